From an optimization exercise on the open Yosys and OpenROAD flow, aimed at small area; shortcuts taken in it are not production practice.
Where RTL was checked, it was by simulation tests only, not by an equivalence proof against the original.
The runs stand in the order in which they began. Some may have run side by side, so a run need not build on the results above it, and the first need not be the original design.
The series may have gaps, and a smaller design here may also do less where the tests do not look.
Function not checked in runs 2 and 3: the RTL went through the layout flow alone.

==> design.v <==
module noc_router (
    input  wire         clk,
    input  wire         rst,              
    input  wire [7:0]   cfg_mesh_size,    
    input  wire [13:0]  cfg_cur_addr,     
    input  wire [3:0]   cfg_conn,         
    input  wire [7:0]   cfg_route,        
    input  wire [4:0]   in_valid,         
    input  wire [159:0] in_flit,          
    input  wire [3:0]   credit_in,        
    input  wire         end_req,          
    output reg  [4:0]   out_valid,        
    output reg  [31:0]  out_flit,         
    output reg  [4:0]   credit_out,       
    output reg  [15:0]  overflow_count,   
    output reg          halted
);
    localparam [2:0] DIR_N = 3'd0, DIR_E = 3'd1, DIR_W = 3'd2, DIR_S = 3'd3,
                     DIR_L = 3'd4, IDLE  = 3'd7;
    localparam [2:0] TAG_HEADER = 3'b001, TAG_TAIL = 3'b100;
    reg [31:0] slot0 [0:4];      
    reg [31:0] slot1 [0:4];
    reg [31:0] slot2 [0:4];
    reg [1:0]  count [0:4];      
    reg [2:0]  req   [0:4];      
    reg [4:0]  grant;            
    reg [1:0]  credit [0:3];     
    wire [13:0] mesh  = {6'd0, cfg_mesh_size};
    wire [13:0] cur_x = cfg_cur_addr % mesh;
    wire [13:0] cur_y = cfg_cur_addr / mesh;
    wire pref_ne = cfg_route[0], pref_nw = cfg_route[1];
    wire pref_en = cfg_route[2], pref_es = cfg_route[3];
    wire pref_wn = cfg_route[4], pref_ws = cfg_route[5];
    wire pref_se = cfg_route[6], pref_sw = cfg_route[7];
    reg [2:0] first_dir [0:4];
    reg [4:0] is_header;
    reg [4:0] is_tail;
    genvar g;
    generate
        for (g = 0; g < 5; g = g + 1) begin : route
            /*verilator lint_off UNUSEDSIGNAL*/
            wire [31:0] front = slot0[g];
            /*verilator lint_on UNUSEDSIGNAL*/
            wire [13:0] dest  = front[28:15];
            wire [13:0] dst_x = dest % mesh;
            wire [13:0] dst_y = dest / mesh;
            wire n = dst_y < cur_y;
            wire s = cur_y < dst_y;
            wire e = cur_x < dst_x;
            wire w = dst_x < cur_x;
            wire go_n = (n && !e && !w) || (n && e && pref_ne) || (n && w && pref_nw);
            wire go_e = (e && !n && !s) || (e && n && pref_en) || (e && s && pref_es);
            wire go_w = (w && !n && !s) || (w && n && pref_wn) || (w && s && pref_ws);
            wire go_s = (s && !e && !w) || (s && e && pref_se) || (s && w && pref_sw);
            always @* begin
                is_header[g] = (front[31:29] == TAG_HEADER);
                is_tail[g]   = (front[31:29] == TAG_TAIL);
                if (go_n)      first_dir[g] = DIR_N;
                else if (go_e) first_dir[g] = DIR_E;
                else if (go_w) first_dir[g] = DIR_W;
                else if (go_s) first_dir[g] = DIR_S;
                else           first_dir[g] = DIR_L;
            end
        end
    endgenerate
    reg [2:0] req_nx   [0:4];
    reg [4:0] grant_nx;
    reg [1:0] cred_tick [0:3];
    reg [4:0] pop;
    reg       done;
    reg [2:0] r;
    reg [2:0] fd;
    integer   i;
    always @* begin
        grant_nx   = grant;
        pop        = 5'd0;
        done       = 1'b0;
        out_valid  = 5'd0;
        out_flit   = slot0[0];
        credit_out = 5'd0;
        r          = IDLE;
        fd         = IDLE;
        for (i = 0; i < 5; i = i + 1) req_nx[i] = req[i];
        for (i = 0; i < 4; i = i + 1) cred_tick[i] = credit[i];
        if (!halted) begin
            for (i = 0; i < 5; i = i + 1) begin
                if (!done && count[i] != 2'd0) begin
                    r = req[i];
                    if (is_header[i] && r == IDLE) begin
                        fd = first_dir[i];
                        if ((fd == DIR_L || cfg_conn[fd[1:0]]) && !grant_nx[fd]) begin
                            grant_nx[fd] = 1'b1;
                            req_nx[i]    = fd;
                            r            = fd;
                        end
                    end
                    if (r != IDLE && (r == DIR_L || cred_tick[r[1:0]] != 2'd0)) begin
                        done          = 1'b1;
                        pop[i]        = 1'b1;
                        out_valid[r]  = 1'b1;
                        out_flit      = slot0[i];
                        credit_out[i] = 1'b1;
                        if (r != DIR_L)
                            cred_tick[r[1:0]] = cred_tick[r[1:0]] - 2'd1;
                        if (is_tail[i]) begin
                            grant_nx[r] = 1'b0;
                            req_nx[i]   = IDLE;
                        end
                    end
                end
            end
        end
    end
    reg [1:0] count_left [0:4];
    reg [2:0] drops;
    always @* begin
        drops = 3'd0;
        for (i = 0; i < 5; i = i + 1) begin
            count_left[i] = count[i] - {1'b0, pop[i]};
            if (in_valid[i] && count_left[i] == 2'd3)
                drops = drops + 3'd1;
        end
    end
    always @(posedge clk) begin
        if (rst) begin
            grant          <= 5'd0;
            overflow_count <= 16'd0;
            halted         <= 1'b0;
            for (i = 0; i < 5; i = i + 1) begin
                count[i] <= 2'd0;
                req[i]   <= IDLE;
            end
            for (i = 0; i < 4; i = i + 1)
                credit[i] <= 2'd3;
        end else if (!halted) begin
            grant          <= grant_nx;
            overflow_count <= overflow_count + {13'd0, drops};
            halted         <= end_req;
            for (i = 0; i < 4; i = i + 1) begin
                if (credit_in[i] && cred_tick[i] != 2'd3)
                    credit[i] <= cred_tick[i] + 2'd1;
                else
                    credit[i] <= cred_tick[i];
            end
            for (i = 0; i < 5; i = i + 1) begin
                req[i] <= req_nx[i];
                count[i] <= count_left[i];
                if (in_valid[i] && count_left[i] != 2'd3)
                    count[i] <= count_left[i] + 2'd1;
            end
        end
    end
    always @(posedge clk) begin
        if (!rst && !halted) begin
            for (i = 0; i < 5; i = i + 1) begin
                if (pop[i]) begin
                    slot0[i] <= slot1[i];
                    slot1[i] <= slot2[i];
                end
                if (in_valid[i]) begin
                    case (count_left[i])
                        2'd0: slot0[i] <= in_flit[32*i +: 32];
                        2'd1: slot1[i] <= in_flit[32*i +: 32];
                        2'd2: slot2[i] <= in_flit[32*i +: 32];
                        default: ;
                    endcase
                end
            end
        end
    end
endmodule
==> run.sh <==
#!/bin/bash
# synth_recipe.tcl (not shown) runs the flow's synth.tcl, then flattens the netlist and writes it again
# the make line also repeats each setting of config.mk as NAME=value (left out here)
make -C /OpenROAD-flow-scripts/flow DESIGN_CONFIG=/design/flow/config.mk WORK_HOME=/design/flow/orfs CLKGATE_MAP_FILE= SYNTH_SCRIPT=/design/flow/synth_recipe.tcl finish
==> config.mk <==
export PLATFORM = sky130hd
export DESIGN_NAME = noc_router
export DESIGN_NICKNAME = noc_router
export VERILOG_FILES = /design/flow/design.v
export SDC_FILE = /design/flow/constraint.sdc
export NUM_CORES = 4
export LEC_CHECK = 0
export CAP_MARGIN = 20
export CORE_MARGIN = 2
export CORE_UTILIZATION = 40
export SLEW_MARGIN = 20
==> constraint.sdc <==
create_clock -name core_clock -period 100.0 [get_ports {clk}]
set_input_delay 20.0000 -clock core_clock [delete_from_list [all_inputs] [get_ports {clk}]]
set_output_delay 20.0000 -clock core_clock [all_outputs]
set_load 0.01 [all_outputs]
==> metrics.sh, run 1 <==
POST_DRT_VIA_CELL_RATIO=6.03
RELSLEWSLACK=0.222
FINAL_NET_COUNT=8428
GRT_OVERFLOW=0
DETAIL_ROUTE.FIRST_PASS.ITERATIONS=9
YOSYSMOSTFREQUENTCELL='sky130_fd_sc_hd__nand2_1'
WIRE_LENGTH_OF_THE_FIRST_GLOBAL_ROUTING_PASS_UM=333000
CRITICAL_PATH.ENDPOINT_TYPE='output pin'
CTS_TREE='done'
H-TREE-DEPTH=2
ROWS=144
CLK_LATENCY_NS=0.61
PLACE_AREA_SQ_UM=66900
YS_ASYNC_SR_FRACTION=0
VIA_COUNT=57691
COUNT_OF_PINS_OVER_THEIR_SLEW_LIMIT=0
TIGHTESTPINTRANSITION_NS=1.16
DESIGN_AREA_SQ_UM=68500
POST-ROUTE-PERIOD-UTIL=0.936
FIRST_GLOBAL_VIAS=54554
GR-USAGE-ALL-LAYERS=0.269
DRC_ERRORS=0
DRT-WIRELENGTH-PER-CELL_UM=23.1
FP.DIEH_UM=398
FIN_SETUP_TNS_NS=0
CTS-BUFFERS-INSERTED=48
CTS_SETUP_BUFFERS=0
FINALWIRELENGTH_UM=221000
FIN_WORST_SKEW_NS=0.0309
POST_SYNTH_MAIN_AREA_CONTRIBUTORS='sky130_fd_sc_hd__edfxtp_1, sky130_fd_sc_hd__ha_1, sky130_fd_sc_hd__mux2i_1'
MAXCAPVIOLCOUNT=0
PORT_BUFFERS=264
SYNTHDOMINANTAREACELLTYPE='sky130_fd_sc_hd__edfxtp_1'
WORST_PATH_MAX_DELAY_CELL='sky130_fd_sc_hd__nand2b_2'
ANT_NETS=0
SYNTH_ENABLE_FLOP_CELLS=480
AVGSYNTHCELLAREA_SQ_UM=8.43
POSTCTSRESIZEDCELLS=0
DRT_ITER0_MARKERS=5100
FINALWORSTPATHREQUIREDPERIOD_NS=93.58
LAYOUT-DRIVE-GT1-SHARE=0.0676
SYNTHESIS_TO_LAYOUT_AREA_GROWTH_PCT=10.4
DOMINANTREGCELLSYNTH='sky130_fd_sc_hd__edfxtp_1'
STATUS='no timing/DRC/antenna violations'
SYNTH_TOP_AREA_FRAC=0.232
SYNTHDISTINCTLIBCELLS=136
DIEWIDTH_UM=398
HOLD_VIOL_FINAL=0
RSZ0062_AT_GRT='no'
CP_MAX_FO=62
CLK_PIN_SLEW_NS=0.07
GRT_ANTENNA_BEFORE_REPAIR=49
IO-PIN-COUNT=265
TOP_POST_SYNTHESIS_CELLS_BY_COUNT='sky130_fd_sc_hd__nand2_1, sky130_fd_sc_hd__ha_1, sky130_fd_sc_hd__o21ai_0'
NETLIST_AREA_SQ_UM=62000
FLOORPLAN.INITIALDENSITY=0.403
POSTSYNTHNETCOUNT=8304
PLACE.DETAILED.HPWL_UM=173000
GRT_MAX_DEGREE=87
CRITICAL_PATH.MOST_COMMON_CELL='sky130_fd_sc_hd__ha_1'
CTS.ROOT.BUFFER_CELL='sky130_fd_sc_hd__clkbuf_16'
HOLD_WC_PATH_TYPE='register to register'
GPL.FINAL_WEIGHTED_CONGESTION=0.982
YOSYS_WARNINGS=11
POSTCTSHOLDBUFS=0
SYNTH-SEQ-AREA-SHARE=0.250
CRITPATHMAXSTAGEDELAY_NS=0.95
SETUP_VIOLATIONS=0
CP_DATA_REQUIRED_TIME_NS=80.00
DIE-AREA_SQ_UM=158000
CLOCK_PATH_BUFFERS=3
CTS.SINKS=535
NETLIST_INSTANCES=7354
MAXCLOCKFREQUENCY_GHz=0.0107
CRITICALPATHCATEGORY='input pin to output pin'
FLOP_AND_LATCH_COUNT_OUT_OF_SYNTHESIS=535
WORST-ENDPOINT-ARRIVAL_NS=73.58
CRITPATHLAUNCHTYPE='input pin'
COREAREA_SQ_UM=154000
[per-layer routing]
metal,routed length [um],vias up,GRT usage
met5,398,-,0
met4,8510,60,0.0913
met3,16500,369,0.0475
met2,98800,1902,0.439
met1,96800,27479,0.358
li1,-,27881,-
[final timing paths]
kind	startpoint	endpoint	slack [ns]	depth (start not counted)
worst max-delay path	cfg_mesh_size[7]	out_flit[15]	6.42	208
worst max register to register	slot0[0][28]	overflow_count[14]	49.07	212
worst min register to register	count[2][0]	count[2][0]	0.48	2
worst min-delay path	count[2][0]	count[2][0]	0.48	2
[critical path: cells and delay by family]
family | cells | cell delay (ns)
buffers and inverters | 29 | 6.58
AOI/OAI and AO/OA | 91 | 24.22
adders and majority gates | 26 | 7.05
muxes | 5 | 1.63
and+or+nand+nor | 57 | 13.82
[layout by cell type, fill, tap and decap left out, drive strengths merged, types with 21 or more instances in the layout]
master / netlist / routed
a211o: 26 / 26
a211oi: 53 / 53
a21o: 152 / 152
a21oi: 311 / 311
a221oi: 22 / 22
a31oi: 45 / 45
and2: 70 / 70
and3: 46 / 46
buf: 72 / 102
clkbuf: 216 / 61
clkdlybuf4s50: 0 / 264
clkinv: 4 / 25
dfxtp: 55 / 55
edfxtp: 480 / 480
ha: 737 / 737
inv: 288 / 290
mux2: 149 / 149
mux2i: 484 / 484
nand2: 832 / 832
nand2b: 101 / 101
nand3: 87 / 87
nand4: 73 / 73
nor2: 537 / 537
nor2b: 88 / 88
nor3: 323 / 323
nor4: 47 / 47
nor4b: 21 / 21
o211ai: 61 / 61
o21a: 279 / 279
o21ai: 789 / 789
o22ai: 26 / 26
o31ai: 114 / 114
or2: 45 / 45
or3: 43 / 43
or4: 22 / 22
xnor2: 158 / 158
xor2: 93 / 93
[final cells by class]
| class | instances | area (sq um) |
|---|---|---|
| Timing Repair Buffer | 366 | 3430 |
| Inverter | 292 | 1110 |
| Sequential cell | 535 | 15500 |
| Clock inverter | 28 | 279 |
| Tap cell | 2044 | 2560 |
| Antenna cell | 9 | 22.5 |
| Multi-Input combinational cell | 6235 | 44300 |
| Fill cell | 15072 | 85600 |
| Clock buffer | 61 | 1260 |
[logic make-up after synthesis]
logic type,after synthesis,synth area share
DFF,535,0.250
and+or+nand+nor,2415,0.186
buffers and inverters,584,0.0378
AOI/OAI and AO/OA,2182,0.232
muxes,635,0.106
xor gates and xnor gates,252,0.0359
adders and majority gates,751,0.152
[flip-flops by register name (all words and copies together) (netlist names)]
name,cells
slot1,160
overflow_count,16
halted,1
count,10
req,15
credit,8
slot2,160
slot0,160
grant,5
[through the flow]
step / instances / utilization / hold WS (ns) / setup slack (ns)
after global placement: 9472 / 0.434 / 0.466 / 8.33
after floorplan: 7354 / - / 0.451 / 16.64
after CTS: 9561 / 0.444 / 0.480 / 7.03
final: 9570 / 0.444 / 0.479 / 6.42
after global routing: 9562 / 0.444 / 0.500 / 2.15
after detailed placement: 9472 / 0.434 / 0.469 / 7.24
Power of run 1 is not shown: default switching activity piles up to over one toggle a cycle in this logic, so the estimate is an artifact.
==> inputs of run 2 (changes only) <==
--- a/design.v
+++ b/design.v
@@ -17,8 +17,47 @@
 );
-    localparam [2:0] DIR_N = 3'd0, DIR_E = 3'd1, DIR_W = 3'd2, DIR_S = 3'd3,
-                     DIR_L = 3'd4, IDLE  = 3'd7;
-    localparam [2:0] TAG_HEADER = 3'b001, TAG_TAIL = 3'b100;
-    reg [31:0] slot0 [0:4];      
-    reg [31:0] slot1 [0:4];
-    reg [31:0] slot2 [0:4];
+    localparam [2:0] DIR_L = 3'd4, IDLE = 3'd7;
+    function [6:0] mod_m;
+        input [13:0] a;
+        input [7:0]  m;
+        reg   [7:0]  p, d;
+        reg   [6:0]  r;
+        reg          b;
+        integer      k, j;
+        begin
+            r = 7'd0;
+            for (k = 13; k >= 0; k = k - 1) begin
+                p = {r, a[k]};
+                b = 1'b0;
+                for (j = 0; j < 8; j = j + 1) begin
+                    d[j] = p[j] ^ m[j] ^ b;
+                    b = (~p[j] & m[j]) | (~(p[j] ^ m[j]) & b);
+                end
+                r = b ? p[6:0] : d[6:0];
+                if (14 - k < 7) r = r & ((7'd1 << (14 - k)) - 7'd1);
+            end
+            mod_m = r;
+        end
+    endfunction
+    function lt15;
+        input [14:0] a;
+        input [14:0] b;
+        integer      j;
+        begin
+            lt15 = 1'b0;
+            for (j = 0; j < 15; j = j + 1)
+                lt15 = (~a[j] & b[j]) | (~a[j] & lt15) | (b[j] & lt15);
+        end
+    endfunction
+    function lt7;
+        input [6:0] a;
+        input [6:0] b;
+        integer     j;
+        begin
+            lt7 = 1'b0;
+            for (j = 0; j < 7; j = j + 1)
+                lt7 = (~a[j] & b[j]) | (~a[j] & lt7) | (b[j] & lt7);
+        end
+    endfunction
+    reg [31:0] slot [0:14];      
+    reg [1:0]  rd    [0:4];      
     reg [1:0]  count [0:4];      
@@ -27,5 +66,6 @@
     reg [1:0]  credit [0:3];     
-    wire [13:0] mesh  = {6'd0, cfg_mesh_size};
-    wire [13:0] cur_x = cfg_cur_addr % mesh;
-    wire [13:0] cur_y = cfg_cur_addr / mesh;
+    reg [6:0]  cur_x;            
+    reg        rst_q;            
+    wire [13:0] row_lo  = cfg_cur_addr - {7'd0, cur_x};           
+    wire [14:0] row_hi  = {1'b0, row_lo} + {7'd0, cfg_mesh_size};  
     wire pref_ne = cfg_route[0], pref_nw = cfg_route[1];
@@ -34,5 +74,8 @@
     wire pref_se = cfg_route[6], pref_sw = cfg_route[7];
-    reg [2:0] first_dir [0:4];
-    reg [4:0] is_header;
-    reg [4:0] is_tail;
+    reg [2:0]  first_dir [0:4];
+    reg [4:0]  is_header;
+    reg [4:0]  is_tail;
+    reg [31:0] front [0:4];
+    wire [6:0] unit0_x;
+    integer i;
     genvar g;
@@ -40,12 +83,21 @@
         for (g = 0; g < 5; g = g + 1) begin : route
-            /*verilator lint_off UNUSEDSIGNAL*/
-            wire [31:0] front = slot0[g];
-            /*verilator lint_on UNUSEDSIGNAL*/
-            wire [13:0] dest  = front[28:15];
-            wire [13:0] dst_x = dest % mesh;
-            wire [13:0] dst_y = dest / mesh;
-            wire n = dst_y < cur_y;
-            wire s = cur_y < dst_y;
-            wire e = cur_x < dst_x;
-            wire w = dst_x < cur_x;
+            always @* begin
+                case (rd[g])
+                    2'd1:    front[g] = slot[3*g+1];
+                    2'd2:    front[g] = slot[3*g+2];
+                    default: front[g] = slot[3*g];
+                endcase
+            end
+            wire [13:0] dest  = front[g][28:15];
+            wire [6:0]  dst_x;
+            if (g == 0) begin : shared
+                assign dst_x   = mod_m(rst_q ? cfg_cur_addr : dest, cfg_mesh_size);
+                assign unit0_x = dst_x;
+            end else begin : plain
+                assign dst_x   = mod_m(dest, cfg_mesh_size);
+            end
+            wire n = lt15({1'b0, dest}, {1'b0, row_lo});
+            wire s = !lt15({1'b0, dest}, row_hi);
+            wire e = lt7(cur_x, dst_x);
+            wire w = lt7(dst_x, cur_x);
             wire go_n = (n && !e && !w) || (n && e && pref_ne) || (n && w && pref_nw);
@@ -55,8 +107,8 @@
             always @* begin
-                is_header[g] = (front[31:29] == TAG_HEADER);
-                is_tail[g]   = (front[31:29] == TAG_TAIL);
-                if (go_n)      first_dir[g] = DIR_N;
-                else if (go_e) first_dir[g] = DIR_E;
-                else if (go_w) first_dir[g] = DIR_W;
-                else if (go_s) first_dir[g] = DIR_S;
+                is_header[g] = (front[g][31:29] == 3'b001);
+                is_tail[g]   = (front[g][31:29] == 3'b100);
+                if (go_n)      first_dir[g] = 3'd0;
+                else if (go_e) first_dir[g] = 3'd1;
+                else if (go_w) first_dir[g] = 3'd2;
+                else if (go_s) first_dir[g] = 3'd3;
                 else           first_dir[g] = DIR_L;
@@ -72,3 +124,2 @@
     reg [2:0] fd;
-    integer   i;
     always @* begin
@@ -78,3 +129,2 @@
         out_valid  = 5'd0;
-        out_flit   = slot0[0];
         credit_out = 5'd0;
@@ -96,3 +146,3 @@
                     end
-                    if (r != IDLE && (r == DIR_L || cred_tick[r[1:0]] != 2'd0)) begin
+                    if (r != IDLE && (r == DIR_L || credit[r[1:0]] != 2'd0)) begin
                         done          = 1'b1;
@@ -100,6 +150,5 @@
                         out_valid[r]  = 1'b1;
-                        out_flit      = slot0[i];
                         credit_out[i] = 1'b1;
                         if (r != DIR_L)
-                            cred_tick[r[1:0]] = cred_tick[r[1:0]] - 2'd1;
+                            cred_tick[r[1:0]] = credit[r[1:0]] - 2'd1;
                         if (is_tail[i]) begin
@@ -113,4 +162,10 @@
     end
-    reg [1:0] count_left [0:4];
+    always @* begin
+        out_flit = 32'd0;
+        for (i = 0; i < 5; i = i + 1)
+            if (pop[i]) out_flit = out_flit | front[i];
+    end
+    reg [4:0] full;
     reg [2:0] drops;
+    reg [1:0] wp [0:4];
     always @* begin
@@ -118,5 +173,11 @@
         for (i = 0; i < 5; i = i + 1) begin
-            count_left[i] = count[i] - {1'b0, pop[i]};
-            if (in_valid[i] && count_left[i] == 2'd3)
+            full[i] = (count[i] == 2'd3) && !pop[i];
+            if (in_valid[i] && full[i])
                 drops = drops + 3'd1;
+            case (count[i])
+                2'd0:    wp[i] = rd[i];
+                2'd1:    wp[i] = (rd[i] == 2'd2) ? 2'd0 : rd[i] + 2'd1;
+                2'd2:    wp[i] = (rd[i] == 2'd0) ? 2'd2 : rd[i] - 2'd1;
+                default: wp[i] = rd[i];
+            endcase
         end
@@ -130,2 +191,3 @@
                 count[i] <= 2'd0;
+                rd[i]    <= 2'd0;
                 req[i]   <= IDLE;
@@ -146,7 +208,15 @@
                 req[i] <= req_nx[i];
-                count[i] <= count_left[i];
-                if (in_valid[i] && count_left[i] != 2'd3)
-                    count[i] <= count_left[i] + 2'd1;
-            end
-        end
+                if (pop[i])
+                    rd[i] <= (rd[i] == 2'd2) ? 2'd0 : rd[i] + 2'd1;
+                if (in_valid[i] && !full[i])
+                    count[i] <= count[i] - {1'b0, pop[i]} + 2'd1;
+                else
+                    count[i] <= count[i] - {1'b0, pop[i]};
+            end
+        end
+    end
+    always @(posedge clk) begin
+        rst_q <= rst;
+        if (rst_q)
+            cur_x <= unit0_x;
     end
@@ -155,12 +225,7 @@
             for (i = 0; i < 5; i = i + 1) begin
-                if (pop[i]) begin
-                    slot0[i] <= slot1[i];
-                    slot1[i] <= slot2[i];
-                end
-                if (in_valid[i]) begin
-                    case (count_left[i])
-                        2'd0: slot0[i] <= in_flit[32*i +: 32];
-                        2'd1: slot1[i] <= in_flit[32*i +: 32];
-                        2'd2: slot2[i] <= in_flit[32*i +: 32];
-                        default: ;
+                if (in_valid[i] && !full[i]) begin
+                    case (wp[i])
+                        2'd1:    slot[3*i+1] <= in_flit[32*i +: 32];
+                        2'd2:    slot[3*i+2] <= in_flit[32*i +: 32];
+                        default: slot[3*i]   <= in_flit[32*i +: 32];
                     endcase
==> flow/run.sh (new file) <==
#!/bin/bash
# Own layout flow: the standard synthesis, then the combinational logic of
# its netlist is mapped again with an area-oriented ABC script (flip-flops
# are kept as they are, same cells and names), then the standard layout.
set -euo pipefail
HERE=$(pwd)
RES=$HERE/orfs/results/$FLOW_PLATFORM/noc_router/base
LIB=$FLOW_HOME/platforms/$FLOW_PLATFORM/lib/sky130_fd_sc_hd__tt_025C_1v80.lib

bash standard.sh synth > synth_standard.log 2>&1
cp $RES/1_2_yosys.v $HERE/netlist_standard.v

# flip-flop cell types stay black boxes: ABC only sees the logic between them
FFS=$(grep -o 'sky130_fd_sc_hd__[a-z]*df[a-z0-9_]*' $HERE/netlist_standard.v | sort -u | tr '\n' ' ')
DU=$(grep -o 'dont_use [^ ]*' $HERE/orfs/logs/$FLOW_PLATFORM/noc_router/base/1_2_yosys.log | sort -u | sed 's/^/-/' | tr '\n' ' ')
cat > $HERE/reabc.ys <<YS
read_liberty -ignore_miss_func $LIB
read_verilog $HERE/netlist_standard.v
hierarchy -top $FLOW_TOP
blackbox $FFS
flatten
opt_clean -purge
tee -o $HERE/reabc_stat_before.txt stat -liberty $LIB
abc -liberty $LIB $DU -script $HERE/flow/abc_area_deep.script
read_liberty -lib -overwrite $LIB
opt_clean -purge
splitnets
opt_clean -purge
hilomap -singleton -hicell sky130_fd_sc_hd__conb_1 HI -locell sky130_fd_sc_hd__conb_1 LO
insbuf -buf sky130_fd_sc_hd__buf_4 A X
check -assert -mapped
tee -o $HERE/reabc_stat.txt stat -liberty $LIB
write_verilog -noattr -nohex -nodec $HERE/netlist_reabc.v
YS
yosys -s $HERE/reabc.ys > reabc.log 2>&1
cp $HERE/netlist_reabc.v $RES/1_2_yosys.v
touch $RES/1_2_yosys.v

bash standard.sh > layout.log 2>&1
==> flow/abc_area_deep.script (new file) <==
strash
&get -n
&st
&deepsyn -T 60
&dch -f
&nf -a
&put
topo
==> standard.sh (new file) <==
#!/bin/bash
# synth_recipe.tcl (not shown) runs the flow's synth.tcl, then flattens the netlist and writes it again
# the make line also repeats each setting of config.mk as NAME=value (left out here)
make -C /OpenROAD-flow-scripts/flow DESIGN_CONFIG=/design/flow/config.mk WORK_HOME=/design/flow/orfs CLKGATE_MAP_FILE= SYNTH_SCRIPT=/design/flow/synth_recipe.tcl "${@:-finish}"
removed: run.sh
==> metrics.sh, run 2 <==
WORST_PATH_MAX_DELAY_CELL='sky130_fd_sc_hd__o311ai_0'
NETLIST_AREA_SQ_UM=40400  # -35%
POSTLAYOUTSETUPSLACKWORST_NS=15.90  # +9.48 ns
CLK_PIN_SLEW_NS=0.06  # about the same
CP_DATA_REQUIRED_TIME_NS=80.00  # about the same
FLOORPLAN.INITIALDENSITY=0.403  # +0.000805
CTS.ROOT.BUFFER_CELL='sky130_fd_sc_hd__clkbuf_16'
ANT_NETS=0  # unchanged
CP_MAX_FO=24  # -61%
SYNTHESIS_TO_LAYOUT_AREA_GROWTH_PCT=17.2
HOLD_WC_PATH_TYPE='register to register'
DIE-AREA_SQ_UM=104000  # -35%
FIRST_GLOBAL_VIAS=35064  # -36%
GRT_MAX_DEGREE=95  # +9.2%
RELSLEWSLACK=0.242  # +0.0194
TIGHTESTPINTRANSITION_NS=1.14  # -0.0184 ns
MOSTFREQUENTLAYOUTCELL='sky130_fd_sc_hd__edfxtp_1'
SETUP_VIOLATIONS=0  # unchanged
BIGGESTREGSBYFLOPS='slot x480, overflow_count x16, req x15'
FINAL_NET_COUNT=5003  # -41%
CTS_SETUP_BUFFERS=0  # unchanged
DRT-WIRELENGTH-PER-CELL_UM=24.9  # +7.9%
REGISTERS.TOP_BY_FF_COUNT='slot'
LAYOUT-DRIVE-GT1-SHARE=0.0541  # -0.0135
MIN_FROM='overflow_count[11]'
PORT_BUFFERS=264  # unchanged
ROWS=116  # -19%
DRT_ITER0_MARKERS=4270  # -16%
CRITICALPATHCATEGORY='input pin to output pin'
NETLIST_INSTANCES=4387  # -40%
DIEWIDTH_UM=322  # -19%
POSTCTSHOLDBUFS=0  # unchanged
WORST-ENDPOINT-ARRIVAL_NS=64.10  # -9.48 ns
IO-PIN-COUNT=265  # unchanged
CRITICAL_PATH.MOST_COMMON_CELL='sky130_fd_sc_hd__maj3_1'
GPL.FINAL_WEIGHTED_CONGESTION=1.01  # +3.0%
MAXCAPVIOLCOUNT=0  # unchanged
RSZ0062_AT_GRT='no'
CRITPATHLAUNCHTYPE='input pin'
CRITICAL_PATH.STARTPOINT='cfg_mesh_size[5]'
PLACE.DETAILED.HPWL_UM=114000  # -34%
FINALWORSTPATHREQUIREDPERIOD_NS=84.10  # -9.48 ns
GRT_ANTENNA_BEFORE_REPAIR=18  # -63%
FP.DIEH_UM=322  # -19%
GR-USAGE-ALL-LAYERS=0.287  # +0.0176
POST_DRT_VIA_CELL_RATIO=6.22  # +3.1%
VIA_COUNT=38208  # -34%
LARGEST_REG_FLOPS=480
FIN_WORST_SKEW_NS=0.0467  # +0.0157 ns
N_FILL_CELL=9472  # -37%
DRC_ERRORS=0  # unchanged
R2R-START='rd[0][0]'
POST-ROUTE-PERIOD-UTIL=0.841  # -0.0948
COUNT_OF_PINS_OVER_THEIR_SLEW_LIMIT=0  # unchanged
POSTSYNTHNETCOUNT=4593  # -45%
CTS-BUFFERS-INSERTED=54  # +13%
CLOCK_PATH_BUFFERS=3  # unchanged
DETAIL_ROUTE.FIRST_PASS.ITERATIONS=9  # unchanged
POSTCTSRESIZEDCELLS=0  # unchanged
CLK_LATENCY_NS=0.64  # +0.03 ns
WIRE_LENGTH_OF_THE_FIRST_GLOBAL_ROUTING_PASS_UM=225000  # -32%
YOSYS_WARNINGS=11  # unchanged
FINALWIRELENGTH_UM=153000  # -31%
CRITPATHMAXSTAGEDELAY_NS=0.86  # -0.09 ns
HOLD_VIOL_FINAL=0  # unchanged
CRITICAL_PATH.ENDPOINT_TYPE='output pin'
H-TREE-DEPTH=2  # unchanged
STATUS='no timing/DRC/antenna violations'
PLACE_WORST_SETUP_SLACK_NS=16.88  # +9.64 ns
CTS.SINKS=553  # +3.4%
GRT_OVERFLOW=0  # unchanged
LAYOUT_CELLS_EXCL_FILL=6145  # -36%
DP_CELLS=6039  # -36%
CTS_TREE='done'
AVGSYNTHCELLAREA_SQ_UM=9.21  # +9.2%
FIN_SETUP_TNS_NS=0  # unchanged
COREAREA_SQ_UM=100000  # -35%
MAXCLOCKFREQUENCY_GHz=0.0119  # +11%
MOSTFREQUENTLAYOUTCELLS='sky130_fd_sc_hd__edfxtp_1, sky130_fd_sc_hd__nand2_1, sky130_fd_sc_hd__nor2_1'
==> run 2: metrics by stage <==
step	instance area (sq um)	utilization	hold slack [ns]
4_1_cts	47300	0.472	0.495
3_3_place_gp	45400	0.454	0.484
5_1_grt	47300	0.472	0.515
3_5_place_dp	45400	0.454	0.486
6_report	47300	0.473	0.502
2_1_floorplan	40400	-	0.430
==> run 2: critical path: cells and delay by family <==
| kind | cells | cell delay (ns) |
|---|---|---|
| compound gates | 74 | 25.63 |
| buf+inv | 6 | 1.86 |
| xor+xnor | 1 | 0.18 |
| fa+ha+maj | 16 | 6.19 |
| mux | 3 | 1.42 |
| simple gates | 28 | 8.77 |
==> run 2: worst paths after layout <==
check	to	slack [ns]	cells after the start
max	out_flit[2]	15.90	128
min reg2reg	overflow_count[11]	0.50	2
max reg2reg	overflow_count[15]	54.05	134
min	overflow_count[11]	0.50	2
==> run 2: layout make-up <==
| type | instances | area (sq um) | share of cell area |
|---|---|---|---|
| Tap cell | 1298 | 1620 | 0.0343 |
| Clock inverter | 33 | 448 | 0.00947 |
| Antenna cell | 4 | 10.0 | 0.000212 |
| Clock buffer | 69 | 1430 | 0.0302 |
| Multi-Input combinational cell | 3622 | 23600 | 0.498 |
| Inverter | 154 | 578 | 0.0122 |
| Timing Repair Buffer | 412 | 3730 | 0.0788 |
| Sequential cell | 553 | 15900 | 0.337 |
==> run 2: metal layers <==
metal / routed length [um] / GRT usage / vias up
li1: - / - / 17839
met5: 147 / 0 / -
met2: 69400 / 0.470 / 1747
met1: 64400 / 0.385 / 18296
met3: 13500 / 0.0474 / 304
met4: 5670 / 0.0922 / 22
Power of run 2 is left out for the same reason.
==> inputs of run 3 (changes only) <==
--- a/design.v
+++ b/design.v
@@ -64,3 +64,2 @@
     reg [2:0]  req   [0:4];      
-    reg [4:0]  grant;            
     reg [1:0]  credit [0:3];     
@@ -74,3 +73,3 @@
     wire pref_se = cfg_route[6], pref_sw = cfg_route[7];
-    reg [2:0]  first_dir [0:4];
+    reg [4:0]  fd_oh [0:4];      
     reg [4:0]  is_header;
@@ -109,7 +108,7 @@
                 is_tail[g]   = (front[g][31:29] == 3'b100);
-                if (go_n)      first_dir[g] = 3'd0;
-                else if (go_e) first_dir[g] = 3'd1;
-                else if (go_w) first_dir[g] = 3'd2;
-                else if (go_s) first_dir[g] = 3'd3;
-                else           first_dir[g] = DIR_L;
+                fd_oh[g][0]  = go_n;
+                fd_oh[g][1]  = !go_n && go_e;
+                fd_oh[g][2]  = !go_n && !go_e && go_w;
+                fd_oh[g][3]  = !go_n && !go_e && !go_w && go_s;
+                fd_oh[g][4]  = !go_n && !go_e && !go_w && !go_s;
             end
@@ -117,11 +116,23 @@
     endgenerate
-    reg [2:0] req_nx   [0:4];
-    reg [4:0] grant_nx;
-    reg [1:0] cred_tick [0:3];
+    reg [4:0] req_oh [0:4];      
+    reg [4:0] r_oh;
+    reg [4:0] taken;             
+    reg [4:0] okdir;             
+    reg [4:0] sendable;          
+    reg [4:0] req_set;           
+    reg [4:0] req_clr;           
     reg [4:0] pop;
     reg       done;
-    reg [2:0] r;
-    reg [2:0] fd;
-    always @* begin
-        grant_nx   = grant;
+    reg       ok;
+    always @* begin
+        for (i = 0; i < 5; i = i + 1) begin
+            req_oh[i] = 5'd0;
+            if (req[i] != IDLE) req_oh[i][req[i]] = 1'b1;
+        end
+        okdir    = {1'b1, cfg_conn};
+        sendable = {1'b1, credit[3] != 2'd0, credit[2] != 2'd0,
+                    credit[1] != 2'd0, credit[0] != 2'd0};
+    end
+    always @* begin
+        taken      = req_oh[0] | req_oh[1] | req_oh[2] | req_oh[3] | req_oh[4];
         pop        = 5'd0;
@@ -130,6 +141,4 @@
         credit_out = 5'd0;
-        r          = IDLE;
-        fd         = IDLE;
-        for (i = 0; i < 5; i = i + 1) req_nx[i] = req[i];
-        for (i = 0; i < 4; i = i + 1) cred_tick[i] = credit[i];
+        req_set    = 5'd0;
+        req_clr    = 5'd0;
         if (!halted) begin
@@ -137,22 +146,16 @@
                 if (!done && count[i] != 2'd0) begin
-                    r = req[i];
-                    if (is_header[i] && r == IDLE) begin
-                        fd = first_dir[i];
-                        if ((fd == DIR_L || cfg_conn[fd[1:0]]) && !grant_nx[fd]) begin
-                            grant_nx[fd] = 1'b1;
-                            req_nx[i]    = fd;
-                            r            = fd;
-                        end
+                    r_oh = req_oh[i];
+                    ok   = is_header[i] && req[i] == IDLE &&
+                           (fd_oh[i] & okdir & ~taken) != 5'd0;
+                    if (ok) begin
+                        taken      = taken | fd_oh[i];
+                        req_set[i] = 1'b1;
+                        r_oh       = fd_oh[i];
                     end
-                    if (r != IDLE && (r == DIR_L || credit[r[1:0]] != 2'd0)) begin
+                    if ((r_oh & sendable) != 5'd0) begin
                         done          = 1'b1;
                         pop[i]        = 1'b1;
-                        out_valid[r]  = 1'b1;
+                        out_valid     = r_oh;
                         credit_out[i] = 1'b1;
-                        if (r != DIR_L)
-                            cred_tick[r[1:0]] = credit[r[1:0]] - 2'd1;
-                        if (is_tail[i]) begin
-                            grant_nx[r] = 1'b0;
-                            req_nx[i]   = IDLE;
-                        end
+                        req_clr[i]    = is_tail[i];
                     end
@@ -170,2 +173,3 @@
     reg [1:0] wp [0:4];
+    reg [2:0] fd_enc [0:4];
     always @* begin
@@ -182,2 +186,4 @@
             endcase
+            fd_enc[i] = {fd_oh[i][4], fd_oh[i][3] | fd_oh[i][2],
+                         fd_oh[i][3] | fd_oh[i][1]};
         end
@@ -186,3 +192,2 @@
         if (rst) begin
-            grant          <= 5'd0;
             overflow_count <= 16'd0;
@@ -197,3 +202,2 @@
         end else if (!halted) begin
-            grant          <= grant_nx;
             overflow_count <= overflow_count + {13'd0, drops};
@@ -201,9 +205,12 @@
             for (i = 0; i < 4; i = i + 1) begin
-                if (credit_in[i] && cred_tick[i] != 2'd3)
-                    credit[i] <= cred_tick[i] + 2'd1;
-                else
-                    credit[i] <= cred_tick[i];
-            end
-            for (i = 0; i < 5; i = i + 1) begin
-                req[i] <= req_nx[i];
+                if (out_valid[i] && !credit_in[i])
+                    credit[i] <= credit[i] - 2'd1;
+                else if (!out_valid[i] && credit_in[i] && credit[i] != 2'd3)
+                    credit[i] <= credit[i] + 2'd1;
+            end
+            for (i = 0; i < 5; i = i + 1) begin
+                if (req_clr[i])
+                    req[i] <= IDLE;
+                else if (req_set[i])
+                    req[i] <= fd_enc[i];
                 if (pop[i])
--- a/flow/run.sh
+++ b/flow/run.sh
@@ -4,2 +4,3 @@
 # are kept as they are, same cells and names), then the standard layout.
+# Each tool's output goes to a log file of its own in this folder.
 set -euo pipefail
@@ -38,2 +39,6 @@
 
+# the standard layout, with smaller port buffers (one buf_1 on every port)
+# and a clock tree of smaller buffers without dummy loads
+export BUFFER_PORTS_ARGS="-buffer_cell sky130_fd_sc_hd__buf_1"
+export CTS_ARGS="-sink_clustering_enable -repair_clock_nets -dont_use_dummy_load -buf_list {sky130_fd_sc_hd__clkbuf_4 sky130_fd_sc_hd__clkbuf_8}"
 bash standard.sh > layout.log 2>&1
--- a/config.mk
+++ b/config.mk
@@ -9,3 +9,5 @@
 export CORE_MARGIN = 2
-export CORE_UTILIZATION = 40
+export CORE_UTILIZATION = 65
+export GPL_TIMING_DRIVEN = 0
+export PLACE_DENSITY = 0.75
 export SLEW_MARGIN = 20
==> metrics.sh, run 3 <==
STATUS='no timing/DRC/antenna violations'
MAXCAPVIOLCOUNT=0  # unchanged
R2R-START='rd[0][0]'
POSTCTSRESIZEDCELLS=0  # unchanged
CRITICAL_PATH.STARTPOINT='cfg_mesh_size[0]'
YOSYS_WARNINGS=11  # unchanged
WORST-R2R-CELL-COUNT=106  # -21%
CPLARGESTDELAYFAMILY='compound AO/OA/AOI/OAI gates'
TIMING.CRITICAL_PATH.DEPTH=103  # -20%
CLK_LATENCY_NS=0.70  # +0.06 ns
MOSTFREQUENTLAYOUTCELLS='sky130_fd_sc_hd__edfxtp_1, sky130_fd_sc_hd__nand2_1, sky130_fd_sc_hd__nor2_1'
DIEWIDTH_UM=252  # -22%
CP_MAX_FO=46  # +92%
NETLIST_INSTANCES=4313  # -1.7%
CLK_PIN_SLEW_NS=0.06  # about the same
CLOCK_PATH_BUFFERS=3  # unchanged
GR-USAGE-ALL-LAYERS=0.404  # +0.117
CTS.ROOT.BUFFER_CELL='sky130_fd_sc_hd__clkbuf_8'
FLOORPLAN.INITIALDENSITY=0.659  # +0.256
DRT_ITER0_MARKERS=4282  # +0.28%
COUNT_OF_PINS_OVER_THEIR_SLEW_LIMIT=0  # unchanged
FIN_WORST_SKEW_NS=0.103  # +0.0558 ns
RR_ENDPOINT='overflow_count[15]'
MOSTFREQUENTLAYOUTCELL='sky130_fd_sc_hd__edfxtp_1'
POST-ROUTE-PERIOD-UTIL=0.771  # -0.0698
POST_DRT_VIA_CELL_RATIO=6.95  # +12%
MAXCLOCKFREQUENCY_GHz=0.0130  # +9.0%
LAYOUT-DRIVE-GT1-SHARE=0.0611  # +0.00700
POSTCTSHOLDBUFS=0  # unchanged
FINALWIRELENGTH_UM=132000  # -14%
DRT-WIRELENGTH-PER-CELL_UM=23.8  # -4.3%
RRSETUPSLACK_NS=60.51  # +6.46 ns
WIRE_LENGTH_OF_THE_FIRST_GLOBAL_ROUTING_PASS_UM=198000  # -12%
LAYOUT_CELLS_EXCL_FILL=5528  # -10%
GRT_OVERFLOW=0  # unchanged
CTS_SETUP_BUFFERS=0  # unchanged
CTS-BUFFERS-INSERTED=83  # +54%
FIRST_GLOBAL_VIAS=35200  # +0.39%
CP_DATA_REQUIRED_TIME_NS=80.00  # about the same
CRITICALPATHCATEGORY='input pin to output pin'
TIGHTESTPINTRANSITION_NS=1.26  # +0.127 ns
CRITPATHLAUNCHTYPE='input pin'
CRITICAL_PATH_BUF_INV_COUNT=6  # unchanged
FIN_SETUP_TNS_NS=0  # unchanged
AVGSYNTHCELLAREA_SQ_UM=9.26  # +0.55%
CTS_TREE='done'
IO-PIN-COUNT=265  # unchanged
PLACE_WORST_SETUP_SLACK_NS=24.01  # +7.13 ns
CRITPATHMAXSTAGEDELAY_NS=0.93  # +0.07 ns
COREAREA_SQ_UM=60600  # -40%
HOLD_WC_PATH_TYPE='register to register'
CTS.SINKS=548  # -0.90%
BIGGESTREGSBYFLOPS='slot x480, overflow_count x16, req x15'
DETAIL_ROUTE.FIRST_PASS.ITERATIONS=6  # -3
SETUP_VIOLATIONS=0  # unchanged
CRITICAL_PATH.ENDPOINT_TYPE='output pin'
CRITICAL_PATH.MOST_COMMON_CELL='sky130_fd_sc_hd__maj3_1'
ROWS=90  # -22%
FINAL.HOLD.WORST_SLACK_NS=0.504  # +0.00172 ns
GRT_MAX_DEGREE=72  # -24%
WORST_SETUP_PATH_ENDPOINT='out_flit[11]'
POSTSYNTHNETCOUNT=4519  # -1.6%
PLACE.DETAILED.HPWL_UM=97500  # -14%
REGISTERS.TOP_BY_FF_COUNT='slot'
HOLD_VIOL_FINAL=0  # unchanged
WORST-ENDPOINT-ARRIVAL_NS=57.13  # -6.97 ns
RELSLEWSLACK=0.157  # -0.0847
FINAL_NET_COUNT=4938  # -1.3%
DP_CELLS=5429  # -10%
FP.DIEH_UM=252  # -22%
GPL.FINAL_WEIGHTED_CONGESTION=1.00  # -0.74%
VIA_COUNT=38424  # +0.57%
LARGEST_REG_FLOPS=480  # unchanged
POSTLAYOUTSETUPSLACKWORST_NS=22.87  # +6.98 ns
WORST_PATH_MAX_DELAY_CELL='sky130_fd_sc_hd__o311ai_1'
ANT_NETS=0  # unchanged
SYNTHESIS_TO_LAYOUT_AREA_GROWTH_PCT=11.6
NETLIST_AREA_SQ_UM=39900  # -1.1%
GRT_ANTENNA_BEFORE_REPAIR=19  # +1
PORT_BUFFERS=264  # unchanged
RSZ0062_AT_GRT='no'
DIE-AREA_SQ_UM=63400  # -39%
DRC_ERRORS=0  # unchanged
H-TREE-DEPTH=3  # +1
FINALWORSTPATHREQUIREDPERIOD_NS=77.13  # -6.98 ns
==> run 3: layout make-up <==
| cell class | count | area (sq um) |
|---|---|---|
| Antenna cell | 16 | 40.0 |
| Buffer | 58 | 435 |
| Clock buffer | 83 | 1140 |
| Fill cell | 4564 | 16000 |
| Inverter | 187 | 714 |
| Multi-Input combinational cell | 3520 | 23300 |
| Sequential cell | 548 | 15800 |
| Tap cell | 782 | 978 |
| Timing Repair Buffer | 334 | 2150 |
==> run 3: worst register-to-register path, delay by kind of cell, from the launching register on <==
kind | cells | cell delay [ns]
AOI/OAI and AO/OA | 70 | 25.76
adders and majority gates | 15 | 5.91
and+or+nand+nor | 16 | 5.29
buffers and inverters | 2 | 0.94
xor gates and xnor gates | 3 | 0.77
DFF | 1 | 0.69
==> run 3: how the worst min path moves through the flow <==
stage / startpoint / to / depth (start not counted)
CTS: overflow_count[0] / overflow_count[0] / 1
detailed placement: overflow_count[7] / overflow_count[7] / 1
floorplan: overflow_count[0] / overflow_count[0] / 1
finish: overflow_count[7] / overflow_count[7] / 1
global route: overflow_count[7] / overflow_count[7] / 1
global placement: overflow_count[0] / overflow_count[0] / 1
==> run 3: per-layer routing <==
layer / share of wire / wire [um] / track usage
met1: 0.37 / 49100 / 0.497
met2: 0.46 / 61000 / 0.665
met3: 0.10 / 13500 / 0.0819
met4: 0.061 / 8080 / 0.230
met5: 0.00056 / 74 / 0
==> run 3: metrics by stage <==
stage | area [sq um] | util
final | 44600 | 0.736
after floorplan | 39900 | -
after global routing | 44600 | 0.736
after CTS | 44500 | 0.735
after detailed placement | 43400 | 0.716
after global placement | 41900 | 0.692
Power of run 3 is left out for the same reason.
==> inputs of run 4 (changes only) <==
--- a/design.v
+++ b/design.v
@@ -24,3 +24,3 @@
         reg          b;
-        integer      k, j;
+        integer      k, j, w;
         begin
@@ -28,2 +28,3 @@
             for (k = 13; k >= 0; k = k - 1) begin
+                w = (14 - k < 8) ? 14 - k : 8;      
                 p = {r, a[k]};
@@ -31,7 +32,12 @@
                 for (j = 0; j < 8; j = j + 1) begin
-                    d[j] = p[j] ^ m[j] ^ b;
-                    b = (~p[j] & m[j]) | (~(p[j] ^ m[j]) & b);
+                    if (j < w) begin
+                        d[j] = p[j] ^ m[j] ^ b;
+                        b = (~p[j] & m[j]) | (~p[j] & b) | (m[j] & b);
+                    end else begin
+                        d[j] = 1'b0;
+                        b = b | m[j];
+                    end
                 end
-                r = b ? p[6:0] : d[6:0];
-                if (14 - k < 7) r = r & ((7'd1 << (14 - k)) - 7'd1);
+                for (j = 0; j < 7; j = j + 1)
+                    r[j] = (j < w) ? (b ? p[j] : d[j]) : 1'b0;
             end
--- a/flow/run.sh
+++ b/flow/run.sh
@@ -16,3 +16,9 @@
 DU=$(grep -o 'dont_use [^ ]*' $HERE/orfs/logs/$FLOW_PLATFORM/noc_router/base/1_2_yosys.log | sort -u | sed 's/^/-/' | tr '\n' ' ')
-cat > $HERE/reabc.ys <<YS
+
+# one area-oriented ABC run per seed of its AIG optimisation; the smallest
+# mapped netlist is kept
+remap() {
+  local S=$1
+  sed "s/@SEED@/$S/" $HERE/flow/abc_area_deep.script > $HERE/abc_s$S.script
+  cat > $HERE/reabc_s$S.ys <<YS
 read_liberty -ignore_miss_func $LIB
@@ -23,4 +29,3 @@
 opt_clean -purge
-tee -o $HERE/reabc_stat_before.txt stat -liberty $LIB
-abc -liberty $LIB $DU -script $HERE/flow/abc_area_deep.script
+abc -liberty $LIB $DU -script $HERE/abc_s$S.script
 read_liberty -lib -overwrite $LIB
@@ -32,7 +37,26 @@
 check -assert -mapped
-tee -o $HERE/reabc_stat.txt stat -liberty $LIB
-write_verilog -noattr -nohex -nodec $HERE/netlist_reabc.v
+tee -o $HERE/reabc_stat_s$S.txt stat -liberty $LIB
+write_verilog -noattr -nohex -nodec $HERE/netlist_reabc_s$S.v
 YS
-yosys -s $HERE/reabc.ys > reabc.log 2>&1
-cp $HERE/netlist_reabc.v $RES/1_2_yosys.v
+  yosys -s $HERE/reabc_s$S.ys > $HERE/reabc_s$S.log 2>&1 || true
+}
+SEEDS="0 1 3 4 5 7 8 9"
+set -- $SEEDS
+while [ $# -gt 0 ]; do
+  for k in 1 2 3 4; do
+    [ $# -gt 0 ] || break
+    remap $1 &
+    shift
+  done
+  wait
+done
+best=""; bestarea=""
+for S in $SEEDS; do
+  [ -f $HERE/reabc_stat_s$S.txt ] && [ -f $HERE/netlist_reabc_s$S.v ] || continue
+  a=$(grep "Chip area" $HERE/reabc_stat_s$S.txt | awk '{print $NF}')
+  echo "seed $S area $a" >> $HERE/reabc_choice.txt
+  if [ -z "$best" ] || awk "BEGIN{exit !($a < $bestarea)}"; then best=$S; bestarea=$a; fi
+done
+echo "chosen seed $best area $bestarea" >> $HERE/reabc_choice.txt
+cp $HERE/netlist_reabc_s$best.v $RES/1_2_yosys.v
 touch $RES/1_2_yosys.v
==> flow/abc_area_deep.script (replaced) <==
strash
&get -n
&st
&deepsyn -T 15 -S @SEED@
&dch -f
&nf -a
&put
topo
==> metrics.sh, run 4 <==
STATUS='no timing/DRC/antenna violations'
RELSLEWSLACK=0.194  # +0.0371
DRT-WIRELENGTH-PER-CELL_UM=23.4  # -2.1%
WORST-ENDPOINT-ARRIVAL_NS=56.98  # -0.15 ns
WORST-R2R-CELL-COUNT=113  # +6.6%
DIE-AREA_SQ_UM=60400  # -4.8%
LARGEST_REG_FLOPS=480  # unchanged
GR-MAX-USAGE-LAYER='met2'
H-TREE-DEPTH=3  # unchanged
MOSTFREQUENTLAYOUTCELL='sky130_fd_sc_hd__edfxtp_1'
AVGSYNTHCELLAREA_SQ_UM=9.57  # +3.4%
DRT_ITER0_MARKERS=3584  # -16%
DIEWIDTH_UM=246  # -2.4%
FP.DIEH_UM=246  # -2.4%
LAYOUT-DRIVE-GT1-SHARE=0.0628  # +0.00173
ANT_NETS=0  # unchanged
RR_ENDPOINT='overflow_count[15]'
SYNTHESIS_TO_LAYOUT_AREA_GROWTH_PCT=11.8
FIN_WORST_SKEW_NS=0.106  # +0.00338 ns
CP_MAX_FO=30  # -35%
BIGGESTREGSBYFLOPS='slot x480, overflow_count x16, req x15'
FINALWIRELENGTH_UM=121000  # -8.5%
WIRE_LENGTH_OF_THE_FIRST_GLOBAL_ROUTING_PASS_UM=180000  # -8.7%
GRT_ANTENNA_BEFORE_REPAIR=24  # +5
IO-PIN-COUNT=265  # unchanged
CLK_PIN_SLEW_NS=0.05  # about the same
COREAREA_SQ_UM=57700  # -4.8%
POSTCTSRESIZEDCELLS=0  # unchanged
TIGHTESTPINTRANSITION_NS=1.21  # -0.0557 ns
NETLIST_INSTANCES=3967  # -8.0%
RSZ0062_AT_GRT='no'
CTS.SINKS=548  # unchanged
CLK_LATENCY_NS=0.70  # about the same
GRT_UTIL_MET3=0.0857  # +0.00376
YOSYS_WARNINGS=11  # unchanged
NETLIST_AREA_SQ_UM=38000  # -4.9%
FINALWORSTPATHREQUIREDPERIOD_NS=76.98  # -0.148 ns
MAXCLOCKFREQUENCY_GHz=0.0130  # +0.19%
GPL.FINAL_WEIGHTED_CONGESTION=0.972  # -3.2%
SETUP_VIOLATIONS=0  # unchanged
FIN_SETUP_TNS_NS=0  # unchanged
CTS_SETUP_BUFFERS=0  # unchanged
RRSETUPSLACK_NS=62.57  # +2.06 ns
VIA_COUNT=34513  # -10%
MAXCAPVIOLCOUNT=0  # unchanged
MOSTFREQUENTLAYOUTCELLS='sky130_fd_sc_hd__edfxtp_1, sky130_fd_sc_hd__xnor2_1, sky130_fd_sc_hd__nand2_1'
CTS.ROOT.BUFFER_CELL='sky130_fd_sc_hd__clkbuf_8'
CRITICAL_PATH.MOST_COMMON_CELL='sky130_fd_sc_hd__maj3_1'
WORSTHOLDPATHCELLS=2  # +1
DETAIL_ROUTE.FIRST_PASS.ITERATIONS=7  # +1
CRITICAL_PATH.ENDPOINT_TYPE='output pin'
HOLD_VIOL_FINAL=0  # unchanged
GR-USAGE-ALL-LAYERS=0.390  # -0.0136
POSTCTSHOLDBUFS=0  # unchanged
HOLD_WC_PATH_TYPE='register to register'
FINAL_NET_COUNT=4585  # -7.1%
POST_DRT_VIA_CELL_RATIO=6.68  # -3.8%
CRITICALPATHCATEGORY='input pin to output pin'
HOLDPATHEND='req[1][1]'
POSTSYNTHNETCOUNT=4173  # -7.7%
PLACE.DETAILED.HPWL_UM=89100  # -8.6%
GRT_OVERFLOW=0  # unchanged
COUNT_OF_PINS_OVER_THEIR_SLEW_LIMIT=0  # unchanged
DRC_ERRORS=0  # unchanged
CP_DATA_REQUIRED_TIME_NS=80.00  # about the same
PORT_BUFFERS=264  # unchanged
CTS_TREE='done'
POST-ROUTE-PERIOD-UTIL=0.770  # -0.00148
CRITPATHMAXSTAGEDELAY_NS=0.82  # -0.11 ns
FLOORPLAN.INITIALDENSITY=0.658  # -0.000822
FIRST_GLOBAL_VIAS=31573  # -10%
CRITPATHLAUNCHTYPE='input pin'
MIN_FROM='req[1][1]'
R2R-START='rd[2][1]'
GRT_MAX_DEGREE=74  # +2.8%
CLOCK_PATH_BUFFERS=3  # unchanged
ROWS=88  # -2.2%
GLOBALROUTEMET1UTIL=0.481  # -0.0152
REGISTERS.TOP_BY_FF_COUNT='slot'
USE_MET2=0.633  # -0.0326
CTS-BUFFERS-INSERTED=85  # +2.4%
WORST_PATH_MAX_DELAY_CELL='sky130_fd_sc_hd__nor4b_1'
==> run 4: cell type report <==
type / instances / area, sq um
Buffer: 58 / 435
Antenna cell: 22 / 55.1
Multi-Input combinational cell: 3229 / 21500
Clock buffer: 85 / 1170
Tap cell: 765 / 957
Fill cell: 4313 / 15200
Inverter: 132 / 508
Sequential cell: 548 / 15800
Timing Repair Buffer: 325 / 2030
==> run 4: through the flow <==
stage | utilization | setup slack, ns | hold slack (ns) | area, sq um | cells
after CTS | 0.734 | 23.68 | 0.499 | 42300 | 5138
after global placement | 0.692 | 9.89 | 0.469 | 39900 | 4996
final | 0.736 | 23.02 | 0.501 | 42500 | 5164
after global routing | 0.736 | 20.70 | 0.529 | 42400 | 5154
after detailed placement | 0.713 | 23.82 | 0.486 | 41200 | 5053
after floorplan | - | 27.37 | 0.452 | 38000 | 3967
==> run 4: worst max path at each step <==
| stage | startpoint | endpoint | slack, ns |
|---|---|---|---|
| floorplan | cfg_mesh_size[0] | out_flit[7] | 27.37 |
| global placement | cfg_mesh_size[0] | out_flit[5] | 9.89 |
| detailed placement | cfg_mesh_size[5] | out_flit[7] | 23.82 |
| CTS | cfg_mesh_size[5] | out_flit[7] | 23.68 |
| global route | cfg_mesh_size[1] | out_flit[7] | 20.70 |
| finish | cfg_mesh_size[5] | out_flit[7] | 23.02 |
==> run 4: routing by layer <==
layer	routed length [um]	share of wire	vias to the layer above
li1	-	-	15970
met2	55900	0.46	1773
met5	92	0.00076	-
met4	7300	0.061	14
met3	11800	0.098	369
met1	45500	0.38	16387
==> run 4: worst max-delay path, delay by kind of cell <==
family                   cells  cell delay, ns
AO/OA/AOI/OAI               38           10.63
buffers and inverters        6            1.16
adder cells (fa/ha/maj)     40           15.44
XOR/XNOR                     7            1.46
AND/OR/NAND/NOR             20            8.23
Power of run 4 is left out for the same reason.
==> inputs of run 5 (changes only) <==
--- a/config.mk
+++ b/config.mk
@@ -7,3 +7,3 @@
 export LEC_CHECK = 0
-export CAP_MARGIN = 20
+export CAP_MARGIN = 5
 export CORE_MARGIN = 2
@@ -12,2 +12,2 @@
 export PLACE_DENSITY = 0.75
-export SLEW_MARGIN = 20
+export SLEW_MARGIN = 5
==> metrics.sh, run 5 <==
CTS-BUFFERS-INSERTED=86  # +1.2%
DIEWIDTH_UM=246  # unchanged
WIRE_LENGTH_OF_THE_FIRST_GLOBAL_ROUTING_PASS_UM=182000  # +0.75%
CP_MAX_FO=30  # unchanged
DRT_ITER0_MARKERS=3587  # +0.084%
DETAIL_ROUTE.FIRST_PASS.ITERATIONS=7  # unchanged
PORT_BUFFERS=264  # unchanged
WORST_SETUP_PATH_ENDPOINT='out_flit[7]'
NETLIST_AREA_SQ_UM=38000  # unchanged
CRITPATHMAXSTAGEDELAY_NS=1.13  # +0.31 ns
HOLD_WC_PATH_TYPE='register to register'
VIA_COUNT=34386  # -0.37%
MOSTFREQUENTLAYOUTCELLS='sky130_fd_sc_hd__edfxtp_1, sky130_fd_sc_hd__xnor2_1, sky130_fd_sc_hd__nand2_1'
FP.DIEH_UM=246  # unchanged
COUNT_OF_PINS_OVER_THEIR_SLEW_LIMIT=0  # unchanged
BIGGESTREGSBYFLOPS='slot x480, overflow_count x16, req x15'
SYNTHESIS_TO_LAYOUT_AREA_GROWTH_PCT=11.2
WORST-ENDPOINT-ARRIVAL_NS=57.50  # +0.52 ns
FIRST_GLOBAL_VIAS=31955  # +1.2%
RRSETUPSLACK_NS=62.65  # +0.08 ns
CRITPATHLAUNCHTYPE='input pin'
POST-ROUTE-PERIOD-UTIL=0.775  # +0.00526
FLOORPLAN.INITIALDENSITY=0.658  # unchanged
FIN_WORST_SKEW_NS=0.121  # +0.0149 ns
GPL.FINAL_WEIGHTED_CONGESTION=0.972  # unchanged
DIE-AREA_SQ_UM=60400  # unchanged
FINALWIRELENGTH_UM=121000  # about the same
RR_ENDPOINT='overflow_count[15]'
FINALWORSTPATHREQUIREDPERIOD_NS=77.50  # +0.526 ns
WORST-R2R-CELL-COUNT=113  # unchanged
RSZ0062_AT_GRT='no'
YOSYS_WARNINGS=11  # unchanged
GRT_MAX_DEGREE=44  # -41%
CRITICAL_PATH_BUF_INV_COUNT=7  # +1
R2R-START='rd[0][0]'
WORST_PATH_MAX_DELAY_CELL='sky130_fd_sc_hd__nor2_1'
CLK_PIN_SLEW_NS=0.05  # about the same
CTS_SETUP_BUFFERS=0  # unchanged
REGISTERS.TOP_BY_FF_COUNT='slot'
FIN_SETUP_TNS_NS=0  # unchanged
CP_DATA_REQUIRED_TIME_NS=80.00  # about the same
PLACE.DETAILED.HPWL_UM=88500  # -0.62%
POSTCTSRESIZEDCELLS=0  # unchanged
CRITICAL_PATH.MOST_COMMON_CELL='sky130_fd_sc_hd__maj3_1'
COREAREA_SQ_UM=57700  # unchanged
CRITICALPATHCATEGORY='input pin to output pin'
CRITICAL_PATH.STARTPOINT='cfg_mesh_size[1]'
GRT_ANTENNA_BEFORE_REPAIR=24  # unchanged
NETLIST_INSTANCES=3967  # unchanged
CRITICAL_PATH.ENDPOINT_TYPE='output pin'
N_FILL_CELL=4348  # +0.81%
AVGSYNTHCELLAREA_SQ_UM=9.57  # unchanged
CLOCK_PATH_BUFFERS=3  # unchanged
CLK_LATENCY_NS=0.71  # about the same
LAYOUT-DRIVE-GT1-SHARE=0.0551  # -0.00768
GRT_OVERFLOW=0  # unchanged
FINAL.HOLD.WORST_SLACK_NS=0.491  # -0.00932 ns
DRT-WIRELENGTH-PER-CELL_UM=23.4  # +0.12%
LARGEST_REG_FLOPS=480  # unchanged
ROWS=88  # unchanged
ANT_NETS=0  # unchanged
CPLARGESTDELAYFAMILY='compound AO/OA/AOI/OAI gates'
STATUS='no timing/DRC/antenna violations'
CTS.SINKS=548  # unchanged
IO-PIN-COUNT=265  # unchanged
CTS.ROOT.BUFFER_CELL='sky130_fd_sc_hd__clkbuf_8'
TIMING.CRITICAL_PATH.DEPTH=111  # unchanged
POST_DRT_VIA_CELL_RATIO=6.67  # -0.17%
POSTCTSHOLDBUFS=0  # unchanged
HOLD_VIOL_FINAL=0  # unchanged
MAXCAPVIOLCOUNT=0  # unchanged
SETUP_VIOLATIONS=0  # unchanged
MAXCLOCKFREQUENCY_GHz=0.0129  # -0.68%
DRC_ERRORS=0  # unchanged
RELSLEWSLACK=0.0792  # -0.115
MOSTFREQUENTLAYOUTCELL='sky130_fd_sc_hd__edfxtp_1'
TIGHTESTPINTRANSITION_NS=1.37  # +0.164 ns
H-TREE-DEPTH=3  # unchanged
WORSTHOLDPATHCELLS=1  # -1
POSTSYNTHNETCOUNT=4173  # unchanged
FINAL_NET_COUNT=4578  # -0.15%
GR-USAGE-ALL-LAYERS=0.393  # +0.00220
CTS_TREE='done'
## run 5: cell count changes in the layout (fill, tap and decap cells not counted), moves of 4 or more
cell / before / now
sky130_fd_sc_hd__a21oi_1: 249 / 254
sky130_fd_sc_hd__a21oi_2: 6 / 1
sky130_fd_sc_hd__buf_16: 15 / 7
sky130_fd_sc_hd__buf_4: 71 / 67
sky130_fd_sc_hd__nor2_1: 349 / 356
sky130_fd_sc_hd__nor2_2: 10 / 3
sky130_fd_sc_hd__o21ai_0: 174 / 179
sky130_fd_sc_hd__o21ai_1: 12 / 7
sky130_fd_sc_hd__xnor2_1: 369 / 374
sky130_fd_sc_hd__xnor2_2: 6 / 1
## run 5: area by class of cell
type                            count  area, sq um  area share
Multi-Input combinational cell   3229        21400       0.506
Sequential cell                   548        15800       0.375
Timing Repair Buffer              317         1880      0.0445
Clock buffer                       86         1180      0.0280
Tap cell                          765          957      0.0227
Inverter                          132          500      0.0119
Buffer                             58          435      0.0103
Antenna cell                       19         47.5     0.00113
## run 5: per-stage QoR
| stage | setup slack [ns] | instances | utilization | instance area [sq um] |
|---|---|---|---|---|
| after floorplan | 27.37 | 3967 | - | 38000 |
| after global placement | 9.89 | 4996 | 0.692 | 39900 |
| after detailed placement | 22.57 | 5045 | 0.710 | 40900 |
| after CTS | 22.43 | 5131 | 0.730 | 42100 |
| after global routing | 19.91 | 5146 | 0.731 | 42200 |
| final | 22.50 | 5154 | 0.732 | 42200 |
## run 5: worst register-to-register path, delay by kind of cell (launching register included)
| family | cells | cell delay (ns) |
|---|---|---|
| xor gates and xnor gates | 8 | 2.88 |
| muxes | 1 | 0.34 |
| and+or+nand+nor | 18 | 5.52 |
| DFF | 1 | 0.48 |
| AOI/OAI and AO/OA | 59 | 18.31 |
| buffers and inverters | 3 | 0.37 |
| adders and majority gates | 24 | 9.40 |
## run 5: metal layers
| metal | GRT usage | part of all wire | vias up |
|---|---|---|---|
| met5 | 0 | 0.00074 | - |
| met4 | 0.243 | 0.068 | 14 |
| met3 | 0.0968 | 0.099 | 425 |
| met2 | 0.634 | 0.46 | 1768 |
| met1 | 0.473 | 0.38 | 16230 |
| li1 | - | - | 15949 |
## run 5: worst min path at each step
| stage | start | to |
|---|---|---|
| 2_1_floorplan | overflow_count[5] | overflow_count[5] |
| 3_3_place_gp | overflow_count[5] | overflow_count[5] |
| 3_5_place_dp | overflow_count[5] | overflow_count[5] |
| 5_1_grt | overflow_count[5] | overflow_count[5] |
| 4_1_cts | overflow_count[5] | overflow_count[5] |
| 6_report | overflow_count[5] | overflow_count[5] |
Power of run 5 is left out for the same reason.
==> inputs of run 6 (changes only) <==
--- a/flow/run.sh
+++ b/flow/run.sh
@@ -66,3 +66,3 @@
 export BUFFER_PORTS_ARGS="-buffer_cell sky130_fd_sc_hd__buf_1"
-export CTS_ARGS="-sink_clustering_enable -repair_clock_nets -dont_use_dummy_load -buf_list {sky130_fd_sc_hd__clkbuf_4 sky130_fd_sc_hd__clkbuf_8}"
+export CTS_ARGS="-sink_clustering_enable -repair_clock_nets -dont_use_dummy_load -buf_list {sky130_fd_sc_hd__clkbuf_8} -sink_clustering_size 16 -sink_clustering_max_diameter 60"
 bash standard.sh > layout.log 2>&1
==> flow/abc_area_deep.script (replaced) <==
strash
&get -n
&st
&deepsyn -T 20 -S @SEED@
&dch -f
&nf -R 1000 -p -F 16 -A 16 -C 32
&put
topo
==> metrics.sh, run 6 <==
STATUS='finished with violations'
SO.VIOLATIONS='max-capacitance violations, max-slew violations'
RRSETUPSLACK_NS=60.69  # -1.96 ns
DETAIL_ROUTE.FIRST_PASS.ITERATIONS=7  # unchanged
RELSLEWSLACK=-0.0117  # -0.0909
BIGGESTREGSBYFLOPS='slot x480, overflow_count x16, req x15'
CP_DATA_REQUIRED_TIME_NS=80.00  # about the same
MET1WIRELENGTH_UM=42000  # -7.3%
POST-ROUTE-PERIOD-UTIL=0.791  # +0.0160
MET3ROUTEDLENGTH_UM=10900  # -8.2%
FIN_SETUP_TNS_NS=0  # unchanged
NETLIST_AREA_SQ_UM=35700  # -6.0%
CPLARGESTDELAYFAMILY='simple AND/OR/NAND/NOR gates'
YOSYS_WARNINGS=11  # unchanged
FP.DIEH_UM=238  # -3.0%
PLACE.DETAILED.HPWL_UM=81600  # -7.8%
DRC_ERRORS=0  # unchanged
CLOCK_PATH_BUFFERS=3  # unchanged
GPL.FINAL_WEIGHTED_CONGESTION=0.995  # +2.4%
FLOORPLAN.INITIALDENSITY=0.661  # +0.00275
LAYOUT-DRIVE-GT1-SHARE=0.0560  # +0.000876
GRT_MAX_DEGREE=54  # +23%
FINAL_NET_COUNT=4474  # -2.3%
AVGSYNTHCELLAREA_SQ_UM=9.23  # -3.6%
TIGHTESTPINTRANSITION_NS=1.52  # +0.145 ns
HOLD_WC_PATH_TYPE='register to register'
ANT_NETS=0  # unchanged
CRITICALPATHCATEGORY='input pin to output pin'
CP_MAX_FO=42  # +40%
FINALWIRELENGTH_UM=110000  # -9.1%
CTS.SINKS=548  # unchanged
DESIGN_AREA_SQ_UM=39500  # -6.4%
WIRE_LENGTH_OF_THE_FIRST_GLOBAL_ROUTING_PASS_UM=166000  # -8.7%
MAXCLOCKFREQUENCY_GHz=0.0126  # -2.0%
GRT_OVERFLOW=0  # unchanged
NETLIST_INSTANCES=3868  # -2.5%
DRT-WIRELENGTH-PER-CELL_UM=22.0  # -5.8%
N_FILL_CELL=4115  # -5.4%
CLK_PIN_SLEW_NS=0.09  # +0.04 ns
CLK_LATENCY_NS=0.67  # -0.04 ns
WORST-ENDPOINT-ARRIVAL_NS=59.11  # +1.61 ns
DIE-AREA_SQ_UM=56800  # -5.9%
UPPERMOST_METAL_LAYER_OCCUPIED_BY_SIGNAL_NETS='met5'
CTS-BUFFERS-INSERTED=43  # -50%
POSTSYNTHNETCOUNT=4074  # -2.4%
CTS_SETUP_BUFFERS=0  # unchanged
MET2_LENGTH_UM=50200  # -8.9%
MIN_FROM='overflow_count[12]'
HOLD_VIOL_FINAL=0  # unchanged
CRITICAL_PATH_BUF_INV_COUNT=3  # -4
RSZ0062_AT_GRT='no'
WORST_PATH_MAX_DELAY_CELL='sky130_fd_sc_hd__nor2_1'
MAXCAPVIOLCOUNT=1  # +1
HOLDPATHEND='overflow_count[12]'
CTS_TREE='done'
DIEWIDTH_UM=238  # -3.0%
POST-ROUTE-UTIL=0.731  # about the same
LARGEST_REG_FLOPS=480  # unchanged
ROWS=85  # -3.4%
COUNT_OF_PINS_OVER_THEIR_SLEW_LIMIT=6  # +6
FIN_WORST_SKEW_NS=0.0930  # -0.0278 ns
CRITPATHLAUNCHTYPE='input pin'
CRITICAL_PATH.ENDPOINT_TYPE='output pin'
IO-PIN-COUNT=265  # unchanged
R2R-START='rd[0][0]'
GRT_ANTENNA_BEFORE_REPAIR=21  # -13%
REGISTERS.TOP_BY_FF_COUNT='slot'
H-TREE-DEPTH=2  # -1
GR-USAGE-ALL-LAYERS=0.378  # -0.0149
CTS.ROOT.BUFFER_CELL='sky130_fd_sc_hd__clkbuf_8'
POSTCTSRESIZEDCELLS=0  # unchanged
PORT_BUFFERS=264  # unchanged
SETUP_VIOLATIONS=0  # unchanged
POST_DRT_VIA_CELL_RATIO=6.56  # -1.6%
SYNTHESIS_TO_LAYOUT_AREA_GROWTH_PCT=10.6
WORST-R2R-CELL-COUNT=189  # +67%
MOSTFREQUENTLAYOUTCELL='sky130_fd_sc_hd__nor2_1'
MOSTFREQUENTLAYOUTCELLS='sky130_fd_sc_hd__nor2_1, sky130_fd_sc_hd__edfxtp_1, sky130_fd_sc_hd__nand2_1'
CRITICAL_PATH.MOST_COMMON_CELL='sky130_fd_sc_hd__nor2_1'
FINALWORSTPATHREQUIREDPERIOD_NS=79.11  # +1.60 ns
FIRST_GLOBAL_VIAS=29681  # -7.1%
CRITICAL_PATH.STARTPOINT='cfg_mesh_size[6]'
PLACE_AREA_SQ_UM=38800  # -5.2%
WORSTHOLDPATHCELLS=1  # unchanged
CRITPATHMAXSTAGEDELAY_NS=1.10  # -0.03 ns
RR_ENDPOINT='overflow_count[15]'
POSTCTSHOLDBUFS=0  # unchanged
VIA_COUNT=32674  # -5.0%
DRT_ITER0_MARKERS=4020  # +12%
COREAREA_SQ_UM=54000  # -6.4%
run 6: area by class of cell:
class / instances / area, sq um / share of cell area
well taps: 696 / 871 / 0.0220
clock buffers: 43 / 592 / 0.0150
diodes: 15 / 37.5 / 0.000950
repair buffers: 355 / 2090 / 0.0530
plain buffers: 58 / 435 / 0.0110
multi-input cells: 3182 / 19300 / 0.489
flip-flops and latches: 548 / 15800 / 0.401
inverters: 80 / 302 / 0.00763
run 6: routing by layer:
| metal | global-route usage | vias up |
|---|---|---|
| met5 | 0 | - |
| li1 | - | 15288 |
| met3 | 0.0640 | 311 |
| met4 | 0.201 | 20 |
| met2 | 0.614 | 1738 |
| met1 | 0.486 | 15317 |
run 6: how the worst max path moves through the flow:
stage,end,cells after the start
2_1_floorplan,out_flit[31],175
3_3_place_gp,out_flit[3],180
3_5_place_dp,out_flit[31],185
4_1_cts,out_flit[31],185
5_1_grt,out_flit[31],185
6_report,out_flit[31],184
run 6: stage by stage:
step	std cells	hold slack [ns]	worst slack [ns]
after floorplan	3868	0.452	30.91
after global placement	4828	0.473	13.29
after detailed placement	4914	0.482	21.85
after CTS	4957	0.504	21.74
after global routing	4973	0.519	17.45
final	4977	0.508	20.89
Power of run 6 is left out for the same reason.
==> inputs of run 7 (changes only) <==
--- a/config.mk
+++ b/config.mk
@@ -7,3 +7,3 @@
 export LEC_CHECK = 0
-export CAP_MARGIN = 5
+export CAP_MARGIN = 20
 export CORE_MARGIN = 2
@@ -12,2 +12,2 @@
 export PLACE_DENSITY = 0.75
-export SLEW_MARGIN = 5
+export SLEW_MARGIN = 20
==> metrics.sh, run 7 <==
STATUS='no timing/DRC/antenna violations'
TIGHTESTPINTRANSITION_NS=1.21  # -0.309 ns
WORSTHOLDPATHCELLS=1  # unchanged
MAXCLOCKFREQUENCY_GHz=0.0128  # +1.0%
WORST_PATH_MAX_DELAY_CELL='sky130_fd_sc_hd__nor2_2'
AVGSYNTHCELLAREA_SQ_UM=9.23  # unchanged
HOLD_VIOL_FINAL=0  # unchanged
NETLIST_INSTANCES=3868  # unchanged
GRT_MAX_DEGREE=56  # +3.7%
IO-PIN-COUNT=265  # unchanged
POSTSYNTHNETCOUNT=4074  # unchanged
VIA_COUNT=32573  # -0.31%
SETUP_VIOLATIONS=0  # unchanged
POSTCTSRESIZEDCELLS=0  # unchanged
HOLDPATHEND='overflow_count[12]'
RELSLEWSLACK=0.194  # +0.206
DIEWIDTH_UM=238  # unchanged
CLK_LATENCY_NS=0.66  # about the same
MAXCAPVIOLCOUNT=0  # -1
FINALWIRELENGTH_UM=109000  # -0.32%
FIN_SETUP_TNS_NS=0  # unchanged
DRC_ERRORS=0  # unchanged
WORST-R2R-CELL-COUNT=188  # -0.53%
HOLD_WC_PATH_TYPE='register to register'
MOSTFREQUENTLAYOUTCELLS='sky130_fd_sc_hd__nor2_1, sky130_fd_sc_hd__edfxtp_1, sky130_fd_sc_hd__nand2_1'
RR_ENDPOINT='overflow_count[15]'
FINAL_NET_COUNT=4493  # +0.42%
DRT-WIRELENGTH-PER-CELL_UM=21.9  # -0.66%
H-TREE-DEPTH=2  # unchanged
ANT_NETS=0  # unchanged
FIN_WORST_SKEW_NS=0.0877  # -0.00530 ns
CTS.SINKS=548  # unchanged
DIE-AREA_SQ_UM=56800  # unchanged
RSZ0062_AT_GRT='no'
MET3ROUTEDLENGTH_UM=11100  # +1.6%
CRITICAL_PATH.ENDPOINT_TYPE='output pin'
WORST-ENDPOINT-ARRIVAL_NS=58.31  # -0.80 ns
UPPERMOST_METAL_LAYER_OCCUPIED_BY_SIGNAL_NETS='met5'
CP_MAX_FO=29  # -31%
DETAIL_ROUTE.FIRST_PASS.ITERATIONS=9  # +2
MIN_FROM='overflow_count[12]'
POST-ROUTE-PERIOD-UTIL=0.783  # -0.00802
DRT_ITER0_MARKERS=3769  # -6.2%
COUNT_OF_PINS_OVER_THEIR_SLEW_LIMIT=0  # -6
GRT_ANTENNA_BEFORE_REPAIR=22  # +4.8%
NETLIST_AREA_SQ_UM=35700  # unchanged
COREAREA_SQ_UM=54000  # unchanged
GR-USAGE-ALL-LAYERS=0.378  # +0.000458
WIRE_LENGTH_OF_THE_FIRST_GLOBAL_ROUTING_PASS_UM=166000  # +0.17%
CRITICAL_PATH.MOST_COMMON_CELL='sky130_fd_sc_hd__nor2_1'
CRITPATHLAUNCHTYPE='input pin'
CP_DATA_REQUIRED_TIME_NS=80.00  # about the same
MET2_LENGTH_UM=50100  # -0.21%
PORT_BUFFERS=264  # unchanged
FLOORPLAN.INITIALDENSITY=0.661  # unchanged
MOSTFREQUENTLAYOUTCELL='sky130_fd_sc_hd__nor2_1'
RRSETUPSLACK_NS=61.04  # +0.35 ns
GPL.FINAL_WEIGHTED_CONGESTION=0.995  # unchanged
MET1WIRELENGTH_UM=41600  # -0.80%
CTS_TREE='done'
CLK_PIN_SLEW_NS=0.08  # about the same
FIRST_GLOBAL_VIAS=29795  # +0.38%
CTS_SETUP_BUFFERS=0  # unchanged
FP.DIEH_UM=238  # unchanged
POST_DRT_VIA_CELL_RATIO=6.52  # -0.65%
CLOCK_PATH_BUFFERS=3  # unchanged
SYNTHESIS_TO_LAYOUT_AREA_GROWTH_PCT=11.3
CTS.ROOT.BUFFER_CELL='sky130_fd_sc_hd__clkbuf_8'
PLACE.DETAILED.HPWL_UM=81800  # +0.26%
LAYOUT-DRIVE-GT1-SHARE=0.0632  # +0.00722
CTS-BUFFERS-INSERTED=43  # unchanged
YOSYS_WARNINGS=11  # unchanged
BIGGESTREGSBYFLOPS='slot x480, overflow_count x16, req x15'
POSTCTSHOLDBUFS=0  # unchanged
R2R-START='rd[0][0]'
GRT_OVERFLOW=0  # unchanged
CRITPATHMAXSTAGEDELAY_NS=0.94  # -0.16 ns
ROWS=85  # unchanged
REGISTERS.TOP_BY_FF_COUNT='slot'
FINALWORSTPATHREQUIREDPERIOD_NS=78.31  # -0.802 ns
CRITICALPATHCATEGORY='input pin to output pin'
LARGEST_REG_FLOPS=480  # unchanged
run 7: changes by cell type in the layout (fill, tap and decap cells not counted), moves of 2 or more:
cell,delta
sky130_fd_sc_hd__nor2_1,-4
sky130_fd_sc_hd__clkdlybuf4s18_2,+4
sky130_fd_sc_hd__buf_4,-5
sky130_fd_sc_hd__buf_16,+5
sky130_fd_sc_hd__buf_2,+15
sky130_fd_sc_hd__xnor2_1,-2
sky130_fd_sc_hd__diode_2,-2
sky130_fd_sc_hd__o21ai_0,-2
sky130_fd_sc_hd__buf_12,-3
sky130_fd_sc_hd__buf_6,+5
sky130_fd_sc_hd__nor2_2,+4
sky130_fd_sc_hd__xnor2_2,+2
run 7: cell type report:
cell class                      instances  area [sq um]
Sequential cell                       548         15800
Antenna cell                           13          32.5
Timing Repair Buffer                  374          2280
Multi-Input combinational cell       3182         19400
Tap cell                              696           871
Inverter                               80           302
Buffer                                 58           435
Clock buffer                           43           592
Fill cell                            4085         14300
run 7: worst max-delay path by stage:
stage | depth (start not counted) | endpoint | slack, ns | from
3_5_place_dp | 184 | out_flit[12] | 22.70 | cfg_mesh_size[6]
3_3_place_gp | 180 | out_flit[3] | 13.29 | cfg_mesh_size[5]
6_report | 178 | out_flit[31] | 21.69 | cfg_mesh_size[6]
4_1_cts | 183 | out_flit[12] | 22.60 | cfg_mesh_size[6]
2_1_floorplan | 175 | out_flit[31] | 30.91 | cfg_mesh_size[6]
5_1_grt | 178 | out_flit[31] | 18.22 | cfg_mesh_size[6]
run 7: per-stage QoR:
stage / area [sq um] / setup WS, ns / utilization / hold WS [ns] / cells
detailed placement: 39100 / 22.70 / 0.723 / 0.486 / 4935
global route: 39700 / 18.22 / 0.735 / 0.537 / 4992
floorplan: 35700 / 30.91 / - / 0.452 / 3868
CTS: 39700 / 22.60 / 0.734 / 0.506 / 4978
global placement: 37600 / 13.29 / 0.695 / 0.473 / 4828
finish: 39700 / 21.69 / 0.735 / 0.504 / 4994
run 7: worst max-delay path, delay by kind of cell:
family,cells,cell delay (ns)
adder cells (fa/ha/maj),8,2.21
AO/OA/AOI/OAI,70,18.03
multiplexers,1,0.16
AND/OR/NAND/NOR,80,14.05
buffers and inverters,7,1.38
XOR/XNOR,12,2.34
run 7: routing by layer:
layer,global-route usage,up-vias
met5,0,-
met4,0.203,20
met3,0.0790,320
met2,0.611,1616
met1,0.479,15265
li1,-,15352
Power of run 7 is left out for the same reason.
==> inputs of run 8 (changes only) <==
--- a/flow/run.sh
+++ b/flow/run.sh
@@ -66,3 +66,3 @@
 export BUFFER_PORTS_ARGS="-buffer_cell sky130_fd_sc_hd__buf_1"
-export CTS_ARGS="-sink_clustering_enable -repair_clock_nets -dont_use_dummy_load -buf_list {sky130_fd_sc_hd__clkbuf_8} -sink_clustering_size 16 -sink_clustering_max_diameter 60"
+export CTS_ARGS="-sink_clustering_enable -repair_clock_nets -dont_use_dummy_load -buf_list {sky130_fd_sc_hd__clkbuf_16} -sink_clustering_size 30 -sink_clustering_max_diameter 80"
 bash standard.sh > layout.log 2>&1
==> metrics.sh, run 8 <==
CTS_TREE='done'
PLACE.DETAILED.HPWL_UM=81800  # unchanged
VIA_COUNT=32461  # -0.34%
LARGEST_REG_FLOPS=480  # unchanged
STATUS='no timing/DRC/antenna violations'
LAYOUT-DRIVE-GT1-SHARE=0.0595  # -0.00372
CRITPATHMAXSTAGEDELAY_NS=1.00  # +0.06 ns
MOSTFREQUENTLAYOUTCELLS='sky130_fd_sc_hd__nor2_1, sky130_fd_sc_hd__edfxtp_1, sky130_fd_sc_hd__nand2_1'
DRT_ITER0_MARKERS=3960  # +5.1%
SYNTHESIS_TO_LAYOUT_AREA_GROWTH_PCT=11.4
NETLIST_INSTANCES=3868  # unchanged
CLK_PIN_SLEW_NS=0.10  # +0.02 ns
CTS.ROOT.BUFFER_CELL='sky130_fd_sc_hd__clkbuf_16'
TIGHTESTPINTRANSITION_NS=1.21  # +0.00386 ns
DETAIL_ROUTE.FIRST_PASS.ITERATIONS=8  # -1
H-TREE-DEPTH=1  # -1
CTS_SETUP_BUFFERS=0  # unchanged
RSZ0062_AT_GRT='no'
CRITICAL_PATH.MOST_COMMON_CELL='sky130_fd_sc_hd__nor2_1'
N_FILL_CELL=4066  # -0.47%
MULTI_INPUT_COMB_AREA_SQ_UM=19400  # about the same
GR-USAGE-ALL-LAYERS=0.377  # -0.00155
COREAREA_SQ_UM=54000  # unchanged
FIN_WORST_SKEW_NS=0.0688  # -0.0189 ns
CRITPATHLAUNCHTYPE='input pin'
R2R-START='rd[0][0]'
FLOORPLAN.INITIALDENSITY=0.661  # unchanged
DRT-WIRELENGTH-PER-CELL_UM=21.9  # +0.14%
GRT_OVERFLOW=0  # unchanged
PLACE_WORST_SETUP_SLACK_NS=22.70  # unchanged
YOSYS_WARNINGS=11  # unchanged
WIRE_LENGTH_OF_THE_FIRST_GLOBAL_ROUTING_PASS_UM=166000  # about the same
REGISTERS.TOP_BY_FF_COUNT='slot'
MOSTFREQUENTLAYOUTCELL='sky130_fd_sc_hd__nor2_1'
FINALWIRELENGTH_UM=109000  # -0.20%
POST-ROUTE-PERIOD-UTIL=0.783  # about the same
FIN_SETUP_TNS_NS=0  # unchanged
ROWS=85  # unchanged
DIE-AREA_SQ_UM=56800  # unchanged
AVGSYNTHCELLAREA_SQ_UM=9.23  # unchanged
CRITICAL_PATH.STARTPOINT='cfg_mesh_size[6]'
FINAL_NET_COUNT=4475  # -0.40%
CTS-BUFFERS-INSERTED=25  # -42%
AREA.SEQUENTIAL_SQ_UM=15800  # unchanged
COUNT_OF_PINS_OVER_THEIR_SLEW_LIMIT=0  # unchanged
GRT_MAX_DEGREE=56  # unchanged
FP.DIEH_UM=238  # unchanged
POSTSYNTHNETCOUNT=4074  # unchanged
HOLD_WC_PATH_TYPE='register to register'
ANT_NETS=0  # unchanged
CP_DATA_REQUIRED_TIME_NS=80.00  # about the same
PORT_BUFFERS=264  # unchanged
DP_CELLS=4935  # unchanged
MAXCAPVIOLCOUNT=0  # unchanged
CLK_LATENCY_NS=0.60  # -0.06 ns
SETUP_VIOLATIONS=0  # unchanged
NETLIST_AREA_SQ_UM=35700  # unchanged
FINAL.HOLD.WORST_SLACK_NS=0.507  # +0.00358 ns
WORST-ENDPOINT-ARRIVAL_NS=58.28  # -0.03 ns
CLOCK_PATH_BUFFERS=3  # unchanged
POSTCTSRESIZEDCELLS=0  # unchanged
CRITICALPATHCATEGORY='input pin to output pin'
LAYOUT_CELLS_EXCL_FILL=4977  # -0.34%
POSTLAYOUTSETUPSLACKWORST_NS=21.72  # +0.0304 ns
RELSLEWSLACK=0.190  # -0.00424
MIN_FROM='overflow_count[12]'
DRC_ERRORS=0  # unchanged
GPL.FINAL_WEIGHTED_CONGESTION=0.995  # unchanged
CTS.SINKS=548  # unchanged
WORST_PATH_MAX_DELAY_CELL='sky130_fd_sc_hd__nor2_2'
DIEWIDTH_UM=238  # unchanged
FIRST_GLOBAL_VIAS=29656  # -0.47%
POST_DRT_VIA_CELL_RATIO=6.52  # about the same
GRT_ANTENNA_BEFORE_REPAIR=23  # +4.5%
IO-PIN-COUNT=265  # unchanged
CRITICAL_PATH.ENDPOINT_TYPE='output pin'
FINALWORSTPATHREQUIREDPERIOD_NS=78.28  # -0.0304 ns
POSTCTSHOLDBUFS=0  # unchanged
CP_MAX_FO=29  # unchanged
HOLD_VIOL_FINAL=0  # unchanged
BIGGESTREGSBYFLOPS='slot x480, overflow_count x16, req x15'
MAXCLOCKFREQUENCY_GHz=0.0128  # about the same
-- run 8: metrics by stage --
| stage | instance area, sq um | util |
|---|---|---|
| finish | 39800 | 0.736 |
| global placement | 37600 | 0.695 |
| global route | 39800 | 0.736 |
| detailed placement | 39100 | 0.723 |
| CTS | 39700 | 0.735 |
| floorplan | 35700 | - |
-- run 8: layout make-up --
cell class | instances | share of cell area
Timing Repair Buffer | 374 | 0.0574
Buffer | 58 | 0.0109
Multi-Input combinational cell | 3182 | 0.487
Sequential cell | 548 | 0.398
Antenna cell | 14 | 0.000881
Tap cell | 696 | 0.0219
Inverter | 80 | 0.00758
Clock buffer | 25 | 0.0157
-- run 8: final timing paths --
| path | cells after the start | to | slack, ns |
|---|---|---|---|
| setup / recovery | 178 | out_flit[31] | 21.72 |
| hold reg to reg | 1 | overflow_count[12] | 0.51 |
| hold / removal | 1 | overflow_count[12] | 0.51 |
| setup reg to reg | 188 | overflow_count[15] | 61.00 |
-- run 8: critical path: cells and delay by family --
kind / cells / cell delay (ns)
xor+xnor: 12 / 2.45
fa+ha+maj: 8 / 2.37
buf+inv: 6 / 1.22
simple gates: 82 / 14.50
compound gates: 70 / 17.69
-- run 8: layer usage --
layer	vias up	routed length, um	GRT usage	share of wire
met5	-	138	0	0.0013
met4	20	6270	0.198	0.057
met3	307	10800	0.0752	0.099
met2	1632	50000	0.613	0.46
met1	15185	41900	0.478	0.38
li1	15317	-	-	-
Power of run 8 is left out for the same reason.
==> inputs of run 9 (changes only) <==
--- a/flow/run.sh
+++ b/flow/run.sh
@@ -28,2 +28,3 @@
 flatten
+rename -hide w:*.*
 opt_clean -purge
@@ -35,3 +36,3 @@
 hilomap -singleton -hicell sky130_fd_sc_hd__conb_1 HI -locell sky130_fd_sc_hd__conb_1 LO
-insbuf -buf sky130_fd_sc_hd__buf_4 A X
+insbuf -buf sky130_fd_sc_hd__buf_1 A X
 check -assert -mapped
@@ -66,3 +67,3 @@
 export BUFFER_PORTS_ARGS="-buffer_cell sky130_fd_sc_hd__buf_1"
-export CTS_ARGS="-sink_clustering_enable -repair_clock_nets -dont_use_dummy_load -buf_list {sky130_fd_sc_hd__clkbuf_16} -sink_clustering_size 30 -sink_clustering_max_diameter 80"
+export CTS_ARGS="-sink_clustering_enable -repair_clock_nets -dont_use_dummy_load -buf_list {sky130_fd_sc_hd__clkbuf_8} -sink_clustering_size 16 -sink_clustering_max_diameter 60"
 bash standard.sh > layout.log 2>&1
==> metrics.sh, run 9 <==
STATUS='no timing/DRC/antenna violations'
GRT_OVERFLOW=0  # unchanged
LAYOUT-DRIVE-GT1-SHARE=0.0503  # -0.00920
ANT_NETS=0  # unchanged
NETLIST_AREA_SQ_UM=35300  # -1.2%
CTS.ROOT.BUFFER_CELL='sky130_fd_sc_hd__clkbuf_8'
WIRE_LENGTH_OF_THE_FIRST_GLOBAL_ROUTING_PASS_UM=166000  # +0.11%
CRITICAL_PATH.MOST_COMMON_CELL='sky130_fd_sc_hd__nor2_1'
LAYOUT_CELLS_EXCL_FILL=4941  # -0.72%
CPLARGESTDELAYFAMILY='compound AO/OA/AOI/OAI gates'
IO-PIN-COUNT=265  # unchanged
FINAL_NET_COUNT=4440  # -0.78%
DRC_ERRORS=0  # unchanged
DIEWIDTH_UM=237  # -0.58%
GRT_MAX_DEGREE=62  # +11%
CTS.SINKS=548  # unchanged
CTS_SETUP_BUFFERS=0  # unchanged
SETUP_VIOLATIONS=0  # unchanged
ROWS=85  # unchanged
CTS-BUFFERS-INSERTED=44  # +76%
DRT_ITER0_MARKERS=3943  # -0.43%
CRITICALPATHCATEGORY='input pin to output pin'
WORSTHOLDPATHCELLS=1  # unchanged
LARGEST_REG_FLOPS=480  # unchanged
POST-ROUTE-PERIOD-UTIL=0.779  # -0.00340
POST-ROUTE-UTIL=0.731  # -0.00520
H-TREE-DEPTH=2  # +1
BIGGESTREGSBYFLOPS='slot x480, overflow_count x16, req x15'
WORST_PATH_MAX_DELAY_CELL='sky130_fd_sc_hd__nor2_2'
SYNTHESIS_TO_LAYOUT_AREA_GROWTH_PCT=11.3
POSTSYNTHNETCOUNT=4020  # -1.3%
CP_DATA_REQUIRED_TIME_NS=80.00  # about the same
FINALWORSTPATHREQUIREDPERIOD_NS=77.94  # -0.340 ns
CLK_PIN_SLEW_NS=0.09  # about the same
CRITICAL_PATH_BUF_INV_COUNT=7  # +1
GPL.FINAL_WEIGHTED_CONGESTION=1.00  # +0.53%
FIRST_GLOBAL_VIAS=29379  # -0.93%
POSTCTSHOLDBUFS=0  # unchanged
COUNT_OF_PINS_OVER_THEIR_SLEW_LIMIT=0  # unchanged
MOSTFREQUENTLAYOUTCELLS='sky130_fd_sc_hd__nor2_1, sky130_fd_sc_hd__edfxtp_1, sky130_fd_sc_hd__nand2_1'
POSTCTSRESIZEDCELLS=0  # unchanged
AVGSYNTHCELLAREA_SQ_UM=9.25  # +0.22%
FIN_SETUP_TNS_NS=0  # unchanged
FINALWIRELENGTH_UM=110000  # +0.65%
FLOORPLAN.INITIALDENSITY=0.657  # -0.00390
RR_ENDPOINT='overflow_count[15]'
WORST-R2R-CELL-COUNT=190  # +1.1%
GR-USAGE-ALL-LAYERS=0.383  # +0.00645
HOLD_WC_PATH_TYPE='register to register'
RELSLEWSLACK=0.202  # +0.0123
CRITPATHLAUNCHTYPE='input pin'
MOSTFREQUENTLAYOUTCELL='sky130_fd_sc_hd__nor2_1'
REGISTERS.TOP_BY_FF_COUNT='slot'
FIN_WORST_SKEW_NS=0.117  # +0.0483 ns
GRT_ANTENNA_BEFORE_REPAIR=22  # -4.3%
TIGHTESTPINTRANSITION_NS=1.19  # -0.0184 ns
PORT_BUFFERS=264  # unchanged
RRSETUPSLACK_NS=61.17  # +0.17 ns
MIN_FROM='overflow_count[14]'
MAXCLOCKFREQUENCY_GHz=0.0128  # +0.44%
R2R-START='rd[0][0]'
HOLD_VIOL_FINAL=0  # unchanged
PLACE.DETAILED.HPWL_UM=82000  # +0.19%
CP_MAX_FO=30  # +3.4%
POST_DRT_VIA_CELL_RATIO=6.57  # +0.75%
NETLIST_INSTANCES=3814  # -1.4%
MAXCAPVIOLCOUNT=0  # unchanged
DETAIL_ROUTE.FIRST_PASS.ITERATIONS=9  # +1
CLOCK_PATH_BUFFERS=3  # unchanged
DIE-AREA_SQ_UM=56200  # -1.2%
COREAREA_SQ_UM=53700  # -0.59%
CTS_TREE='done'
DRT-WIRELENGTH-PER-CELL_UM=22.2  # +1.4%
HOLDPATHEND='overflow_count[14]'
VIA_COUNT=32469  # +0.025%
WORST-ENDPOINT-ARRIVAL_NS=57.94  # -0.34 ns
CRITPATHMAXSTAGEDELAY_NS=0.93  # -0.07 ns
CRITICAL_PATH.ENDPOINT_TYPE='output pin'
FP.DIEH_UM=237  # -0.58%
DP_CELLS=4881  # -1.1%
YOSYS_WARNINGS=11  # unchanged
CLK_LATENCY_NS=0.68  # +0.08 ns
RSZ0062_AT_GRT='no'
-- run 9: cell types whose count changed in the layout (fill, tap and decap cells not counted), moves of 4 or more --
cell / previous run / this run
sky130_fd_sc_hd__buf_4: 67 / 11
sky130_fd_sc_hd__clkbuf_8: 0 / 44
sky130_fd_sc_hd__clkbuf_16: 25 / 0
sky130_fd_sc_hd__buf_12: 13 / 20
sky130_fd_sc_hd__buf_16: 19 / 12
sky130_fd_sc_hd__buf_1: 255 / 259
sky130_fd_sc_hd__buf_6: 9 / 5
-- run 9: final cells by class --
class,instances,area (sq um)
Tap cell,696,871
Inverter,80,302
Sequential cell,548,15800
Clock buffer,44,606
Fill cell,4017,14400
Multi-Input combinational cell,3182,19400
Buffer,4,15.0
Antenna cell,13,32.5
Timing Repair Buffer,374,2230
-- run 9: worst max path at each step --
stage | endpoint | slack, ns | depth (start not counted) | from
after floorplan | out_flit[31] | 30.97 | 174 | cfg_mesh_size[6]
after global placement | out_flit[2] | 12.93 | 180 | cfg_mesh_size[6]
after detailed placement | out_flit[31] | 22.78 | 185 | cfg_mesh_size[6]
after CTS | out_flit[2] | 22.66 | 185 | cfg_mesh_size[6]
after global routing | out_flit[31] | 17.95 | 177 | cfg_mesh_size[6]
final | out_flit[31] | 22.06 | 178 | cfg_mesh_size[6]
-- run 9: metrics by stage --
stage,setup slack (ns),hold WS (ns),instance area (sq um)
6_report,22.06,0.506,39300
5_1_grt,17.95,0.515,39300
4_1_cts,22.66,0.500,39200
3_3_place_gp,12.93,0.469,37200
3_5_place_dp,22.78,0.479,38600
2_1_floorplan,30.97,0.472,35300
-- run 9: routing by layer --
metal	part of all wire	global-route usage
met2	0.46	0.627
met3	0.097	0.0732
met5	0.0013	0
met1	0.38	0.488
met4	0.053	0.194
Power of run 9 is left out for the same reason.
==> inputs of run 10 (changes only) <==
--- a/flow/run.sh
+++ b/flow/run.sh
@@ -68,2 +68,3 @@
 export CTS_ARGS="-sink_clustering_enable -repair_clock_nets -dont_use_dummy_load -buf_list {sky130_fd_sc_hd__clkbuf_8} -sink_clustering_size 16 -sink_clustering_max_diameter 60"
+export RECOVER_POWER=100
 bash standard.sh > layout.log 2>&1
==> metrics.sh, run 10 <==
FIN_SETUP_TNS_NS=0  # unchanged
CRITICAL_PATH.STARTPOINT='cfg_mesh_size[6]'
NETLIST_INSTANCES=3834  # +0.52%
CTS_TREE='done'
REGISTERS.TOP_BY_FF_COUNT='slot'
PLACE.DETAILED.HPWL_UM=83800  # +2.3%
IO-PIN-COUNT=265  # unchanged
SETUP_VIOLATIONS=0  # unchanged
LAYOUT-DRIVE-GT1-SHARE=0.0274  # -0.0229
BIGGESTREGSBYFLOPS='slot x480, overflow_count x16, req x15'
PORT_BUFFERS=264  # unchanged
POSTCTSRESIZEDCELLS=0  # unchanged
FIN_WORST_SKEW_NS=0.149  # +0.0321 ns
DRT-WIRELENGTH-PER-CELL_UM=22.9  # +3.2%
GPL.FINAL_WEIGHTED_CONGESTION=0.987  # -1.3%
TIGHTESTPINTRANSITION_NS=1.92  # +0.723 ns
YOSYS_WARNINGS=11  # unchanged
CRITPATHLAUNCHTYPE='input pin'
POSTCTSHOLDBUFS=0  # unchanged
FINAL_NET_COUNT=4405  # -0.79%
WIRE_LENGTH_OF_THE_FIRST_GLOBAL_ROUTING_PASS_UM=168000  # +1.4%
LARGEST_REG_FLOPS=480  # unchanged
CRITICALPATHCATEGORY='input pin to output pin'
DIEWIDTH_UM=238  # +0.31%
CRITPATHMAXSTAGEDELAY_NS=1.28  # +0.35 ns
ROWS=85  # unchanged
CP_MAX_FO=26  # -13%
CTS.ROOT.BUFFER_CELL='sky130_fd_sc_hd__clkbuf_8'
MAXCLOCKFREQUENCY_GHz=0.0124  # -3.7%
CLOCK_PATH_BUFFERS=3  # unchanged
CRITICAL_PATH.ENDPOINT_TYPE='output pin'
VIA_COUNT=32524  # +0.17%
DRC_ERRORS=0  # unchanged
STATUS='finished with violations'
WORST-ENDPOINT-ARRIVAL_NS=60.92  # +2.98 ns
SYNTHESIS_TO_LAYOUT_AREA_GROWTH_PCT=8.99
DRT_ITER0_MARKERS=3278  # -17%
WORST_SETUP_PATH_ENDPOINT='out_flit[3]'
RELSLEWSLACK=-0.278  # -0.480
CTS_SETUP_BUFFERS=0  # unchanged
CP_DATA_REQUIRED_TIME_NS=80.00  # about the same
RSZ0062_AT_GRT='no'
GRT_ANTENNA_BEFORE_REPAIR=21  # -4.5%
MOSTFREQUENTLAYOUTCELLS='sky130_fd_sc_hd__nor2_1, sky130_fd_sc_hd__edfxtp_1, sky130_fd_sc_hd__nand2_1'
MOSTFREQUENTLAYOUTCELL='sky130_fd_sc_hd__nor2_1'
R2R-START='rd[1][1]'
AVGSYNTHCELLAREA_SQ_UM=9.26  # +0.11%
GR-USAGE-ALL-LAYERS=0.389  # +0.00618
N_FILL_CELL=4141  # +3.1%
WORST_PATH_MAX_DELAY_CELL='sky130_fd_sc_hd__nor2_1'
POST-ROUTE-PERIOD-UTIL=0.809  # +0.0299
SO.VIOLATIONS='max-capacitance violations, max-slew violations'
CLK_PIN_SLEW_NS=0.09  # about the same
POSTSYNTHNETCOUNT=4040  # +0.50%
GRT_MAX_DEGREE=61  # -1.6%
COUNT_OF_PINS_OVER_THEIR_SLEW_LIMIT=231  # +231
WORST-R2R-CELL-COUNT=184  # -3.2%
RR_ENDPOINT='overflow_count[15]'
FINALWIRELENGTH_UM=113000  # +2.5%
CLK_LATENCY_NS=0.68  # about the same
FP.DIEH_UM=238  # +0.31%
FINALWORSTPATHREQUIREDPERIOD_NS=80.92  # +2.99 ns
CTS-BUFFERS-INSERTED=43  # -2.3%
FLOORPLAN.INITIALDENSITY=0.659  # +0.00156
CRITICAL_PATH.MOST_COMMON_CELL='sky130_fd_sc_hd__nor2_1'
DIE-AREA_SQ_UM=56500  # +0.63%
HOLD_VIOL_FINAL=0  # unchanged
GRT_OVERFLOW=0  # unchanged
COREAREA_SQ_UM=53900  # +0.40%
MAXCAPVIOLCOUNT=13  # +13
RRSETUPSLACK_NS=59.61  # -1.56 ns
CTS.SINKS=548  # unchanged
ANT_NETS=0  # unchanged
HOLD_WC_PATH_TYPE='register to register'
H-TREE-DEPTH=2  # unchanged
DETAIL_ROUTE.FIRST_PASS.ITERATIONS=6  # -3
NETLIST_AREA_SQ_UM=35500  # +0.63%
POST_DRT_VIA_CELL_RATIO=6.63  # +0.84%
FIRST_GLOBAL_VIAS=29613  # +0.80%
-- run 10: cell type report --
| cell class | instances | area [sq um] | share of cell area |
|---|---|---|---|
| clock buffers | 43 | 592 | 0.0153 |
| multi-input cells | 3210 | 19500 | 0.504 |
| well taps | 696 | 871 | 0.0225 |
| repair buffers | 320 | 1560 | 0.0403 |
| flip-flops and latches | 548 | 15800 | 0.409 |
| inverters | 72 | 273 | 0.00705 |
| diodes | 15 | 37.5 | 0.000970 |
| plain buffers | 4 | 15.0 | 0.000388 |
-- run 10: how the worst min path moves through the flow --
stage | from | to | slack (ns) | depth (start not counted)
floorplan | credit[2][0] | credit[2][0] | 0.46 | 1
detailed placement | overflow_count[2] | overflow_count[2] | 0.46 | 1
global route | credit[0][0] | credit[0][1] | 0.52 | 2
CTS | overflow_count[2] | overflow_count[2] | 0.48 | 1
finish | overflow_count[2] | overflow_count[2] | 0.48 | 1
global placement | overflow_count[10] | overflow_count[10] | 0.46 | 1
-- run 10: stage by stage --
| stage | hold slack, ns | util | setup WS, ns | std cells | instance area, sq um |
|---|---|---|---|---|---|
| after detailed placement | 0.463 | 0.714 | 20.84 | 4850 | 38500 |
| after CTS | 0.482 | 0.725 | 20.72 | 4893 | 39100 |
| after global placement | 0.463 | 0.693 | 12.25 | 4794 | 37400 |
| after global routing | 0.517 | 0.718 | 16.06 | 4902 | 38700 |
| final | 0.483 | 0.718 | 19.08 | 4908 | 38700 |
| after floorplan | 0.461 | - | 30.21 | 3834 | 35500 |
-- run 10: routing by layer --
metal,global-route usage,share of wire
met2,0.625,0.45
met4,0.262,0.074
met3,0.0682,0.099
met5,0,0.0010
met1,0.484,0.37
-- run 10: critical path, delay by kind of cell --
family,cells,cell delay (ns)
adder cells (fa/ha/maj),11,4.36
buffers and inverters,5,1.54
XOR/XNOR,14,3.15
AND/OR/NAND/NOR,82,17.58
AO/OA/AOI/OAI,65,14.14
Power of run 10 is left out for the same reason.
==> inputs of run 11 (changes only) <==
--- a/config.mk
+++ b/config.mk
@@ -7,3 +7,3 @@
 export LEC_CHECK = 0
-export CAP_MARGIN = 20
+export CAP_MARGIN = 10
 export CORE_MARGIN = 2
@@ -12,2 +12,2 @@
 export PLACE_DENSITY = 0.75
-export SLEW_MARGIN = 20
+export SLEW_MARGIN = 10
==> metrics.sh, run 11 <==
STATUS='finished with violations'
SO.VIOLATIONS='max-capacitance violations, max-slew violations'
ANT_NETS=0  # unchanged
DETAIL_ROUTE.FIRST_PASS.ITERATIONS=7  # +1
FINAL_NET_COUNT=4400  # -0.11%
CTS_TREE='done'
WORST_PATH_MAX_DELAY_CELL='sky130_fd_sc_hd__clkinv_1'
CRITICAL_PATH.ENDPOINT_TYPE='output pin'
HOLD_WC_PATH_TYPE='register to register'
MAXCLOCKFREQUENCY_GHz=0.0123  # -0.63%
DRT_ITER0_MARKERS=3580  # +9.2%
H-TREE-DEPTH=2  # unchanged
POST_DRT_VIA_CELL_RATIO=6.64  # +0.17%
ROWS=85  # unchanged
CP_MAX_FO=33  # +27%
COUNT_OF_PINS_OVER_THEIR_SLEW_LIMIT=279  # +21%
TIGHTESTPINTRANSITION_NS=2.10  # +0.179 ns
PLACE.DETAILED.HPWL_UM=83900  # about the same
HOLD_VIOL_FINAL=0  # unchanged
WORST-R2R-CELL-COUNT=184  # unchanged
BIGGESTREGSBYFLOPS='slot x480, overflow_count x16, req x15'
CTS.ROOT.BUFFER_CELL='sky130_fd_sc_hd__clkbuf_8'
DRT-WIRELENGTH-PER-CELL_UM=23.0  # +0.47%
CTS_SETUP_BUFFERS=0  # unchanged
GRT_MAX_DEGREE=66  # +8.2%
PLACE_WORST_SETUP_SLACK_NS=20.72  # -0.118 ns
FINALWIRELENGTH_UM=113000  # +0.34%
LARGEST_REG_FLOPS=480  # unchanged
CTS-BUFFERS-INSERTED=43  # unchanged
MOSTFREQUENTLAYOUTCELL='sky130_fd_sc_hd__nor2_1'
CP_DATA_REQUIRED_TIME_NS=80.00  # about the same
MAXCAPVIOLCOUNT=12  # -1
RSZ0062_AT_GRT='no'
POSTLAYOUTSETUPSLACKWORST_NS=18.57  # -0.512 ns
LAYOUT_CELLS_EXCL_FILL=4902  # -0.12%
NETLIST_INSTANCES=3834  # unchanged
GPL.FINAL_WEIGHTED_CONGESTION=0.987  # unchanged
CRITPATHLAUNCHTYPE='input pin'
GR-USAGE-ALL-LAYERS=0.390  # +0.000902
CLOCK_PATH_BUFFERS=3  # unchanged
CLK_LATENCY_NS=0.64  # -0.04 ns
RELSLEWSLACK=-0.397  # -0.119
FIRST_GLOBAL_VIAS=29643  # +0.10%
SETUP_VIOLATIONS=0  # unchanged
CRITICALPATHCATEGORY='input pin to output pin'
FIN_WORST_SKEW_NS=0.117  # -0.0321 ns
DP_CELLS=4844  # -0.12%
LAYOUT-DRIVE-GT1-SHARE=0.0243  # -0.00307
DIE-AREA_SQ_UM=56500  # unchanged
WIRE_LENGTH_OF_THE_FIRST_GLOBAL_ROUTING_PASS_UM=169000  # +0.36%
FIN_SETUP_TNS_NS=0  # unchanged
WORSTHOLDPATHCELLS=1  # unchanged
IO-PIN-COUNT=265  # unchanged
POSTCTSHOLDBUFS=0  # unchanged
GLOBALROUTEMET1UTIL=0.485  # about the same
CTS.SINKS=548  # unchanged
DIEWIDTH_UM=238  # unchanged
CRITICAL_PATH.MOST_COMMON_CELL='sky130_fd_sc_hd__nor2_1'
FINALWORSTPATHREQUIREDPERIOD_NS=81.43  # +0.513 ns
GRT_UTIL_MET3=0.0670  # -0.00116
USE_MET2=0.635  # +0.00992
SYNTHESIS_TO_LAYOUT_AREA_GROWTH_PCT=8.68
GRT_ANTENNA_BEFORE_REPAIR=18  # -14%
GRT_OVERFLOW=0  # unchanged
POSTSYNTHNETCOUNT=4040  # unchanged
POSTCTSRESIZEDCELLS=0  # unchanged
CLK_PIN_SLEW_NS=0.10  # about the same
AVGSYNTHCELLAREA_SQ_UM=9.26  # unchanged
NETLIST_AREA_SQ_UM=35500  # unchanged
DRC_ERRORS=0  # unchanged
POST-ROUTE-PERIOD-UTIL=0.814  # +0.00513
VIA_COUNT=32539  # +0.046%
PORT_BUFFERS=264  # unchanged
YOSYS_WARNINGS=11  # unchanged
MOSTFREQUENTLAYOUTCELLS='sky130_fd_sc_hd__nor2_1, sky130_fd_sc_hd__edfxtp_1, sky130_fd_sc_hd__nand2_1'
FLOORPLAN.INITIALDENSITY=0.659  # unchanged
CRITPATHMAXSTAGEDELAY_NS=1.49  # +0.21 ns
GR-MAX-USAGE-LAYER='met2'
FP.DIEH_UM=238  # unchanged
WORST-ENDPOINT-ARRIVAL_NS=61.43  # +0.51 ns
REGISTERS.TOP_BY_FF_COUNT='slot'
COREAREA_SQ_UM=53900  # unchanged
run 11: area by class of cell:
type / instances / area (sq um)
Buffer: 4 / 15.0
Clock buffer: 43 / 592
Timing Repair Buffer: 315 / 1500
Fill cell: 4208 / 15300
Antenna cell: 14 / 35.0
Tap cell: 696 / 871
Inverter: 72 / 272
Sequential cell: 548 / 15800
Multi-Input combinational cell: 3210 / 19500
run 11: through the flow:
step                      area [sq um]  hold WS [ns]  utilization
after global placement           37400         0.463        0.693
after global routing             38600         0.514        0.716
after floorplan                  35500         0.461            -
after CTS                        38900         0.488        0.722
final                            38600         0.489        0.716
after detailed placement         38400         0.467        0.711
run 11: worst max-delay path, delay by kind of cell:
kind | cells | cell delay, ns
AO/OA/AOI/OAI | 65 | 14.10
XOR/XNOR | 14 | 3.14
adder cells (fa/ha/maj) | 11 | 4.36
buffers and inverters | 5 | 3.13
AND/OR/NAND/NOR | 81 | 16.61
run 11: routing by layer:
metal,vias to the layer above,routed length (um)
met1,15413,42600
met2,1628,51700
met4,12,8060
met5,-,76
li1,15115,-
met3,371,10500
run 11: path summary, 6_finish.rpt:
kind / endpoint / from / slack [ns]
setup / recovery: out_flit[2] / cfg_mesh_size[5] / 18.57
hold / removal: overflow_count[2] / overflow_count[2] / 0.49
setup reg to reg: overflow_count[15] / rd[1][0] / 59.37
hold reg to reg: overflow_count[2] / overflow_count[2] / 0.49
Power of run 11 is left out for the same reason.
==> inputs of run 12 (changes only) <==
--- a/flow/run.sh
+++ b/flow/run.sh
@@ -69,2 +69,3 @@
 export RECOVER_POWER=100
+export POST_GLOBAL_ROUTE_TCL=$HERE/flow/post_grt.tcl
 bash standard.sh > layout.log 2>&1
==> flow/post_grt.tcl (new file) <==
# After the power recovery (which downsizes gates off the critical paths),
# repair max slew and capacitance again with global-route parasitics.
log_cmd estimate_parasitics -global_routing
repair_design_helper
log_cmd global_route -start_incremental
log_cmd detailed_placement
log_cmd global_route -end_incremental -congestion_report_file $::env(REPORTS_DIR)/congestion_post_final_repair.rpt
log_cmd estimate_parasitics -global_routing
write_guides $::env(RESULTS_DIR)/route.guide
--- a/config.mk
+++ b/config.mk
@@ -7,3 +7,3 @@
 export LEC_CHECK = 0
-export CAP_MARGIN = 10
+export CAP_MARGIN = 20
 export CORE_MARGIN = 2
@@ -12,2 +12,2 @@
 export PLACE_DENSITY = 0.75
-export SLEW_MARGIN = 10
+export SLEW_MARGIN = 20
==> metrics.sh, run 12 <==
CRITICAL_PATH.ENDPOINT_TYPE='output pin'
CRITPATHLAUNCHTYPE='input pin'
LAYOUT-DRIVE-GT1-SHARE=0.0506  # +0.0263
NETLIST_AREA_SQ_UM=35300  # -0.63%
CP_MAX_FO=30  # -9.1%
SETUP_VIOLATIONS=0  # unchanged
ROWS=85  # unchanged
PLACE_AREA_SQ_UM=38600  # +0.62%
GRT_ANTENNA_BEFORE_REPAIR=22  # +4
MET1WIRELENGTH_UM=41800  # -1.9%
CTS_TREE='done'
CRITICALPATHCATEGORY='input pin to output pin'
CRITICAL_PATH.MOST_COMMON_CELL='sky130_fd_sc_hd__nor2_1'
POSTCTSRESIZEDCELLS=0  # unchanged
GRT_OVERFLOW=0  # unchanged
FP.DIEH_UM=237  # -0.31%
TIGHTESTPINTRANSITION_NS=1.22  # -0.879 ns
MAXCAPVIOLCOUNT=0  # -12
AVGSYNTHCELLAREA_SQ_UM=9.25  # -0.11%
DESIGN_AREA_SQ_UM=39000  # +1.1%
CLK_LATENCY_NS=0.68  # +0.04 ns
DRC_ERRORS=0  # unchanged
GPL.FINAL_WEIGHTED_CONGESTION=1.00  # +1.3%
CTS_SETUP_BUFFERS=0  # unchanged
FIN_SETUP_TNS_NS=0  # unchanged
SYNTHESIS_TO_LAYOUT_AREA_GROWTH_PCT=10.5
CRITPATHMAXSTAGEDELAY_NS=0.91  # -0.58 ns
COUNT_OF_PINS_OVER_THEIR_SLEW_LIMIT=0  # -100%
WORST-R2R-CELL-COUNT=190  # +3.3%
CLOCK_PATH_BUFFERS=3  # unchanged
HOLD_WC_PATH_TYPE='register to register'
CTS.SINKS=548  # unchanged
MOSTFREQUENTLAYOUTCELLS='sky130_fd_sc_hd__nor2_1, sky130_fd_sc_hd__edfxtp_1, sky130_fd_sc_hd__nand2_1'
CTS-BUFFERS-INSERTED=44  # +2.3%
FINALWIRELENGTH_UM=110000  # -2.7%
DIEWIDTH_UM=237  # -0.31%
POSTCTSHOLDBUFS=0  # unchanged
MET2_LENGTH_UM=51100  # -1.1%
FIRST_GLOBAL_VIAS=29379  # -0.89%
UPPERMOST_METAL_LAYER_OCCUPIED_BY_SIGNAL_NETS='met5'
POST_DRT_VIA_CELL_RATIO=6.56  # -1.2%
NETLIST_INSTANCES=3814  # -0.52%
DRT-WIRELENGTH-PER-CELL_UM=22.2  # -3.8%
DETAIL_ROUTE.FIRST_PASS.ITERATIONS=9  # +2
CLK_PIN_SLEW_NS=0.09  # about the same
REGISTERS.TOP_BY_FF_COUNT='slot'
FLOORPLAN.INITIALDENSITY=0.657  # -0.00156
WORST_PATH_MAX_DELAY_CELL='sky130_fd_sc_hd__nor2_2'
CP_DATA_REQUIRED_TIME_NS=80.00  # about the same
H-TREE-DEPTH=2  # unchanged
POSTSYNTHNETCOUNT=4020  # -0.50%
GR-USAGE-ALL-LAYERS=0.383  # -0.00708
MAXCLOCKFREQUENCY_GHz=0.0127  # +3.6%
CRITICAL_PATH.STARTPOINT='cfg_mesh_size[6]'
HOLDPATHEND='overflow_count[14]'
DP_CELLS=4881  # +0.76%
IO-PIN-COUNT=265  # unchanged
MET3ROUTEDLENGTH_UM=10800  # +3.2%
WORST-ENDPOINT-ARRIVAL_NS=58.57  # -2.86 ns
RR_ENDPOINT='overflow_count[15]'
GRT_MAX_DEGREE=62  # -6.1%
PORT_BUFFERS=264  # unchanged
YOSYS_WARNINGS=11  # unchanged
R2R-START='rd[0][0]'
FIN_WORST_SKEW_NS=0.118  # +0.000840 ns
PLACE.DETAILED.HPWL_UM=82000  # -2.3%
POST-ROUTE-PERIOD-UTIL=0.786  # -0.0287
ANT_NETS=0  # unchanged
VIA_COUNT=32500  # -0.12%
LARGEST_REG_FLOPS=480  # unchanged
WIRE_LENGTH_OF_THE_FIRST_GLOBAL_ROUTING_PASS_UM=166000  # -1.7%
COREAREA_SQ_UM=53700  # -0.39%
HOLD_VIOL_FINAL=0  # unchanged
WORSTHOLDPATHCELLS=1  # unchanged
STATUS='no timing/DRC/antenna violations'
MIN_FROM='overflow_count[14]'
FINALWORSTPATHREQUIREDPERIOD_NS=78.57  # -2.87 ns
BIGGESTREGSBYFLOPS='slot x480, overflow_count x16, req x15'
RELSLEWSLACK=0.187  # +0.585
DIE-AREA_SQ_UM=56200  # -0.62%
DRT_ITER0_MARKERS=3883  # +8.5%
MOSTFREQUENTLAYOUTCELL='sky130_fd_sc_hd__nor2_1'
FINAL_NET_COUNT=4453  # +1.2%
CTS.ROOT.BUFFER_CELL='sky130_fd_sc_hd__clkbuf_8'
FINAL.HOLD.WORST_SLACK_NS=0.507  # +0.0172 ns
LAYOUT_CELLS_EXCL_FILL=4956  # +1.1%
RRSETUPSLACK_NS=61.04  # +1.67 ns
## run 12: critical path, delay by kind of cell
family,cells,cell delay [ns]
adder cells (fa/ha/maj),8,2.24
AND/OR/NAND/NOR,80,13.95
XOR/XNOR,12,2.29
multiplexers,1,0.15
buffers and inverters,6,1.78
AO/OA/AOI/OAI,70,18.03
## run 12: area by class of cell
| cell class | count | area (sq um) |
|---|---|---|
| fill | 4066 | 14700 |
| tap | 696 | 871 |
| timing repair buffer | 387 | 2060 |
| sequential | 548 | 15800 |
| antenna | 15 | 37.5 |
| inverter | 80 | 302 |
| multi-input combinational | 3182 | 19300 |
| buffer | 4 | 15.0 |
| clock buffer | 44 | 606 |
## run 12: worst max-delay path by stage
stage | end | slack [ns]
after floorplan | out_flit[31] | 30.97
after global placement | out_flit[2] | 12.93
after detailed placement | out_flit[31] | 22.78
after CTS | out_flit[2] | 22.66
final | out_flit[31] | 21.43
## run 12: per-layer routing
metal / global-route usage / up-vias
li1: - / 15261
met1: 0.488 / 15210
met2: 0.627 / 1680
met3: 0.0732 / 329
met4: 0.194 / 20
met5: 0 / -
## run 12: metrics by stage
| stage | setup WS [ns] | utilization |
|---|---|---|
| after floorplan | 30.97 | - |
| after global placement | 12.93 | 0.692 |
| after detailed placement | 22.78 | 0.719 |
| after CTS | 22.66 | 0.730 |
| final | 21.43 | 0.726 |
Power of run 12 is left out for the same reason.
==> inputs of run 13 (changes only) <==
--- a/config.mk
+++ b/config.mk
@@ -9,5 +9,5 @@
 export CORE_MARGIN = 2
-export CORE_UTILIZATION = 65
+export CORE_UTILIZATION = 70
 export GPL_TIMING_DRIVEN = 0
-export PLACE_DENSITY = 0.75
+export PLACE_DENSITY = 0.8
 export SLEW_MARGIN = 20
==> metrics.sh, run 13 <==
PLACE_WORST_SETUP_SLACK_NS=22.05  # -0.728 ns
POSTSYNTHNETCOUNT=4020  # unchanged
FINALWIRELENGTH_UM=112000  # +2.0%
AVGSYNTHCELLAREA_SQ_UM=9.25  # unchanged
CTS_SETUP_BUFFERS=0  # unchanged
WORST_PATH_MAX_DELAY_CELL='sky130_fd_sc_hd__nor2_1'
CRITPATHMAXSTAGEDELAY_NS=1.06  # +0.15 ns
CP_DATA_REQUIRED_TIME_NS=80.00  # about the same
DRT-WIRELENGTH-PER-CELL_UM=22.7  # +2.6%
FLOORPLAN.INITIALDENSITY=0.706  # +0.0492
BIGGESTREGSBYFLOPS='slot x480, overflow_count x16, req x15'
MOSTFREQUENTLAYOUTCELL='sky130_fd_sc_hd__nor2_1'
POST_DRT_VIA_CELL_RATIO=6.77  # +3.3%
FP.DIEH_UM=229  # -3.6%
CP_MAX_FO=33  # +10%
CRITICAL_PATH.MOST_COMMON_CELL='sky130_fd_sc_hd__nor2_1'
N_FILL_CELL=3480  # -14%
GR-USAGE-ALL-LAYERS=0.421  # +0.0375
WIRE_LENGTH_OF_THE_FIRST_GLOBAL_ROUTING_PASS_UM=172000  # +3.2%
TIGHTESTPINTRANSITION_NS=1.18  # -0.0379 ns
MAXCAPVIOLCOUNT=0  # unchanged
FIN_SETUP_TNS_NS=0  # unchanged
VIA_COUNT=33388  # +2.7%
NETLIST_INSTANCES=3814  # unchanged
LARGEST_REG_FLOPS=480  # unchanged
CTS-BUFFERS-INSERTED=43  # -2.3%
CRITPATHLAUNCHTYPE='input pin'
COUNT_OF_PINS_OVER_THEIR_SLEW_LIMIT=0  # unchanged
RELSLEWSLACK=0.211  # +0.0240
WORST-ENDPOINT-ARRIVAL_NS=60.05  # +1.48 ns
PLACE_AREA_SQ_UM=38600  # about the same
COREAREA_SQ_UM=50000  # -7.0%
CLK_LATENCY_NS=0.67  # about the same
YOSYS_WARNINGS=11  # unchanged
H-TREE-DEPTH=2  # unchanged
FIRST_GLOBAL_VIAS=31165  # +6.1%
SETUP_VIOLATIONS=0  # unchanged
SYNTHESIS_TO_LAYOUT_AREA_GROWTH_PCT=10.3
CTS_TREE='done'
IO-PIN-COUNT=265  # unchanged
FINAL_NET_COUNT=4449  # -0.090%
HOLD_VIOL_FINAL=0  # unchanged
CTS.SINKS=548  # unchanged
GPL.FINAL_WEIGHTED_CONGESTION=1.00  # +0.32%
DRC_ERRORS=0  # unchanged
POSTCTSRESIZEDCELLS=0  # unchanged
DESIGN_AREA_SQ_UM=38900  # -0.20%
PLACE.DETAILED.HPWL_UM=82800  # +1.1%
ROWS=82  # -3.5%
POSTLAYOUTSETUPSLACKWORST_NS=19.95  # -1.48 ns
STATUS='no timing/DRC/antenna violations'
PORT_BUFFERS=264  # unchanged
DRT_ITER0_MARKERS=4744  # +22%
POST-ROUTE-PERIOD-UTIL=0.800  # +0.0148
MAXCLOCKFREQUENCY_GHz=0.0125  # -1.9%
POSTCTSHOLDBUFS=0  # unchanged
GRT_OVERFLOW=0  # unchanged
DIE-AREA_SQ_UM=52200  # -7.0%
FINALWORSTPATHREQUIREDPERIOD_NS=80.05  # +1.48 ns
GRT_MAX_DEGREE=56  # -9.7%
ANT_NETS=0  # unchanged
DETAIL_ROUTE.FIRST_PASS.ITERATIONS=12  # +3
REGISTERS.TOP_BY_FF_COUNT='slot'
NETLIST_AREA_SQ_UM=35300  # unchanged
CRITICAL_PATH.ENDPOINT_TYPE='output pin'
MOSTFREQUENTLAYOUTCELLS='sky130_fd_sc_hd__nor2_1, sky130_fd_sc_hd__edfxtp_1, sky130_fd_sc_hd__nand2_1'
DIEWIDTH_UM=229  # -3.6%
CLOCK_PATH_BUFFERS=3  # unchanged
FIN_WORST_SKEW_NS=0.128  # +0.0100 ns
GRT_ANTENNA_BEFORE_REPAIR=23  # +4.5%
CTS.ROOT.BUFFER_CELL='sky130_fd_sc_hd__clkbuf_8'
LAYOUT-DRIVE-GT1-SHARE=0.0498  # -0.000895
HOLD_WC_PATH_TYPE='register to register'
CRITICALPATHCATEGORY='input pin to output pin'
CLK_PIN_SLEW_NS=0.09  # about the same
run 13: final cells by class:
type | count | area (sq um) | area share
multi-input cells | 3182 | 19300 | 0.495
repair buffers | 384 | 2010 | 0.0516
flip-flops and latches | 548 | 15800 | 0.407
inverters | 80 | 302 | 0.00775
diodes | 18 | 45.0 | 0.00116
clock buffers | 43 | 592 | 0.0152
plain buffers | 4 | 15.0 | 0.000386
well taps | 672 | 841 | 0.0216
run 13: worst max-delay path: cells and delay by family:
kind	cells	cell delay, ns
xor gates and xnor gates	12	2.78
AOI/OAI and AO/OA	67	16.88
adders and majority gates	5	1.48
buffers and inverters	5	1.87
and+or+nand+nor	94	16.95
run 13: worst paths after layout:
check,to,cells after the start,slack (ns),from
worst max-delay path,out_flit[31],183,19.95,cfg_mesh_size[6]
worst min-delay path,overflow_count[10],1,0.50,overflow_count[10]
worst max register to register,overflow_count[15],189,60.45,rd[0][1]
worst min register to register,overflow_count[10],1,0.50,overflow_count[10]
run 13: routing by layer:
layer  track usage  vias up  part of all wire
met5             0        -           0.00095
met4         0.265       16             0.067
met3        0.0841      424              0.11
met2         0.689     2066              0.47
met1         0.512    15650              0.36
li1              -    15232                 -
run 13: metrics by stage:
| stage | hold slack (ns) | cells | util |
|---|---|---|---|
| 2_1_floorplan | 0.472 | 3814 | - |
| 4_1_cts | 0.501 | 4901 | 0.784 |
| 3_5_place_dp | 0.480 | 4858 | 0.772 |
| 6_report | 0.496 | 4931 | 0.779 |
| 3_3_place_gp | 0.470 | 4750 | 0.743 |
Power of run 13 is left out for the same reason.

==> static timing again, ports no longer ideal <==
Ports are ideal in the flow. The routed layouts listed here were re-timed in OpenROAD.
Step 1 (the two cells are an assumption about what drives the block):
set clk [get_ports {clk}]
set_driving_cell -lib_cell sky130_fd_sc_hd__clkbuf_16 $clk
set_driving_cell -lib_cell sky130_fd_sc_hd__buf_2 [delete_from_list [all_inputs] $clk]
Step 2 times the ports against the registers' clock, not the clock port: input delays grow and output delays shrink by t, the midpoint of the rising clock arrivals with the driver on.
Three values: ideal ports, drivers, drivers and shift; two values: the first two.
run	t, ns	setup slack, ns	hold slack, ns	worst setup path at the end	cell pins on the clock port's net
run 1	0.665	6.422 / 6.399 / 6.399	0.479 / 0.479 / 0.479	input to output	1
run 2	0.686	15.898 / 15.859 / 15.859	0.502 / 0.502 / 0.502	input to output	1
run 3	0.716	22.874 / 22.851 / 22.851	0.504 / 0.504 / 0.504	input to output	1
run 4	0.705	23.022 / 23.003 / 23.003	0.501 / 0.501 / 0.501	input to output	1
run 5	0.709	22.496 / 22.468 / 22.468	0.491 / 0.491 / 0.491	input to output	1
run 6	0.680	20.891 / 20.868 / 20.868	0.508 / 0.508 / 0.508	input to output	1
run 7	0.681	21.694 / 21.672 / 21.672	0.504 / 0.504 / 0.504	input to output	1
run 8	0.627	21.724 / 21.703 / 21.703	0.507 / 0.507 / 0.507	input to output	1
run 9	0.679	22.064 / 22.044 / 22.044	0.506 / 0.506 / 0.506	input to output	1
run 10	0.655	19.078 / 19.059 / 19.059	0.483 / 0.483 / 0.483	input to output	1
run 11	0.640	18.566 / 18.529 / 18.529	0.489 / 0.489 / 0.489	input to output	1
run 12	0.677	21.434 / 21.413 / 21.414	0.507 / 0.507 / 0.507	input to output	1
run 13	0.661	19.953 / 19.932 / 19.932	0.496 / 0.496 / 0.496	input to output	1
For run 2, which loses most, drivers alone change the setup slack by -0.039 ns; drivers and shift together by -0.039 ns.
